This is an optimization exercise on Yosys and OpenROAD, whose aim is small area, a short achievable clock period and few clock cycles, not a production implementation. Where RTL was checked, it was by simulation tests only, not by an equivalence proof against the original. Runs are listed by start time; runs that overlapped did not see each other's results, and the first one shown may already differ from the original design. Not every run is shown, and edits may drop behaviour that the tests do not exercise. Function not checked in runs 2 and 3: the RTL went through the layout flow alone. No activity file was given, so power comes from the tool's default toggle rates.

==> flow/design.v <==
module crc_frame_codec (
    input  wire        clk,
    input  wire        rst,
    input  wire        cmd_valid,
    output wire        cmd_ready,
    input  wire [3:0]  cmd_op,
    input  wire [7:0]  cmd_reg,
    input  wire [7:0]  cmd_byte,
    input  wire [8:0]  cmd_len,
    input  wire        buf_we,
    input  wire [7:0]  buf_addr,
    input  wire [7:0]  buf_wdata,
    input  wire [7:0]  rd_addr,
    output reg  [7:0]  rd_data,
    output reg         done,
    output reg  [2:0]  err,
    output reg  [15:0] rval,
    output reg         fault,
    output reg         tx_valid,
    output reg  [7:0]  tx_data,
    input  wire        tx_ready,
    input  wire        tx_fail,
    input  wire        rx_valid,
    input  wire [7:0]  rx_data,
    output wire        rx_ready,
    input  wire        rx_fail,
    input  wire        expire
);
    localparam [7:0]  SOF_BYTE = 8'hAA;
    localparam [6:0]  DEV_ADDR = 7'h40;
    localparam [15:0] CRC_INIT = 16'hFFFF;
    localparam [3:0] OP_CRC_INIT   = 4'h1;
    localparam [3:0] OP_CRC_UPDATE = 4'h2;
    localparam [3:0] OP_CRC_READ   = 4'h3;
    localparam [3:0] OP_ENC_WRITE  = 4'h4;
    localparam [3:0] OP_ENC_READ   = 4'h5;
    localparam [3:0] OP_DECODE     = 4'h6;
    localparam [3:0] OP_XACT_WRITE = 4'h7;
    localparam [3:0] OP_XACT_READ  = 4'h8;
    localparam [3:0] OP_RELEASE    = 4'hF;
    localparam [2:0] E_OK       = 3'd0;
    localparam [2:0] E_INVALID  = 3'd1;
    localparam [2:0] E_TIMEOUT  = 3'd2;
    localparam [2:0] E_CHECKSUM = 3'd3;
    localparam [2:0] E_PROTOCOL = 3'd4;
    localparam [2:0] E_ADDRESS  = 3'd5;
    localparam [2:0] E_TRANSPORT= 3'd6;
    localparam [2:0] S_IDLE = 3'd0;
    localparam [2:0] S_DISP = 3'd1;
    localparam [2:0] S_TX   = 3'd2;
    localparam [2:0] S_HUNT = 3'd3;
    localparam [2:0] S_HDR  = 3'd4;
    localparam [2:0] S_PAY  = 3'd5;
    localparam [2:0] S_CRC  = 3'd6;
    function [15:0] crc_step;
        input [15:0] c;
        input [7:0]  b;
        integer i;
        reg [15:0] r;
        begin
            r = c;
            for (i = 7; i >= 0; i = i - 1) begin
                if (r[15] ^ b[i])
                    r = {r[14:0], 1'b0} ^ 16'h1021;
                else
                    r = {r[14:0], 1'b0};
            end
            crc_step = r;
        end
    endfunction
    reg [2:0]  state;
    reg        released;
    reg [3:0]  op_r;
    reg [7:0]  reg_r;
    reg [7:0]  byte_r;
    reg [8:0]  len_r;
    reg [15:0] gcrc;
    reg        rw_r;         
    reg        then_rx;      
    reg [8:0]  idx;          
    reg [15:0] fcrc;         
    reg [1:0]  hcnt;         
    reg        addr_ok;
    reg        reg_ok;
    reg [7:0]  pcnt;         
    reg        ccnt;         
    reg [7:0]  cb0;          
    reg [7:0]  txmem [0:254];
    reg [7:0]  rxmem [0:254];
    assign cmd_ready = (state == S_IDLE);
    assign rx_ready  = (state == S_HUNT) || (state == S_HDR) ||
                       (state == S_PAY)  || (state == S_CRC);
    wire tx_take  = (state == S_TX) && tx_valid && tx_ready;
    wire rx_take  = rx_ready && rx_valid;
    wire [8:0] plen = rw_r ? 9'd0 : {1'b0, len_r[7:0]};
    wire [15:0] fcrc_next = ((idx >= 9'd1) && (idx <= 9'd3 + plen)) ?
                            crc_step(fcrc, tx_data) : fcrc;
    wire [8:0]  nidx = idx + 9'd1;
    wire [8:0]  pidx = nidx - 9'd4;
    reg  [7:0]  nbyte;
    always @(*) begin
        if (nidx == 9'd1)
            nbyte = {DEV_ADDR, rw_r};
        else if (nidx == 9'd2)
            nbyte = reg_r;
        else if (nidx == 9'd3)
            nbyte = len_r[7:0];
        else if (nidx < 9'd4 + plen)
            nbyte = txmem[pidx[7:0]];
        else if (nidx == 9'd4 + plen)
            nbyte = fcrc_next[15:8];
        else
            nbyte = fcrc_next[7:0];
    end
    wire [15:0] rx_crc_next = crc_step(fcrc, rx_data);
    always @(posedge clk) begin
        if (rst) begin
            state    <= S_IDLE;
            released <= 1'b0;
            done     <= 1'b0;
            err      <= E_OK;
            rval     <= 16'h0000;
            fault    <= 1'b0;
            gcrc     <= CRC_INIT;
            tx_valid <= 1'b0;
            tx_data  <= 8'h00;
            op_r     <= 4'h0;
            reg_r    <= 8'h00;
            byte_r   <= 8'h00;
            len_r    <= 9'd0;
            rw_r     <= 1'b0;
            then_rx  <= 1'b0;
            idx      <= 9'd0;
            fcrc     <= CRC_INIT;
            hcnt     <= 2'd0;
            addr_ok  <= 1'b0;
            reg_ok   <= 1'b0;
            pcnt     <= 8'd0;
            ccnt     <= 1'b0;
            cb0      <= 8'h00;
        end else begin
            case (state)
            S_IDLE: begin
                if (cmd_valid) begin
                    if (released) begin
                        fault <= 1'b1;
                    end else begin
                        op_r   <= cmd_op;
                        reg_r  <= cmd_reg;
                        byte_r <= cmd_byte;
                        len_r  <= cmd_len;
                        done   <= 1'b0;
                        state  <= S_DISP;
                    end
                end
            end
            S_DISP: begin
                case (op_r)
                OP_CRC_INIT: begin
                    gcrc <= CRC_INIT;
                    begin err <= E_OK; done <= 1'b1; state <= S_IDLE; end
                end
                OP_CRC_UPDATE: begin
                    gcrc <= crc_step(gcrc, byte_r);
                    begin err <= E_OK; done <= 1'b1; state <= S_IDLE; end
                end
                OP_CRC_READ: begin
                    rval <= gcrc;
                    begin err <= E_OK; done <= 1'b1; state <= S_IDLE; end
                end
                OP_ENC_WRITE, OP_ENC_READ, OP_XACT_WRITE, OP_XACT_READ: begin
                    if (len_r > 9'd255 ||
                        (len_r == 9'd0 &&
                         (op_r == OP_XACT_WRITE || op_r == OP_XACT_READ))) begin
                        begin err <= E_INVALID; done <= 1'b1; state <= S_IDLE; end
                    end else begin
                        rw_r     <= (op_r == OP_ENC_READ) || (op_r == OP_XACT_READ);
                        then_rx  <= (op_r == OP_XACT_READ);
                        idx      <= 9'd0;
                        fcrc     <= CRC_INIT;
                        tx_data  <= SOF_BYTE;
                        tx_valid <= 1'b1;
                        state    <= S_TX;
                    end
                end
                OP_DECODE: begin
                    if (len_r > 9'd255) begin
                        begin err <= E_INVALID; done <= 1'b1; state <= S_IDLE; end
                    end else begin
                        state <= S_HUNT;
                    end
                end
                OP_RELEASE: begin
                    released <= 1'b1;
                    begin err <= E_OK; done <= 1'b1; state <= S_IDLE; end
                end
                default: begin
                    begin err <= E_INVALID; done <= 1'b1; state <= S_IDLE; end
                end
                endcase
            end
            S_TX: begin
                if (expire) begin
                    tx_valid <= 1'b0;
                    begin err <= E_TIMEOUT; done <= 1'b1; state <= S_IDLE; end
                end else if (tx_fail) begin
                    tx_valid <= 1'b0;
                    begin err <= E_TRANSPORT; done <= 1'b1; state <= S_IDLE; end
                end else if (tx_take) begin
                    fcrc <= fcrc_next;
                    if (idx == 9'd5 + plen) begin
                        tx_valid <= 1'b0;
                        if (then_rx)
                            state <= S_HUNT;
                        else
                            begin err <= E_OK; done <= 1'b1; state <= S_IDLE; end
                    end else begin
                        idx     <= nidx;
                        tx_data <= nbyte;
                    end
                end
            end
            default: begin
                if (expire) begin
                    begin err <= E_TIMEOUT; done <= 1'b1; state <= S_IDLE; end
                end else if (rx_fail) begin
                    begin err <= E_TRANSPORT; done <= 1'b1; state <= S_IDLE; end
                end else if (rx_take) begin
                    case (state)
                    S_HUNT: begin
                        if (rx_data == SOF_BYTE) begin
                            fcrc    <= CRC_INIT;
                            hcnt    <= 2'd0;
                            pcnt    <= 8'd0;
                            ccnt    <= 1'b0;
                            state   <= S_HDR;
                        end
                    end
                    S_HDR: begin
                        fcrc <= rx_crc_next;
                        hcnt <= hcnt + 2'd1;
                        if (hcnt == 2'd0)
                            addr_ok <= (rx_data[7:1] == DEV_ADDR);
                        else if (hcnt == 2'd1)
                            reg_ok <= (rx_data == reg_r);
                        else begin
                            if (!addr_ok)
                                begin err <= E_ADDRESS; done <= 1'b1; state <= S_IDLE; end
                            else if (!reg_ok || rx_data != len_r[7:0])
                                begin err <= E_PROTOCOL; done <= 1'b1; state <= S_IDLE; end
                            else if (len_r[7:0] == 8'd0)
                                state <= S_CRC;
                            else
                                state <= S_PAY;
                        end
                    end
                    S_PAY: begin
                        fcrc <= rx_crc_next;
                        rxmem[pcnt] <= rx_data;
                        pcnt <= pcnt + 8'd1;
                        if (pcnt + 8'd1 == len_r[7:0])
                            state <= S_CRC;
                    end
                    default: begin
                        ccnt <= 1'b1;
                        if (!ccnt)
                            cb0 <= rx_data;
                        else if ({cb0, rx_data} == fcrc)
                            begin err <= E_OK; done <= 1'b1; state <= S_IDLE; end
                        else
                            begin err <= E_CHECKSUM; done <= 1'b1; state <= S_IDLE; end
                    end
                    endcase
                end
            end
            endcase
        end
    end
    always @(posedge clk) begin
        if (buf_we && state == S_IDLE && buf_addr != 8'd255)
            txmem[buf_addr] <= buf_wdata;
    end
    always @(posedge clk) begin
        rd_data <= (rd_addr == 8'd255) ? 8'h00 : rxmem[rd_addr];
    end
endmodule
==> flow/run.sh <==
#!/bin/bash
# synth_recipe.tcl (not shown) runs the flow's synth.tcl, then flattens the netlist and writes it again
# the make line also repeats each setting of config.mk as NAME=value (left out here)
make -C /OpenROAD-flow-scripts/flow DESIGN_CONFIG=/design/flow/config.mk WORK_HOME=/design/flow/orfs CLKGATE_MAP_FILE= SYNTH_SCRIPT=/design/flow/synth_recipe.tcl finish
==> flow/config.mk <==
export PLATFORM = sky130hd
export DESIGN_NAME = crc_frame_codec
export DESIGN_NICKNAME = crc_frame_codec
export VERILOG_FILES = /design/flow/design.v
export SDC_FILE = /design/flow/constraint.sdc
export NUM_CORES = 4
export LEC_CHECK = 0
export CAP_MARGIN = 20
export CORE_MARGIN = 2
export CORE_UTILIZATION = 40
export SLEW_MARGIN = 20
==> flow/constraint.sdc <==
create_clock -name core_clock -period 10.0 [get_ports {clk}]
set_input_delay 2.0000 -clock core_clock [delete_from_list [all_inputs] [get_ports {clk}]]
set_output_delay 2.0000 -clock core_clock [all_outputs]
set_load 0.01 [all_outputs]
==> flow_summary.json, run 1 <==
{
  "hpwl_mm": 267,
  "via_per_inst": 5.87,
  "wl_per_cell_um": 31.3,
  "final.fill_count": 34500,
  "ir_worst_vdd_uv": 156,
  "place_congestion": 0.845,
  "grt_pass1_vias": 83600,
  "critical_path.max_stage_delay_ps": 910,
  "maxCapViolCount": 0,
  "power.density_nw_per_um2": 194,
  "multi_input_area_um2": 39500,
  "cts_tree": "built",
  "path_buf_inv": 4,
  "regArea_um2": 125000,
  "path_common_cell": "buf_4",
  "setup_violations": 0,
  "synth-warning-count": 1,
  "synth_top_flop_cell": "edfxtp_1",
  "io_pins": 110,
  "clkTransAtPathRegs_ps": 70,
  "cts_setup_buffers": 0,
  "netlist-cell-type-count": 82,
  "synth_seq_cells": 4215,
  "port_buffers": 109,
  "cp.arrival_ps": 7130,
  "cts_buffers": 415,
  "grt_first_pass_wirelength_mm": 631,
  "drv_slew": 0,
  "finalWirelength_mm": 443,
  "insertion_delay_ps": 990,
  "crit_slowest_cell": "a2111oi_0",
  "period_share_pct": 62.6,
  "fmax_mhz": 160,
  "maxSlewHeadroom_pct": 21.4,
  "overflow": 0,
  "drive_gt1_share_pct": 23.9,
  "clk_path_buf_depth": 4,
  "power.total_w": 0.0364,
  "syn_to_final_growth_pct": 12.5,
  "h-tree-depth": 5,
  "min_path_type": "reg -> reg",
  "holdBufCountCts": 0,
  "cp.required_ps": 10880,
  "dr_total_vias": 82900,
  "rsz0062_at_grt": "false",
  "die_area_um2": 423000,
  "path_delay_family": "compound AO/OA/AOI/OAI gates",
  "synth-edff-count": 4080,
  "hold_viol_final": 0,
  "grt.total_usage_pct": 20.5,
  "synth.largest_area_cell": "edfxtp_1",
  "cp_cell_sequence": "ha_1 > xor2_4 > buf_12 > inv_4 > ha_4 > buf_4 > buf_4 > mux4_2 > and2_1 > a2111oi_0 > a211oi_1 > a31oi_1 > o221ai_1 > o211a_1",
  "worstSetupEndpointType": "flop",
  "fin_setup_tns_ps": 0,
  "skew_ps": 51.5,
  "crit_path_max_fanout": 63,
  "cts.sinks": 4215,
  "antenna_found_initial": 12,
  "post_cts_resized": 0,
  "synth_top_area_share_pct": 73.4,
  "drt_iter0_drc": 10400,
  "synth.cell_area_um2": 167000,
  "die_h_um": 650,
  "drc": 0,
  "coreArea_um2": 416000,
  "die_x_um": 650,
  "status": "no timing/DRC/antenna violations",
  "syn_inst": 8117,
  "syn_area_per_cell_um2": 20.6,
  "layout_min_cycle_time_ps": 6260,
  "synth_area_leaders": "edfxtp_1 73%, mux4_2 16%, dfxtp_1 1.6%",
  "cts_root_buffer": "clkbuf_16",
  "crit_type": "reg -> reg",
  "dr.pass1.iters": 5,
  "ant_nets": 0,
  "grt_start_max_net_pins": 151,
  "fin_nets": 8395,
  "critPathLaunchType": "flop",
  "ys_seq_area_share_pct": 75.0,
  "p_leak_nw": 56.4,
  "async_flop_share_pct": 0,
  "num_rows": 237,
  "initial_core_util_pct": 40.1,
  "tightest_slew_ps": 1180
}
==> cell type report <==
type / instances / share of cell area, %
diodes: 3 / 0.00399
clock inverters: 263 / 1.40
well taps: 5497 / 3.66
repair buffers: 277 / 1.42
flip-flops and latches: 4215 / 66.6
inverters: 33 / 0.0672
clock buffers: 495 / 5.79
multi-input cells: 3352 / 21.0
==> where the power goes <==
part           switching [W]  total, W  internal [W]
logic               0.000899   0.00137      0.000474
clock network        0.00666    0.0156       0.00891
registers          0.0000633    0.0195        0.0194
==> path summary, 6_finish.rpt <==
check	startpoint	end	slack (ps)	depth (start not counted)
worst min-delay path	rval[13]$_SDFFE_PP0P_	rval[13]$_SDFFE_PP0P_	450	2
worst max register to register	idx[0]$_SDFFE_PP0P_	tx_data[3]$_SDFFE_PP0P_	3740	14
worst max-delay path	idx[0]$_SDFFE_PP0P_	tx_data[3]$_SDFFE_PP0P_	3740	14
worst min register to register	rval[13]$_SDFFE_PP0P_	rval[13]$_SDFFE_PP0P_	450	2
==> layout by cell type, fill, tap and decap left out, types with 15 or more instances in the layout <==
cell type           n
clkinv_2           73
bufinv_16          44
nand2b_1           20
buf_12             19
a21oi_1           114
inv_1              29
buf_4             147
mux2i_1           102
edfxtp_1         4080
and2_1             17
and3_1             17
a221oi_1           23
dfxtp_1           134
nand3_1            90
a22o_1             18
clkdlybuf4s50_1    86
nor4_1             17
xor2_1             38
clkbuf_16         423
clkinv_1           93
xnor2_1           108
o21ai_0            76
nor3_1             36
a32oi_1            19
mux4_2           1197
clkbuf_1           68
a211oi_1           35
nor2_1            602
o22ai_1            30
or3_1              15
a22oi_1            78
nand2_1           388
nand4_1            46
ha_1               29
clkinvlp_4         19
nor2b_1            25
==> Yosys cell counts, drive strengths merged (17+ instances only) <==
master  instances
edfxtp       4080
mux4         1197
nor2          607
nand2         397
clkbuf        291
buf           226
dfxtp         135
a21oi         115
xnor2         109
mux2i         102
nand3          97
a22oi          78
o21ai          77
nand4          46
nor3           40
xor2           40
a211oi         36
ha             31
inv            31
o22ai          30
a221oi         25
nor2b          25
nor4           21
nand2b         20
a32oi          19
a22o           18
and2           17
and3           17
==> stage by stage <==
stage                     hold WS (ps)  cell area (um^2)  instances  util (%)  setup slack [ps]
after floorplan                    432            167000       8117         -              5180
after global placement             450            174000      13400      41.9              2830
after detailed placement           449            174000      13400      41.9              3120
after CTS                          457            188000      14100      45.2              3620
after global routing               480            188000      14100      45.2              3700
final                              453            188000      14100      45.2              3740
==> worst reg2reg max path: cells and delay by family, from the launching register on <==
family	cells	cell delay, ps
flops	1	700
simple gates	1	180
fa+ha+maj	2	920
xor+xnor	1	200
buf+inv	4	1620
mux	1	360
compound gates	5	2210
==> metal layers <==
metal  vias up  global-route usage (%)  part of all wire [%]
met5         -                       0                0.0061
met4         4                    7.01                   3.7
met3       686                    3.38                   7.5
met2      3878                    33.4                    49
met1     44400                    28.2                    40
li1      33900                       -                     -
==> logic make-up after synthesis <==
group / share of synthesized area (%)
flops: 75.0
mux: 16.8
buf+inv: 1.50
fa+ha+maj: 0.232
compound gates: 2.16
xor+xnor: 0.809
simple gates: 3.47
==> registers in the layout, summed over array words and instances, names as in the netlist, 2 cells and up <==
signal,cells
byte_r,8
cb0,8
err,3
fcrc,16
gcrc,16
hcnt,2
idx,9
len_r,9
op_r,4
pcnt,8
rd_data,8
reg_r,8
rval,16
rxmem,2040
state,3
tx_data,8
txmem,2040
Testbench counts, summed over its fixed seeds: cycles 88,608.
==> run 2, diff against run 1 <==
==> flow/design.v (replaced) <==
module crc_frame_codec (
    input  wire        clk,
    input  wire        rst,
    input  wire        cmd_valid,
    output wire        cmd_ready,
    input  wire [3:0]  cmd_op,
    input  wire [7:0]  cmd_reg,
    input  wire [7:0]  cmd_byte,
    input  wire [8:0]  cmd_len,
    input  wire        buf_we,
    input  wire [7:0]  buf_addr,
    input  wire [7:0]  buf_wdata,
    input  wire [7:0]  rd_addr,
    output reg  [7:0]  rd_data,
    output reg         done,
    output reg  [2:0]  err,
    output reg  [15:0] rval,
    output reg         fault,
    output reg         tx_valid,
    output reg  [7:0]  tx_data,
    input  wire        tx_ready,
    input  wire        tx_fail,
    input  wire        rx_valid,
    input  wire [7:0]  rx_data,
    output reg         rx_ready,
    input  wire        rx_fail,
    input  wire        expire
);
    localparam [7:0]  SOF_BYTE = 8'hAA;
    localparam [6:0]  DEV_ADDR = 7'h40;
    localparam [15:0] CRC_INIT = 16'hFFFF;
    localparam [3:0] OP_CRC_INIT   = 4'h1;
    localparam [3:0] OP_CRC_UPDATE = 4'h2;
    localparam [3:0] OP_CRC_READ   = 4'h3;
    localparam [3:0] OP_ENC_WRITE  = 4'h4;
    localparam [3:0] OP_ENC_READ   = 4'h5;
    localparam [3:0] OP_DECODE     = 4'h6;
    localparam [3:0] OP_XACT_WRITE = 4'h7;
    localparam [3:0] OP_XACT_READ  = 4'h8;
    localparam [3:0] OP_RELEASE    = 4'hF;
    localparam [2:0] E_OK       = 3'd0;
    localparam [2:0] E_INVALID  = 3'd1;
    localparam [2:0] E_TIMEOUT  = 3'd2;
    localparam [2:0] E_CHECKSUM = 3'd3;
    localparam [2:0] E_PROTOCOL = 3'd4;
    localparam [2:0] E_ADDRESS  = 3'd5;
    localparam [2:0] E_TRANSPORT= 3'd6;
    localparam [2:0] T_SOF = 3'd0;
    localparam [2:0] T_ADR = 3'd1;
    localparam [2:0] T_REG = 3'd2;
    localparam [2:0] T_LEN = 3'd3;
    localparam [2:0] T_PAY = 3'd4;
    localparam [2:0] T_CRH = 3'd5;
    localparam [2:0] T_CRL = 3'd6;
    localparam [2:0] R_HUNT = 3'd0;
    localparam [2:0] R_H0   = 3'd1;
    localparam [2:0] R_H1   = 3'd2;
    localparam [2:0] R_H2   = 3'd3;
    localparam [2:0] R_PAY  = 3'd4;
    localparam [2:0] R_C0   = 3'd5;
    localparam [2:0] R_C1   = 3'd6;
    function [15:0] crc_step;
        input [15:0] c;
        input [7:0]  b;
        integer i;
        reg [15:0] r;
        begin
            r = c;
            for (i = 7; i >= 0; i = i - 1) begin
                if (r[15] ^ b[i])
                    r = {r[14:0], 1'b0} ^ 16'h1021;
                else
                    r = {r[14:0], 1'b0};
            end
            crc_step = r;
        end
    endfunction
    reg        idle;         
    reg        released;
    reg [2:0]  tph;          
    reg [2:0]  rph;          
    reg        rw_r;         
    reg        then_rx;      
    reg [7:0]  reg_r;
    reg [7:0]  len_r;
    reg [7:0]  cnt;          
    reg [15:0] fcrc;         
    reg        addr_ok;
    reg        reg_ok;
    reg [7:0]  cb0;          
    reg [15:0] gcrc;
    reg        gpend;
    reg [7:0]  gbyte;
    reg [2039:0] txv;
    reg [2039:0] rxv;
    assign cmd_ready = idle;
    function [254:0] dec255;
        input [7:0] a;
        integer k;
        reg [15:0] hi, lo;
        begin
            for (k = 0; k < 16; k = k + 1) begin
                hi[k] = (a[7:4] == k);
                lo[k] = (a[3:0] == k);
            end
            for (k = 0; k < 255; k = k + 1)
                dec255[k] = hi[k >> 4] & lo[k & 15];
        end
    endfunction
    function [15:0] dec16;
        input [3:0] a;
        integer k;
        begin
            for (k = 0; k < 16; k = k + 1)
                dec16[k] = (a == k);
        end
    endfunction
    function [7:0] rd255;
        input [2039:0] v;
        input [7:0]    a;
        integer j, k;
        reg [15:0] hi, lo;
        reg [7:0]  row, r;
        begin
            hi = dec16(a[7:4]);
            lo = dec16(a[3:0]);
            r = 8'h00;
            for (j = 0; j < 16; j = j + 1) begin
                row = 8'h00;
                for (k = 0; k < 16; k = k + 1)
                    if (j * 16 + k < 255)
                        row = row | ({8{lo[k]}} & v[8*(j*16+k) +: 8]);
                r = r | ({8{hi[j]}} & row);
            end
            rd255 = r;
        end
    endfunction
    wire [7:0] tmem_rd = rd255(txv, cnt);
    wire [7:0] rmem_rd = rd255(rxv, rd_addr);
    always @(posedge clk)
        rd_data <= rmem_rd;
    wire [254:0] bsel = dec255(buf_addr);
    wire [254:0] wsel = dec255(cnt);
    wire         bw   = buf_we && idle;
    wire         rw   = rx_ready && rx_valid && (rph == R_PAY);
    genvar gi;
    generate
        for (gi = 0; gi < 255; gi = gi + 1) begin : g_buf
            always @(posedge clk) begin
                if (bw && bsel[gi])
                    txv[8*gi +: 8] <= buf_wdata;
                if (rw && wsel[gi])
                    rxv[8*gi +: 8] <= rx_data;
            end
        end
    endgenerate
    wire        tx_take  = tx_valid && tx_ready;
    wire        tx_cov   = (tph == T_ADR) || (tph == T_REG) ||
                           (tph == T_LEN) || (tph == T_PAY);
    wire [15:0] ncrc     = crc_step(fcrc, tx_valid ? tx_data : rx_data);
    wire [7:0]  cnt_inc  = cnt + 8'd1;
    wire        tx_plast = rw_r || (cnt == len_r);    
    reg  [7:0]  tx_nbyte;
    reg  [2:0]  tx_nph;
    always @(*) begin
        case (tph)
        T_SOF: begin tx_nbyte = {DEV_ADDR, rw_r}; tx_nph = T_ADR; end
        T_ADR: begin tx_nbyte = reg_r;            tx_nph = T_REG; end
        T_REG: begin tx_nbyte = len_r;            tx_nph = T_LEN; end
        T_CRH: begin tx_nbyte = fcrc[7:0];        tx_nph = T_CRL; end
        default: begin
            if (tx_plast) begin
                tx_nbyte = ncrc[15:8]; tx_nph = T_CRH;
            end else begin
                tx_nbyte = tmem_rd;    tx_nph = T_PAY;
            end
        end
        endcase
    end
    wire rx_take = rx_ready && rx_valid;
    always @(posedge clk) begin
        if (gpend)
            gcrc <= crc_step(gcrc, gbyte);
        gpend <= 1'b0;
        if (rst) begin
            idle     <= 1'b1;
            released <= 1'b0;
            done     <= 1'b0;
            fault    <= 1'b0;
            tx_valid <= 1'b0;
            rx_ready <= 1'b0;
        end else if (idle) begin
            reg_r <= cmd_reg;
            len_r <= cmd_len[7:0];
            gbyte <= cmd_byte;
            cnt   <= 8'd0;
            tph   <= T_SOF;
            rph   <= R_HUNT;
            fcrc  <= CRC_INIT;
            rw_r  <= (cmd_op == OP_ENC_READ) || (cmd_op == OP_XACT_READ);
            then_rx <= (cmd_op == OP_XACT_READ);
            tx_data <= SOF_BYTE;
            if (cmd_valid) begin
                if (released) begin
                    fault <= 1'b1;
                end else begin
                    done <= 1'b1;
                    err  <= E_OK;
                    case (cmd_op)
                    OP_CRC_INIT: begin
                        gcrc  <= CRC_INIT;
                    end
                    OP_CRC_UPDATE: begin
                        gpend <= 1'b1;
                    end
                    OP_CRC_READ: begin
                        rval <= gpend ? crc_step(gcrc, gbyte) : gcrc;
                    end
                    OP_ENC_WRITE, OP_ENC_READ: begin
                        if (cmd_len[8]) begin
                            err <= E_INVALID;
                        end else begin
                            done     <= 1'b0;
                            idle     <= 1'b0;
                            tx_valid <= 1'b1;
                        end
                    end
                    OP_XACT_WRITE, OP_XACT_READ: begin
                        if (cmd_len[8] || cmd_len[7:0] == 8'd0) begin
                            err <= E_INVALID;
                        end else begin
                            done     <= 1'b0;
                            idle     <= 1'b0;
                            tx_valid <= 1'b1;
                        end
                    end
                    OP_DECODE: begin
                        if (cmd_len[8]) begin
                            err <= E_INVALID;
                        end else begin
                            done     <= 1'b0;
                            idle     <= 1'b0;
                            rx_ready <= 1'b1;
                        end
                    end
                    OP_RELEASE: begin
                        released <= 1'b1;
                    end
                    default: begin
                        err <= E_INVALID;
                    end
                    endcase
                end
            end
        end else if (tx_valid) begin
            if (expire) begin
                tx_valid <= 1'b0;
                idle     <= 1'b1;
                done     <= 1'b1;
                err      <= E_TIMEOUT;
            end else if (tx_fail) begin
                tx_valid <= 1'b0;
                idle     <= 1'b1;
                done     <= 1'b1;
                err      <= E_TRANSPORT;
            end else if (tx_ready) begin
                if (tx_cov)
                    fcrc <= ncrc;
                if (tph == T_CRL) begin
                    tx_valid <= 1'b0;
                    if (then_rx) begin
                        rx_ready <= 1'b1;
                    end else begin
                        idle <= 1'b1;
                        done <= 1'b1;
                        err  <= E_OK;
                    end
                end
                tph     <= tx_nph;
                tx_data <= tx_nbyte;
                if (tph == T_LEN || tph == T_PAY)
                    cnt <= cnt_inc;
            end
        end else begin
            if (expire) begin
                rx_ready <= 1'b0;
                idle     <= 1'b1;
                done     <= 1'b1;
                err      <= E_TIMEOUT;
            end else if (rx_fail) begin
                rx_ready <= 1'b0;
                idle     <= 1'b1;
                done     <= 1'b1;
                err      <= E_TRANSPORT;
            end else if (rx_valid) begin
                case (rph)
                R_HUNT: begin
                    if (rx_data == SOF_BYTE) begin
                        fcrc <= CRC_INIT;
                        rph  <= R_H0;
                    end
                end
                R_H0: begin
                    fcrc <= ncrc;
                    addr_ok <= (rx_data[7:1] == DEV_ADDR);
                    rph     <= R_H1;
                end
                R_H1: begin
                    fcrc <= ncrc;
                    reg_ok <= (rx_data == reg_r);
                    rph    <= R_H2;
                end
                R_H2: begin
                    fcrc <= ncrc;
                    cnt    <= 8'd0;
                    if (!addr_ok) begin
                        rx_ready <= 1'b0;
                        idle     <= 1'b1;
                        done     <= 1'b1;
                        err      <= E_ADDRESS;
                    end else if (!reg_ok || rx_data != len_r) begin
                        rx_ready <= 1'b0;
                        idle     <= 1'b1;
                        done     <= 1'b1;
                        err      <= E_PROTOCOL;
                    end else if (len_r == 8'd0) begin
                        rph <= R_C0;
                    end else begin
                        rph <= R_PAY;
                    end
                end
                R_PAY: begin
                    fcrc <= ncrc;
                    cnt    <= cnt_inc;
                    if (cnt_inc == len_r)
                        rph <= R_C0;
                end
                R_C0: begin
                    cb0 <= rx_data;
                    rph <= R_C1;
                end
                default: begin
                    rx_ready <= 1'b0;
                    idle     <= 1'b1;
                    done     <= 1'b1;
                    err      <= ({cb0, rx_data} == fcrc) ? E_OK : E_CHECKSUM;
                end
                endcase
            end
        end
    end
endmodule
--- a/flow/config.mk
+++ b/flow/config.mk
@@ -9,3 +9,4 @@
 export CORE_MARGIN = 2
-export CORE_UTILIZATION = 40
+export CORE_UTILIZATION = 55
+export SETUP_SLACK_MARGIN = 5
 export SLEW_MARGIN = 20
==> run 2 against run 1 <==
- critical endpoint is now rd_data[1]$_DFF_P_
- final area shrank 4.2%
- largest cell class unchanged
- maximum frequency increased by 20%
- highest routed layer unchanged
- die area shrank 30%
- via count up 24%
==> flow_summary.json, run 2 <==
{
  "setup_violations": 0,
  "place_congestion": 1.00,
  "fin_util_pct": 62.5,
  "drive_gt1_share_pct": 12.9,
  "crit_slowest_cell": "o21ai_0",
  "synth.largest_area_cell": "edfxtp_1",
  "drt_iter0_drc": 20400,
  "min_to": "rx_ready$_SDFFE_PP0P_",
  "hpwl_mm": 374,
  "die_x_um": 542,
  "ant_nets": 0,
  "coreArea_um2": 288000,
  "insertion_delay_ps": 1020,
  "clkTransAtPathRegs_ps": 60,
  "worst-r2r-setup-slack_ps": 4810,
  "tightest_slew_ps": 1310,
  "synth_area_leaders": "edfxtp_1 79%, a22oi_1 3.6%, nor2_1 1.7%",
  "syn_area_per_cell_um2": 17.0,
  "skew_ps": 36.8,
  "syn_to_final_growth_pct": 12.9,
  "port_buffers": 109,
  "crit_type": "in -> reg",
  "h-tree-depth": 5,
  "die_h_um": 542,
  "min-delay-start": "rx_ready$_SDFFE_PP0P_",
  "synth-edff-count": 4173,
  "via_per_inst": 7.43,
  "holdBufCountCts": 0,
  "cts_buffers": 424,
  "rsz0062_at_grt": "true",
  "synth_top_flop_cell": "edfxtp_1",
  "worstReg2RegEnd": "tx_data[4]$_SDFFCE_PP0P_",
  "status": "no timing/DRC/antenna violations",
  "grt.total_usage_pct": 41.8,
  "antenna_found_initial": 49,
  "layout_min_cycle_time_ps": 5220,
  "reg2reg_depth": 12,
  "ys_seq_area_share_pct": 79.0,
  "fmax_mhz": 192,
  "power.density_nw_per_um2": 207,
  "synth-warning-count": 1,
  "worstSetupEndpointType": "flop",
  "fin_setup_tns_ps": 0,
  "drv_slew": 0,
  "yosysMostFrequentCell": "edfxtp_1",
  "grt_start_max_net_pins": 198,
  "ir_worst_vdd_uv": 158,
  "largest_registers": "rxv: 2040 flops, txv: 2040 flops",
  "drc": 0,
  "cp.required_ps": 10860,
  "overflow": 0,
  "final_common_cell": "edfxtp_1",
  "grt_first_pass_wirelength_mm": 833,
  "clk_path_buf_depth": 4,
  "synth.cell_area_um2": 159000,
  "cp_cell_sequence": "buf_8 > buf_6 > nor4b_2 > buf_12 > a22oi_1 > o211ai_1 > a221o_1 > o21ai_0 > o21ai_0 > a2111oi_0 > nand4_1",
  "cts_tree": "built",
  "cts.sinks": 4204,
  "fin_nets": 9716,
  "path_common_cell": "o21ai_0",
  "synth_top_area_share_pct": 78.6,
  "cp.arrival_ps": 6080,
  "dp_cells": 13000,
  "num_rows": 197,
  "syn_inst": 9369,
  "io_pins": 110,
  "min_path_type": "reg -> reg",
  "cts_root_buffer": "clkbuf_16",
  "initial_core_util_pct": 55.3,
  "crit_path_max_fanout": 61,
  "critical_path.max_stage_delay_ps": 880,
  "finalWirelength_mm": 622,
  "netlist-cell-type-count": 92,
  "maxCapViolCount": 0,
  "r2r-start": "cnt[2]$_SDFFCE_PP0P_",
  "final_cell_mix": "4173 x edfxtp_1, 771 x a22oi_1, 673 x nor2_1, 428 x clkbuf_16, 366 x nand2_1",
  "grt_pass1_vias": 95700,
  "dr_total_vias": 103000,
  "maxSlewHeadroom_pct": 12.3,
  "synth_commonest_cells": "4173 x edfxtp_1, 772 x a22oi_1, 737 x nor2_1",
  "dr.pass1.iters": 12,
  "fin_cells": 13800,
  "wl_per_cell_um": 45.0,
  "critPathLaunchType": "primary input",
  "holdPathStages": 2,
  "async_flop_share_pct": 0,
  "p_leak_nw": 55.4,
  "synth_seq_cells": 4204,
  "die_area_um2": 294000,
  "hold_viol_final": 0,
  "period_share_pct": 52.2
}
[run 2: cell count changes in the layout (fill, tap and decap cells not counted), moves of 64 or more]
cell,before,now
mux2i_1,102,206
a21oi_1,114,186
buf_4,147,322
a222oi_1,1,223
edfxtp_1,4080,4173
a22o_1,18,289
a31oi_1,10,74
dfxtp_1,134,30
a22oi_1,78,771
a221oi_1,23,270
nor2_1,602,673
o21ai_0,76,277
mux2_2,12,104
mux4_2,1197,6
[run 2: critical path, delay by kind of cell]
kind,cells,cell delay [ps]
buffers and inverters,3,970
AO/OA/AOI/OAI,6,2440
AND/OR/NAND/NOR,2,270
[run 2: cell families after synthesis]
group / synth area share, %
adder cells (fa/ha/maj): 0.0314
XOR/XNOR: 0.555
AO/OA/AOI/OAI: 11.8
flip-flops: 79.0
buffers and inverters: 1.83
multiplexers: 2.18
AND/OR/NAND/NOR: 4.57
[run 2: power by group]
group / total [W] / switching [W] / internal (W)
logic: 0.00217 / 0.00162 / 0.000551
registers: 0.0195 / 0.0000537 / 0.0194
clock network: 0.0156 / 0.00685 / 0.00878
[run 2: stage by stage]
step	hold WS [ps]	worst slack [ps]	power [W]	cell area, um^2
3_3_place_gp	462	2450	0.0219	166000
6_report	518	4780	0.0373	180000
4_1_cts	517	4910	0.0372	180000
5_1_grt	550	4780	0.0379	180000
2_1_floorplan	480	5380	0.0207	159000
3_5_place_dp	504	2820	0.0219	166000
[run 2: repair_timing]
action | in CTS | in global routing
setup endpoints to repair | 15 | 12
setup buffers | 11 | 0
cloned | 2 | 0
pin swaps | 2 | 2
gates resized for setup | 52 | 22
[run 2: layout make-up]
cell class / instances / area (um^2)
inverter: 20 / 85.1
antenna: 40 / 100
timing repair buffer: 473 / 4300
clock inverter: 248 / 2250
fill: 20700 / 108000
clock buffer: 527 / 11200
tap: 3781 / 4730
sequential: 4204 / 126000
multi-input combinational: 4519 / 31400
[run 2: metal layers]
| layer | share of wire, % | track usage (%) | wire length, um | vias up |
|---|---|---|---|---|
| met5 | 0.062 | 0.247 | 384 | - |
| met2 | 44 | 62.0 | 275000 | 9367 |
| met1 | 34 | 53.9 | 210000 | 51900 |
| met3 | 13 | 10.1 | 80800 | 2200 |
| li1 | - | - | - | 39100 |
| met4 | 9.0 | 31.2 | 56200 | 44 |
[run 2: worst max-delay path by stage]
stage,start,end,slack [ps],cells past startpoint
CTS,rd_addr[1],rd_data[3]$_DFF_P_,4910,10
global placement,rd_addr[1],rd_data[3]$_DFF_P_,2450,10
floorplan,rst,rval[0]$_DFFE_PP_,5380,3
detailed placement,rd_addr[1],rd_data[3]$_DFF_P_,2820,10
finish,rd_addr[1],rd_data[1]$_DFF_P_,4780,11
global route,rd_addr[0],rd_data[1]$_DFF_P_,4780,10
==> run 3, diff against run 2 <==
--- a/flow/design.v
+++ b/flow/design.v
@@ -109,10 +109,2 @@
     endfunction
-    function [15:0] dec16;
-        input [3:0] a;
-        integer k;
-        begin
-            for (k = 0; k < 16; k = k + 1)
-                dec16[k] = (a == k);
-        end
-    endfunction
     function [7:0] rd255;
@@ -120,17 +112,4 @@
         input [7:0]    a;
-        integer j, k;
-        reg [15:0] hi, lo;
-        reg [7:0]  row, r;
         begin
-            hi = dec16(a[7:4]);
-            lo = dec16(a[3:0]);
-            r = 8'h00;
-            for (j = 0; j < 16; j = j + 1) begin
-                row = 8'h00;
-                for (k = 0; k < 16; k = k + 1)
-                    if (j * 16 + k < 255)
-                        row = row | ({8{lo[k]}} & v[8*(j*16+k) +: 8]);
-                r = r | ({8{hi[j]}} & row);
-            end
-            rd255 = r;
+            rd255 = (a == 8'd255) ? 8'h00 : v[8*a +: 8];
         end
==> run 3 against run 2 <==
- via count is 25% lower
- register-to-register slack better by 290 ps
- core utilization is 0.44 points lower
- highest routed layer unchanged
- maximum frequency is 4.6% higher
- combinational power is 9.7% lower
==> flow_summary.json, run 3 <==
{
  "p_leak_nw": 55.6,
  "ys_seq_area_share_pct": 77.2,
  "final_common_cell": "edfxtp_1",
  "syn_to_final_growth_pct": 12.0,
  "fin_setup_tns_ps": 0,
  "drc": 0,
  "cp.arrival_ps": 5790,
  "cts_tree": "built",
  "layout_min_cycle_time_ps": 4990,
  "status": "no timing/DRC/antenna violations",
  "h-tree-depth": 5,
  "cp.required_ps": 10800,
  "synth_commonest_cells": "4173 x edfxtp_1, 1157 x mux4_2, 602 x nor2_1",
  "critPathLaunchType": "primary input",
  "timing.final.ws_setup_ps": 5010,
  "netlist-cell-type-count": 66,
  "syn_area_per_cell_um2": 22.0,
  "cts_buffers": 421,
  "synth_seq_cells": 4204,
  "fin_nets": 7734,
  "clk_path_buf_depth": 4,
  "setup_violations": 0,
  "yosysMostFrequentCell": "edfxtp_1",
  "skew_ps": 30.8,
  "num_rows": 199,
  "synth_top_area_share_pct": 76.8,
  "reg2reg_depth": 9,
  "worst-r2r-setup-slack_ps": 5100,
  "crit_type": "in -> reg",
  "antenna_found_initial": 11,
  "dp_cells": 11200,
  "drt_iter0_drc": 8663,
  "hpwl_mm": 240,
  "initial_core_util_pct": 55.4,
  "synth-warning-count": 1,
  "wl_per_cell_um": 33.9,
  "port_buffers": 109,
  "insertion_delay_ps": 950,
  "ir_worst_vdd_uv": 170,
  "worstSetupEndpointType": "flop",
  "dr_total_vias": 77000,
  "dr.pass1.iters": 5,
  "min_path_type": "reg -> reg",
  "cts_setup_buffers": 0,
  "synth_area_leaders": "edfxtp_1 77%, mux4_2 16%, nor2_1 1.4%",
  "die_x_um": 549,
  "worstReg2RegEnd": "tx_data[7]$_SDFFCE_PP1P_",
  "via_per_inst": 6.44,
  "place_congestion": 0.829,
  "drive_gt1_share_pct": 25.1,
  "synth_top_flop_cell": "edfxtp_1",
  "maxCapViolCount": 0,
  "setup.worst_path.start": "rd_addr[1]",
  "largest_registers": "rxv: 2040 flops, txv: 2040 flops",
  "dp_slack_ps": 3870,
  "ant_nets": 0,
  "fin_cells": 12000,
  "synth-edff-count": 4173,
  "crit_path_max_fanout": 125,
  "final_cell_mix": "4173 x edfxtp_1, 1157 x mux4_2, 597 x nor2_1, 429 x clkbuf_16, 202 x a22oi_1",
  "grt_start_max_net_pins": 192,
  "holdBufCountCts": 0,
  "cts_root_buffer": "clkbuf_16",
  "drv_slew": 0,
  "whs_ps": 474,
  "hold_viol_final": 0,
  "cts.sinks": 4204,
  "async_flop_share_pct": 0,
  "period_share_pct": 49.9,
  "crit_path_end": "rd_data[7]$_SDFF_PN0_",
  "fmax_mhz": 201,
  "synth.cell_area_um2": 163000,
  "rsz0062_at_grt": "false",
  "grt_pass1_vias": 77900,
  "coreArea_um2": 295000,
  "die_area_um2": 301000,
  "clkTransAtPathRegs_ps": 60,
  "synth.largest_area_cell": "edfxtp_1",
  "io_pins": 110,
  "grt_first_pass_wirelength_mm": 579,
  "r2r-start": "cnt[1]$_SDFFCE_PP0P_",
  "overflow": 0,
  "syn_inst": 7419,
  "finalWirelength_mm": 405,
  "maxSlewHeadroom_pct": 15.1,
  "die_h_um": 549,
  "power.density_nw_per_um2": 204,
  "grt.total_usage_pct": 27.0,
  "tightest_slew_ps": 1240
}
[run 3: cell type report]
class,instances,area (um^2)
sequential,4204,126000
fill,20000,112000
multi-input combinational,2756,35400
clock buffer,535,11200
tap,3919,4900
clock inverter,255,2640
timing repair buffer,260,2610
inverter,17,63.8
antenna,6,15.0
[run 3: per-stage QoR]
step           area, um^2  power, W  utilization, %
2_1_floorplan      163000    0.0209               -
3_3_place_gp       169000    0.0218            57.3
3_5_place_dp       169000    0.0218            57.3
4_1_cts            183000    0.0375            62.0
5_1_grt            183000    0.0383            62.0
6_report           183000    0.0373            62.0
[run 3: what timing repair did]
action / CTS / global route
hold endpoints to repair: 0 / 0
setup endpoints to repair: 11 / 1
resized for setup: 16 / 1
gates cloned: 0 / 0
pin swaps: 0 / 0
[run 3: kinds of logic (layout without fill, tap and decap cells)]
group                    Yosys count  in the layout  synth area share (%)
AO/OA/AOI/OAI                    519            519                  2.18
XOR/XNOR                          97             97                 0.521
adder cells (fa/ha/maj)            4              4                0.0307
buffers and inverters            459           1067                  1.24
flip-flops                      4204           4204                  77.2
multiplexers                    1243           1243                  16.5
other                              0              6                     0
AND/OR/NAND/NOR                  893            893                  2.29
[run 3: worst min-delay path by stage]
stage / startpoint / endpoint / slack, ps / depth (start not counted)
6_report: fault$_SDFFE_PP0P_ / fault$_SDFFE_PP0P_ / 470 / 2
5_1_grt: fault$_SDFFE_PP0P_ / fault$_SDFFE_PP0P_ / 500 / 2
4_1_cts: fault$_SDFFE_PP0P_ / fault$_SDFFE_PP0P_ / 480 / 2
3_5_place_dp: fault$_SDFFE_PP0P_ / fault$_SDFFE_PP0P_ / 470 / 2
3_3_place_gp: fault$_SDFFE_PP0P_ / fault$_SDFFE_PP0P_ / 450 / 2
2_1_floorplan: released$_SDFFE_PP0P_ / released$_SDFFE_PP0P_ / 490 / 1
[run 3: critical path, stage by stage]
cell	delay (ps)
buf_8	590
buf_12	620
mux4_2	460
mux4_2	550
mux4_2	560
a22oi_1	570
nand2_1	150
[run 3: metal layers]
metal / global-route usage, % / vias up / routed length, um
met1: 38.4 / 41800 / 164000
met2: 44.5 / 2950 / 203000
met4: 7.37 / 14 / 11300
li1: - / 31700 / -
met5: 0 / - / 102
met3: 3.79 / 565 / 26300
[run 3: power breakdown]
part	internal (W)	total, W	switching (W)
registers	0.0194	0.0195	0.0000548
clock network	0.00926	0.0159	0.00660
logic	0.000735	0.00196	0.00122
==> run 4, diff against run 3 <==
--- a/flow/design.v
+++ b/flow/design.v
@@ -116,3 +116,2 @@
     endfunction
-    wire [7:0] tmem_rd = rd255(txv, cnt);
     wire [7:0] rmem_rd = rd255(rxv, rd_addr);
@@ -153,3 +152,3 @@
             end else begin
-                tx_nbyte = tmem_rd;    tx_nph = T_PAY;
+                tx_nbyte = tpre;       tx_nph = T_PAY;
             end
@@ -159,2 +158,17 @@
     wire rx_take = rx_ready && rx_valid;
+    reg  [7:0]  tpre;
+    reg  [7:0]  tra;
+    wire [7:0]  tmem_rd = rd255(txv, tra);
+    always @(posedge clk) begin
+        if (idle) begin
+            tra <= 8'd0;
+        end else if (tph == T_SOF || tph == T_ADR || tph == T_REG) begin
+            tpre <= tmem_rd;
+            if (tph == T_REG && tx_ready)
+                tra <= 8'd1;
+        end else if (tx_ready && (tph == T_LEN || tph == T_PAY) && !tx_plast) begin
+            tpre <= tmem_rd;
+            tra  <= tra + 8'd1;
+        end
+    end
     always @(posedge clk) begin
==> flow/flow/run.sh (new file) <==
#!/bin/bash
set -uo pipefail
bash standard.sh SETUP_SLACK_MARGIN=6.5 \
  "BUFFER_PORTS_ARGS=-buffer_cell sky130_fd_sc_hd__buf_4" \
  finish > standard_flow.log 2>&1
rc=$?
echo "standard.sh exit $rc"
exit $rc
==> flow/standard.sh (new file) <==
#!/bin/bash
# synth_recipe.tcl (not shown) runs the flow's synth.tcl, then flattens the netlist and writes it again
# the make line also repeats each setting of config.mk as NAME=value (left out here)
make -C /OpenROAD-flow-scripts/flow DESIGN_CONFIG=/design/flow/config.mk WORK_HOME=/design/flow/orfs CLKGATE_MAP_FILE= SYNTH_SCRIPT=/design/flow/synth_recipe.tcl "${@:-finish}"
--- a/flow/config.mk
+++ b/flow/config.mk
@@ -9,3 +9,5 @@
 export CORE_MARGIN = 2
-export CORE_UTILIZATION = 55
+export CORE_UTILIZATION = 50
+export CTS_CLUSTER_DIAMETER = 100
+export CTS_CLUSTER_SIZE = 30
 export SETUP_SLACK_MARGIN = 5
removed: flow/run.sh
==> run 4 against run 3 <==
- critical endpoint is now rd_data[3]$_SDFF_PN0_
- synthesized area up 0.88%
- still clean on timing, DRC and antenna
- clock skew increased by 14 ps
- via count grew 2.4%
- sequential power about the same
- largest power group unchanged
- highest routed layer unchanged
- synthesized cell count grew 3.4%
- critical path depth rose by 1
- clock-buffer cell count down 332
- die area up 11%
- maximum frequency increased by 32%
- flip-flop and latch count rose by 16
==> flow_summary.json, run 4 <==
{
  "status": "no timing/DRC/antenna violations",
  "synth_seq_cells": 4220,
  "via_per_inst": 6.47,
  "synth.largest_area_cell": "edfxtp_1",
  "drv_slew": 0,
  "async_flop_share_pct": 0,
  "dr.pass1.iters": 7,
  "final_common_cell": "edfxtp_1",
  "grt_pass1_vias": 77900,
  "synth-warning-count": 1,
  "synth_top_area_share_pct": 76.3,
  "syn_to_final_growth_pct": 10.0,
  "p_leak_nw": 52.9,
  "port_buffers": 109,
  "yosysMostFrequentCell": "edfxtp_1",
  "syn_area_per_cell_um2": 21.5,
  "seqPwrFrac_pct": 66.3,
  "fin_nets": 7875,
  "critPathLaunchType": "primary input",
  "synth.cell_area_um2": 165000,
  "dr_total_vias": 78900,
  "cp.required_ps": 10780,
  "min_path_type": "reg -> reg",
  "cp.arrival_ps": 4560,
  "power.density_nw_per_um2": 163,
  "multi_input_area_um2": 38600,
  "die_x_um": 578,
  "clkTransAtPathRegs_ps": 110,
  "power_switching_w": 0.00624,
  "grt_start_max_net_pins": 187,
  "maxSlewHeadroom_pct": 14.4,
  "clock_power_share_pct": 28.4,
  "swShare_pct": 21.1,
  "rsz0062_at_grt": "true",
  "tightest_slew_ps": 1280,
  "largest_registers": "rxv: 2040 flops, txv: 2040 flops",
  "maxCapViolCount": 0,
  "fin_util_pct": 55.3,
  "syn_inst": 7669,
  "whs_ps": 518,
  "synth_top_flop_cell": "edfxtp_1",
  "period_share_pct": 37.8,
  "cts.sinks": 4220,
  "drc": 0,
  "setup_violations": 0,
  "ys_seq_area_share_pct": 76.8,
  "skew_ps": 44.9,
  "final_cell_mix": "4181 x edfxtp_1, 1103 x mux4_2, 322 x nor2_2, 218 x mux2i_1, 203 x buf_4",
  "die_h_um": 578,
  "ant_nets": 0,
  "worstSetupEndpointType": "flop",
  "h-tree-depth": 4,
  "crit_type": "in -> reg",
  "insertion_delay_ps": 910,
  "synth-edff-count": 4181,
  "synth_commonest_cells": "4181 x edfxtp_1, 1103 x mux4_2, 605 x nor2_1",
  "finalWirelength_mm": 429,
  "final.fill_count": 24400,
  "initial_core_util_pct": 50.3,
  "grt.total_usage_pct": 25.6,
  "wl_per_cell_um": 35.2,
  "coreArea_um2": 327000,
  "dp_cells": 11800,
  "power.total_w": 0.0295,
  "hold_viol_final": 0,
  "crit_path_max_fanout": 26,
  "drive_gt1_share_pct": 29.6,
  "place_congestion": 0.855,
  "grt_first_pass_wirelength_mm": 604,
  "layout_min_cycle_time_ps": 3780,
  "ir_worst_vdd_uv": 156,
  "pwr-share-comb_pct": 5.3,
  "p_int_w": 0.0233,
  "drt_iter0_drc": 9877,
  "regArea_um2": 126000,
  "clk_path_buf_depth": 4,
  "antenna_found_initial": 10,
  "synth_area_leaders": "edfxtp_1 76%, mux4_2 15%, nor2_1 1.4%",
  "cts_buffers": 164,
  "die_area_um2": 334000,
  "num_rows": 210,
  "fin_cells": 12200,
  "overflow": 0,
  "hpwl_mm": 244,
  "netlist-cell-type-count": 64,
  "fmax_mhz": 265,
  "fin_setup_tns_ps": 0,
  "cts_tree": "built",
  "cts_root_buffer": "clkbuf_16",
  "io_pins": 110
}
-- run 4: cell count changes in the layout (fill, tap and decap cells not counted), sizes merged, moves of 58 or more --
cell	delta
a211oi	+58
a22oi	-193
buf	+213
clkbuf	-333
clkdlybuf4s50	-87
clkinv	-174
mux2i	+161
nand2	+75
o22ai	+67
-- run 4: timing repair --
item | 4_1_cts | 5_1_grt
hold buffers | 0 | 0
pin swaps | 34 | 23
resized for setup | 511 | 115
gates cloned | 63 | 4
endpoints found under the setup margin | 2970 | 2413
setup buffers | 78 | 32
-- run 4: logic make-up after synthesis --
family | share of synthesized area (%)
flops | 76.8
fa+ha+maj | 0.0380
mux | 16.6
buf+inv | 1.28
xor+xnor | 0.559
compound gates | 1.97
simple gates | 2.74
-- run 4: power groups by stage --
stage / logic, W / registers, W / clock network, W
2_1_floorplan: 0.000727 / 0.0199 / 0
3_3_place_gp: 0.00135 / 0.0199 / 0
3_5_place_dp: 0.00138 / 0.0199 / 0
4_1_cts: 0.00156 / 0.0195 / 0.00852
5_1_grt: 0.00166 / 0.0196 / 0.00904
6_report: 0.00158 / 0.0195 / 0.00837
-- run 4: critical path, cell delays in order --
cell       delay (ps)
clkbuf_8          280
inv_6             350
nor2_4            100
buf_4             260
a32oi_1           570
o2111ai_1         380
o22ai_4           370
a221oi_2          120
-- run 4: final timing paths --
path	start	endpoint	slack, ps	cells past startpoint
setup / recovery	rd_addr[4]	rd_data[3]$_SDFF_PN0_	6220	8
hold / removal	fault$_SDFFE_PP0P_	fault$_SDFFE_PP0P_	520	2
setup reg to reg	tra[0]$_SDFFE_PP0P_	tpre[7]$_SDFFCE_PN0P_	6430	10
hold reg to reg	fault$_SDFFE_PP0P_	fault$_SDFFE_PP0P_	520	2
-- run 4: per-stage QoR --
| stage | instance area (um^2) | setup slack (ps) |
|---|---|---|
| 5_1_grt | 181000 | 6190 |
| 6_report | 181000 | 6220 |
| 3_5_place_dp | 171000 | 4010 |
| 2_1_floorplan | 166000 | 6010 |
| 4_1_cts | 180000 | 6290 |
| 3_3_place_gp | 171000 | 4080 |
-- run 4: area by class of cell --
class	count	share of cell area (%)
timing repair buffer	412	3.29
inverter	18	0.0401
clock buffer	203	2.44
sequential	4220	69.8
clock inverter	11	0.0733
multi-input combinational	2984	21.3
antenna	2	0.00276
tap	4346	3.00
-- run 4: per-layer routing --
metal / part of all wire (%) / wire length [um] / vias to the layer above / track usage [%]
met5: 0.0096 / 41 / - / 0
met4: 3.0 / 12800 / 6 / 6.89
met3: 7.1 / 30300 / 480 / 2.90
met2: 49 / 212000 / 3482 / 41.9
met1: 40 / 174000 / 43000 / 36.9
li1: - / - / 31900 / -
Testbench counts for the RTL of run 4, summed over its fixed seeds: cycles 81,727.
==> run 5, diff against run 4 <==
--- a/flow/design.v
+++ b/flow/design.v
@@ -89,3 +89,3 @@
     reg        reg_ok;
-    reg [7:0]  cb0;          
+    reg        hi_ok;        
     reg [15:0] gcrc;
@@ -331,3 +331,3 @@
                 R_C0: begin
-                    cb0 <= rx_data;
+                    hi_ok <= (rx_data == fcrc[15:8]);
                     rph <= R_C1;
@@ -338,3 +338,3 @@
                     done     <= 1'b1;
-                    err      <= ({cb0, rx_data} == fcrc) ? E_OK : E_CHECKSUM;
+                    err      <= (hi_ok && rx_data == fcrc[7:0]) ? E_OK : E_CHECKSUM;
                 end
--- a/flow/config.mk
+++ b/flow/config.mk
@@ -10,5 +10,6 @@
 export CORE_UTILIZATION = 50
-export CTS_CLUSTER_DIAMETER = 100
-export CTS_CLUSTER_SIZE = 30
+export CTS_CLUSTER_DIAMETER = 60
+export CTS_CLUSTER_SIZE = 24
 export SETUP_SLACK_MARGIN = 5
 export SLEW_MARGIN = 20
+export TNS_END_PERCENT = 20
==> run 5 against run 4 <==
- clock skew is 6.5 ps lower
- global-route usage increased by 0.072 points
- core utilization is 1.3 points higher
- still clean
==> flow_summary.json, run 5 <==
{
  "status": "no timing/DRC/antenna violations",
  "h-tree-depth": 5,
  "drv_slew": 0,
  "rsz0062_at_grt": "true",
  "synth_seq_cells": 4213,
  "cts.sinks": 4213,
  "io_pins": 110,
  "synth-warning-count": 1,
  "largest_registers": "rxv: 2040 flops, txv: 2040 flops",
  "grt.total_usage_pct": 25.6,
  "worstSetupEndpointType": "flop",
  "grt_first_pass_wirelength_mm": 607,
  "seqPwrFrac_pct": 57.7,
  "synth_area_leaders": "edfxtp_1 76%, mux4_2 15%, mux2i_1 1.5%",
  "cp.arrival_ps": 4730,
  "power.density_nw_per_um2": 182,
  "drt_iter0_drc": 9116,
  "coreArea_um2": 327000,
  "grt_pass1_vias": 79900,
  "drc": 0,
  "power_switching_w": 0.00763,
  "clock_power_share_pct": 37.6,
  "maxSlewHeadroom_pct": 13.8,
  "crit_path_max_fanout": 6,
  "cp.required_ps": 10830,
  "synth-edff-count": 4174,
  "yosysMostFrequentCell": "edfxtp_1",
  "p_leak_nw": 55.3,
  "drive_gt1_share_pct": 30.9,
  "critPathLaunchType": "primary input",
  "pwr-share-comb_pct": 4.7,
  "worst-r2r-setup-slack_ps": 6320,
  "worstReg2RegEnd": "tpre[7]$_SDFFCE_PN0P_",
  "min_to": "fault$_SDFFE_PP0P_",
  "initial_core_util_pct": 50.2,
  "skew_ps": 38.5,
  "die_area_um2": 334000,
  "grt_start_max_net_pins": 155,
  "crit_type": "in -> reg",
  "async_flop_share_pct": 0,
  "cts_root_buffer": "clkbuf_16",
  "final_cell_mix": "4174 x edfxtp_1, 1114 x mux4_2, 343 x nor2_1, 301 x clkbuf_16, 229 x mux2i_1",
  "tightest_slew_ps": 1290,
  "finalWirelength_mm": 429,
  "period_share_pct": 39.0,
  "dr.pass1.iters": 6,
  "wl_per_cell_um": 34.5,
  "fin_nets": 7914,
  "cts_tree": "built",
  "final_common_cell": "edfxtp_1",
  "synth.cell_area_um2": 165000,
  "fmax_mhz": 256,
  "netlist-cell-type-count": 71,
  "swShare_pct": 22.6,
  "fin_setup_tns_ps": 0,
  "min_path_type": "reg -> reg",
  "cts_buffers": 285,
  "synth_commonest_cells": "4174 x edfxtp_1, 1114 x mux4_2, 622 x nor2_1",
  "place_congestion": 0.852,
  "synth_top_flop_cell": "edfxtp_1",
  "hold_viol_final": 0,
  "min-delay-start": "fault$_SDFFE_PP0P_",
  "port_buffers": 109,
  "syn_inst": 7612,
  "via_per_inst": 6.37,
  "synth.largest_area_cell": "edfxtp_1",
  "num_rows": 210,
  "ant_nets": 0,
  "whs_ps": 496,
  "clk_path_buf_depth": 4,
  "fin_util_pct": 56.6,
  "layout_min_cycle_time_ps": 3900,
  "dp_slack_ps": 3790,
  "antenna_found_initial": 15,
  "setup_violations": 0,
  "holdPathStages": 2,
  "insertion_delay_ps": 950,
  "syn_to_final_growth_pct": 12.6,
  "r2r-start": "tra[0]$_SDFFE_PP0P_",
  "maxCapViolCount": 0,
  "syn_area_per_cell_um2": 21.6,
  "p_int_w": 0.0262,
  "reg2reg_depth": 7,
  "holdBufCountCts": 0,
  "dpl_cell_area_um2": 171000,
  "fin_area_um2": 185000,
  "synth_top_area_share_pct": 76.2,
  "die_h_um": 578,
  "die_x_um": 578,
  "hpwl_mm": 247,
  "ys_seq_area_share_pct": 76.7,
  "overflow": 0,
  "timing.final.ws_setup_ps": 6100,
  "ir_worst_vdd_uv": 139,
  "dr_total_vias": 79000,
  "clkTransAtPathRegs_ps": 90
}
[run 5: changes by cell type in the layout (fill, tap and decap cells not counted), moves of 25 or more]
| cell | change |
|---|---|
| a211oi_1 | -45 |
| buf_4 | +25 |
| buf_6 | -34 |
| clkbuf_16 | +125 |
| clkinv_8 | +33 |
| inv_6 | +42 |
| nand2_1 | -33 |
| nor2_1 | +152 |
| nor2_2 | -101 |
| nor2_4 | -34 |
[run 5: metrics by stage]
stage / power (W) / instances
after floorplan: 0.0206 / 7612
after global placement: 0.0213 / 11800
after detailed placement: 0.0213 / 11800
after CTS: 0.0339 / 12400
after global routing: 0.0347 / 12400
final: 0.0338 / 12400
[run 5: kinds of logic (layout without fill, tap and decap cells)]
logic type / after synthesis / count (layout) / synth area share (%)
fa+ha+maj: 5 / 5 / 0.0380
mux: 1400 / 1400 / 17.0
compound gates: 444 / 444 / 1.85
xor+xnor: 105 / 105 / 0.559
buf+inv: 469 / 925 / 1.35
other cells: 0 / 1 / 0
simple gates: 976 / 976 / 2.52
flops: 4213 / 4213 / 76.7
[run 5: layer usage]
layer | track usage, % | vias up | routed length [um]
met5 | 0 | - | 88
met4 | 8.55 | 12 | 15200
met3 | 3.39 | 640 | 28900
met2 | 43.2 | 3329 | 217000
met1 | 34.9 | 42800 | 168000
li1 | - | 32300 | -
[run 5: how the worst max path moves through the flow]
| stage | startpoint | to | slack [ps] | cells after the start |
|---|---|---|---|---|
| 2_1_floorplan | rd_addr[0] | rd_data[6]$_SDFF_PN0_ | 5950 | 10 |
| 3_3_place_gp | rd_addr[1] | rd_data[1]$_SDFF_PN0_ | 3730 | 8 |
| 3_5_place_dp | rd_addr[0] | rd_data[3]$_SDFF_PN0_ | 3790 | 7 |
| 4_1_cts | rd_addr[0] | rd_data[1]$_SDFF_PN0_ | 6140 | 10 |
| 5_1_grt | rd_addr[0] | rd_data[1]$_SDFF_PN0_ | 6160 | 8 |
| 6_report | rd_addr[0] | rd_data[1]$_SDFF_PN0_ | 6100 | 8 |
[run 5: timing repair]
item | in CTS | in global routing
cloned | 46 | 6
setup buffers | 55 | 21
gates resized for setup | 421 | 166
pin swaps | 19 | 19
setup endpoints to repair | 3145 | 3094
[run 5: final cells by class]
class	count	area [um^2]
fill	24100	142000
sequential	4213	126000
multi-input combinational	2930	38200
clock buffer	308	7430
tap	4346	5440
timing repair buffer	386	5340
clock inverter	208	2480
inverter	23	86.3
antenna	1	2.50
[run 5: worst max-delay path: stages]
cell	delay, ps
buf_16	130
buf_12	120
buf_16	140
mux4_2	570
mux4_2	570
a2111oi_4	750
a21oi_2	120
o221a_1	300
[run 5: power groups by stage]
stage	registers, W	clock network, W	logic (W)
floorplan	0.0199	0	0.000751
global placement	0.0199	0	0.00138
detailed placement	0.0199	0	0.00141
CTS	0.0195	0.0129	0.00156
global route	0.0195	0.0135	0.00166
finish	0.0195	0.0127	0.00157
Testbench counts for the RTL of run 5, summed over its fixed seeds: cycles 81,727.
==> run 6, diff against run 5 <==
--- a/flow/design.v
+++ b/flow/design.v
@@ -119,5 +119,13 @@
         rd_data <= rmem_rd;
-    wire [254:0] bsel = dec255(buf_addr);
+    reg        bw_q;
+    reg [7:0]  ba_q;
+    reg [7:0]  bd_q;
+    always @(posedge clk) begin
+        bw_q <= buf_we && idle && !rst;
+        ba_q <= buf_addr;
+        bd_q <= buf_wdata;
+    end
+    wire [254:0] bsel = dec255(ba_q);
     wire [254:0] wsel = dec255(cnt);
-    wire         bw   = buf_we && idle;
+    wire         bw   = bw_q;
     wire         rw   = rx_ready && rx_valid && (rph == R_PAY);
@@ -128,3 +136,3 @@
                 if (bw && bsel[gi])
-                    txv[8*gi +: 8] <= buf_wdata;
+                    txv[8*gi +: 8] <= bd_q;
                 if (rw && wsel[gi])
--- a/flow/config.mk
+++ b/flow/config.mk
@@ -10,6 +10,5 @@
 export CORE_UTILIZATION = 50
-export CTS_CLUSTER_DIAMETER = 60
-export CTS_CLUSTER_SIZE = 24
+export CTS_CLUSTER_DIAMETER = 80
+export CTS_CLUSTER_SIZE = 30
 export SETUP_SLACK_MARGIN = 5
 export SLEW_MARGIN = 20
-export TNS_END_PERCENT = 20
==> run 6 against run 5 <==
- first-iteration DRC count up 13%
- worst setup slack improved by 230 ps
- clock-buffer cell count shrank 96
- synthesized cell count is 5.5% higher
- highest routed layer unchanged
==> flow_summary.json, run 6 <==
{
  "dp_slack_ps": 4080,
  "largest_registers": "rxv: 2040 flops, txv: 2040 flops",
  "rsz0062_at_grt": "true",
  "setup_violations": 0,
  "port_buffers": 109,
  "netlist-cell-type-count": 84,
  "hpwl_mm": 256,
  "overflow": 0,
  "path_delay_family": "multiplexers",
  "maxSlewHeadroom_pct": 5.67,
  "skew_ps": 46.9,
  "wl_per_cell_um": 35.0,
  "grt_pass1_vias": 80100,
  "drive_gt1_share_pct": 26.9,
  "via_per_inst": 6.46,
  "ir_worst_vdd_uv": 188,
  "synth-warning-count": 1,
  "num_rows": 211,
  "worstSetupEndpointType": "flop",
  "grt.busiest_layer": "met2",
  "clk_path_buf_depth": 4,
  "coreArea_um2": 330000,
  "period_share_pct": 36.7,
  "async_flop_share_pct": 0,
  "holdBufCountCts": 0,
  "ant_nets": 0,
  "path_common_cell": "buf_16",
  "grt_start_max_net_pins": 190,
  "h-tree-depth": 4,
  "grt_use_met1_pct": 36.0,
  "finalWirelength_mm": 443,
  "grt_first_pass_wirelength_mm": 619,
  "grt.total_usage_pct": 25.8,
  "initial_core_util_pct": 50.2,
  "drv_slew": 0,
  "fmax_mhz": 272,
  "cp.arrival_ps": 4470,
  "cp.required_ps": 10800,
  "fin_nets": 8266,
  "yosysMostFrequentCell": "edfxtp_1",
  "synth_top_flop_cell": "edfxtp_1",
  "cp_cell_sequence": "buf_16 > buf_12 > buf_16 > buf_12 > buf_16 > buf_6 > buf_4 > mux4_2 > mux4_2 > a221oi_4 > a221oi_2",
  "status": "no timing/DRC/antenna violations",
  "timing.final.ws_setup_ps": 6330,
  "cts.sinks": 4230,
  "cts_tree": "built",
  "drc": 0,
  "fin_setup_tns_ps": 0,
  "p_leak_nw": 54.9,
  "crit_type": "in -> reg",
  "cts_root_buffer": "clkbuf_16",
  "final_common_cell": "edfxtp_1",
  "synth_commonest_cells": "4174 x edfxtp_1, 942 x mux4_2, 663 x nor2_1",
  "use_met2_pct": 42.8,
  "synth_area_leaders": "edfxtp_1 76%, mux4_2 13%, mux2i_1 1.7%",
  "dr.pass1.iters": 6,
  "syn_inst": 8030,
  "critical_path.max_stage_delay_ps": 560,
  "maxCapViolCount": 0,
  "die_x_um": 580,
  "use_met3_pct": 2.87,
  "drt_iter0_drc": 10300,
  "ys_seq_area_share_pct": 76.3,
  "clkTransAtPathRegs_ps": 120,
  "power.density_nw_per_um2": 167,
  "power.total_w": 0.0307,
  "hold_viol_final": 0,
  "io_pins": 110,
  "synth.cell_area_um2": 166000,
  "cts_buffers": 184,
  "crit_slowest_cell": "mux4_2",
  "syn_to_final_growth_pct": 10.5,
  "synth.largest_area_cell": "edfxtp_1",
  "insertion_delay_ps": 940,
  "synth-edff-count": 4174,
  "min_path_type": "reg -> reg",
  "syn_area_per_cell_um2": 20.6,
  "tightest_slew_ps": 1410,
  "final_cell_mix": "4174 x edfxtp_1, 942 x mux4_2, 410 x nor2_1, 278 x mux2i_1, 249 x buf_4",
  "crit_path_max_fanout": 9,
  "antenna_found_initial": 5,
  "die_area_um2": 336000,
  "layout_min_cycle_time_ps": 3670,
  "synth_seq_cells": 4230,
  "die_h_um": 580,
  "critPathLaunchType": "primary input",
  "dr_total_vias": 81900,
  "place_congestion": 0.879,
  "synth_top_area_share_pct": 75.6,
  "path_buf_inv": 7
}
## run 6: final cells by class
type / count / area (um^2)
antenna: 3 / 7.51
inverter: 18 / 101
sequential: 4230 / 127000
multi-input combinational: 3313 / 39100
clock buffer: 212 / 4830
tap: 4366 / 5460
fill: 24700 / 147000
timing repair buffer: 444 / 5970
clock inverter: 95 / 1130
## run 6: worst paths after layout
path	startpoint	end	slack [ps]	depth (start not counted)
worst max-delay path	rd_addr[0]	rd_data[2]$_SDFF_PN0_	6330	11
worst min-delay path	fault$_SDFFE_PP0P_	fault$_SDFFE_PP0P_	510	2
worst max register to register	tra[1]$_SDFFE_PP0P_	tpre[3]$_SDFFCE_PN0P_	6450	8
worst min register to register	fault$_SDFFE_PP0P_	fault$_SDFFE_PP0P_	510	2
## run 6: worst register-to-register path: stages (launching register included)
cell and delay [ps]:
dfxtp_4 570, buf_12 170, buf_16 230, buf_12 440, mux4_2 420, a221oi_2 440
o21ai_1 240, a2111oi_4 550, o32ai_4 220
## run 6: where the power goes
group	internal, W	switching, W
Clock	0.00385	0.00564
Combinational	0.000578	0.000993
Sequential	0.0195	0.0000923
## run 6: what timing repair did
item | 4_1_cts | 5_1_grt
resized for setup | 449 | 228
cloned | 39 | 14
endpoints found under the setup margin | 1550 | 1453
setup buffers | 57 | 54
pin swaps | 21 | 40
## run 6: kinds of logic (layout without fill, tap and decap cells)
group	count (synthesis)	after routing	share of synthesized area [%]
fa+ha+maj	5	5	0.0378
simple gates	1156	1156	3.03
other cells	0	3	0
xor+xnor	103	103	0.561
buf+inv	487	769	1.87
compound gates	763	763	3.26
mux	1286	1286	14.9
flops	4230	4230	76.3
## run 6: metrics by stage
stage | util [%] | cells | hold slack [ps] | cell area [um^2]
finish | 55.5 | 12700 | 505 | 183000
global route | 55.5 | 12700 | 527 | 183000
CTS | 54.9 | 12600 | 504 | 181000
detailed placement | 51.9 | 12200 | 479 | 171000
global placement | 51.9 | 12200 | 454 | 171000
floorplan | - | 8030 | 477 | 167000
## run 6: metal layers
layer	part of all wire, %	vias up
met5	0.0038	-
li1	-	33400
met1	39	44200
met4	3.9	2
met3	7.0	612
met2	50	3639
Testbench counts for the RTL of run 6, summed over its fixed seeds: cycles 81,727.
==> run 7, diff against run 6 <==
--- a/flow/design.v
+++ b/flow/design.v
@@ -91,4 +91,2 @@
     reg [15:0] gcrc;
-    reg        gpend;
-    reg [7:0]  gbyte;
     reg [2039:0] txv;
@@ -96,2 +94,10 @@
     assign cmd_ready = idle;
+    function [15:0] dec16;
+        input [3:0] a;
+        integer k;
+        begin
+            for (k = 0; k < 16; k = k + 1)
+                dec16[k] = (a == k);
+        end
+    endfunction
     function [254:0] dec255;
@@ -116,3 +122,20 @@
     endfunction
-    wire [7:0] rmem_rd = rd255(rxv, rd_addr);
+    wire [15:0]  rd_lo = dec16(rd_addr[3:0]);
+    wire [15:0]  rd_hi = dec16(rd_addr[7:4]);
+    wire [127:0] rd_row;
+    genvar ri;
+    generate
+        for (ri = 0; ri < 16; ri = ri + 1) begin : g_rrow
+            if (ri < 15) begin : g_full
+                crc_frame_codec_sel16 u_row (
+                    .sel(rd_lo), .d(rxv[128*ri +: 128]), .q(rd_row[8*ri +: 8]));
+            end else begin : g_last
+                crc_frame_codec_sel16 u_row (
+                    .sel(rd_lo), .d({8'h00, rxv[128*ri +: 120]}),
+                    .q(rd_row[8*ri +: 8]));
+            end
+        end
+    endgenerate
+    wire [7:0] rmem_rd;
+    crc_frame_codec_sel16 u_rcol (.sel(rd_hi), .d(rd_row), .q(rmem_rd));
     always @(posedge clk)
@@ -182,5 +205,2 @@
     always @(posedge clk) begin
-        if (gpend)
-            gcrc <= crc_step(gcrc, gbyte);
-        gpend <= 1'b0;
         if (rst) begin
@@ -195,3 +215,2 @@
             len_r <= cmd_len[7:0];
-            gbyte <= cmd_byte;
             cnt   <= 8'd0;
@@ -214,6 +233,6 @@
                     OP_CRC_UPDATE: begin
-                        gpend <= 1'b1;
+                        gcrc  <= crc_step(gcrc, cmd_byte);
                     end
                     OP_CRC_READ: begin
-                        rval <= gpend ? crc_step(gcrc, gbyte) : gcrc;
+                        rval <= gcrc;
                     end
@@ -352,2 +371,14 @@
     end
+endmodule
+module crc_frame_codec_sel16 (
+    input  wire [15:0]  sel,
+    input  wire [127:0] d,
+    output reg  [7:0]   q
+);
+    integer k;
+    always @(*) begin
+        q = 8'h00;
+        for (k = 0; k < 16; k = k + 1)
+            q = q | ({8{sel[k]}} & d[8*k +: 8]);
+    end
 endmodule
--- a/flow/config.mk
+++ b/flow/config.mk
@@ -14 +14,2 @@
 export SLEW_MARGIN = 20
+export SYNTH_HIERARCHICAL = 1
==> run 7 against run 6 <==
- hold slack got worse by 35 ps
- worst setup slack got worse by 36 ps
- largest power group unchanged
- global-route usage rose by 0.87 points
- largest cell class unchanged
- synthesized area fell by 2.4%
- non-clock buffer count fell by 72
- total power fell by 1.8%
- die area fell by 2.4%
==> flow_summary.json, run 7 <==
{
  "final_common_cell": "edfxtp_1",
  "maxCapViolCount": 0,
  "clk_path_buf_depth": 4,
  "setup_violations": 0,
  "synth_top_area_share_pct": 77.7,
  "antenna_found_initial": 14,
  "grt.total_usage_pct": 26.7,
  "place_congestion": 0.879,
  "clkTransAtPathRegs_ps": 110,
  "drc": 0,
  "hold_viol_final": 0,
  "grt_pass1_vias": 80600,
  "worstReg2RegEnd": "tpre[0]$_SDFFCE_PN0P_",
  "drv_slew": 0,
  "synth-warning-count": 8,
  "fin_area_um2": 178000,
  "seqPwrFrac_pct": 64.8,
  "yosysMostFrequentCell": "edfxtp_1",
  "clock_power_share_pct": 31.4,
  "synth_seq_cells": 4221,
  "drt_iter0_drc": 12000,
  "syn_inst": 8193,
  "cts_tree": "built",
  "holdPathStages": 0,
  "insertion_delay_ps": 930,
  "synth_top_flop_cell": "edfxtp_1",
  "p_int_w": 0.0236,
  "swShare_pct": 21.6,
  "skew_ps": 62.5,
  "die_area_um2": 328000,
  "status": "no timing/DRC/antenna violations",
  "synth.largest_area_cell": "edfxtp_1",
  "cp.required_ps": 10780,
  "p_leak_nw": 52.4,
  "tightest_slew_ps": 1280,
  "crit_path_max_fanout": 13,
  "fin_cells": 12600,
  "synth_commonest_cells": "4182 x edfxtp_1, 626 x nor2_1, 559 x a22o_1",
  "synth-edff-count": 4182,
  "maxSlewHeadroom_pct": 14.3,
  "crit_type": "in -> reg",
  "r2r-start": "tra[2]$_SDFFE_PP0P_",
  "cts_root_buffer": "clkbuf_16",
  "dr_total_vias": 83800,
  "power.density_nw_per_um2": 170,
  "grt_first_pass_wirelength_mm": 621,
  "io_pins": 110,
  "h-tree-depth": 4,
  "critPathLaunchType": "primary input",
  "cts.sinks": 4221,
  "pwr-share-comb_pct": 3.8,
  "ir_worst_vdd_uv": 175,
  "min_path_type": "reg -> reg",
  "layout_min_cycle_time_ps": 3710,
  "dr.pass1.iters": 6,
  "netlist-cell-type-count": 75,
  "overflow": 0,
  "die_x_um": 573,
  "dp_cells": 12200,
  "holdBufCountCts": 0,
  "largest_registers": "rxv: 2040 flops, txv: 2040 flops",
  "dpl_cell_area_um2": 166000,
  "ys_seq_area_share_pct": 78.2,
  "async_flop_share_pct": 0,
  "min-delay-start": "gcrc[6]$_SDFFCE_PP1P_",
  "cp.arrival_ps": 4500,
  "syn_to_final_growth_pct": 9.94,
  "final_cell_mix": "4182 x edfxtp_1, 541 x a22o_1, 484 x mux4_2, 375 x nor2_1, 301 x a221oi_1",
  "worstSetupEndpointType": "flop",
  "wl_per_cell_um": 36.2,
  "grt_start_max_net_pins": 196,
  "hpwl_mm": 249,
  "coreArea_um2": 321000,
  "num_rows": 208,
  "fin_nets": 8277,
  "ant_nets": 0,
  "fin_setup_tns_ps": 0,
  "die_h_um": 573,
  "min_to": "rval[6]$_DFFE_PP_",
  "reg2reg_depth": 9,
  "period_share_pct": 37.1,
  "via_per_inst": 6.63,
  "synth.cell_area_um2": 162000,
  "drive_gt1_share_pct": 21.9,
  "initial_core_util_pct": 50.3,
  "cts_buffers": 183,
  "finalWirelength_mm": 457,
  "power_switching_w": 0.00650,
  "synth_area_leaders": "edfxtp_1 78%, mux4_2 6.7%, a22o_1 3.0%",
  "rsz0062_at_grt": "true",
  "worst-r2r-setup-slack_ps": 6500,
  "port_buffers": 109,
  "syn_area_per_cell_um2": 19.7,
  "fmax_mhz": 269
}
## run 7: power by group through the flow
| stage | Sequential [W] | Combinational, W | Clock [W] |
|---|---|---|---|
| 6_report | 0.0195 | 0.00116 | 0.00945 |
| 5_1_grt | 0.0195 | 0.00120 | 0.0101 |
| 4_1_cts | 0.0195 | 0.00110 | 0.00954 |
| 3_5_place_dp | 0.0199 | 0.000992 | 0 |
| 3_3_place_gp | 0.0199 | 0.000975 | 0 |
| 2_1_floorplan | 0.0199 | 0.000436 | 0 |
## run 7: timing repair
item                       4_1_cts  5_1_grt
gates resized for setup        687      162
cloned                          29       23
pin swaps                       77       83
setup endpoints to repair     2155      841
setup buffers                   47       14
## run 7: cells by family after synthesis
logic type,Yosys count,share of synthesized area (%)
other,1,0.00232
buffers and inverters,575,2.38
xor gates and xnor gates,103,0.567
adders and majority gates,5,0.0387
muxes,645,7.75
and+or+nand+nor,1134,3.12
DFF,4221,78.2
AOI/OAI and AO/OA,1509,7.98
## run 7: through the flow
step	hold WS, ps	util (%)	total power (W)	setup slack [ps]
5_1_grt	499	55.3	0.0308	6420
2_1_floorplan	447	-	0.0204	6300
4_1_cts	484	54.9	0.0302	6370
3_3_place_gp	453	51.7	0.0209	4150
3_5_place_dp	458	51.7	0.0209	4170
6_report	470	55.3	0.0301	6290
## run 7: how the worst max path moves through the flow
stage,startpoint,endpoint,slack [ps],cells after the start
detailed placement,rd_addr[1],rd_data[4]$_DFF_P_,4170,11
global route,tx_data[4]$_SDFFCE_PP0P_,tx_data[4],6420,1
global placement,rd_addr[1],rd_data[7]$_DFF_P_,4150,11
floorplan,rd_addr[2],rd_data[0]$_DFF_P_,6300,8
CTS,tra[2]$_SDFFE_PP0P_,tpre[6]$_SDFFCE_PN0P_,6370,9
finish,rd_addr[2],rd_data[5]$_DFF_P_,6290,9
## run 7: critical path, cell delays in order
cell	delay [ps]
buf_12	130
nand2b_4	210
nor2_4	190
clkbuf_16	280
a22o_1	220
a221oi_1	620
nand4_1	230
a221oi_2	430
nand4_1	150
## run 7: final cells by class
cell class | count | area, um^2
Antenna cell | 11 | 27.5
Clock buffer | 208 | 4780
Clock inverter | 90 | 1080
Fill cell | 24100 | 144000
Inverter | 16 | 65.1
Multi-Input combinational cell | 3408 | 35100
Sequential cell | 4221 | 126000
Tap cell | 4305 | 5390
Timing Repair Buffer | 372 | 4840
## run 7: modules after synthesis, one instance, submodules excluded
module / flip-flops and latches / area [um^2]
crc_frame_codec: 4221 / 148000
crc_frame_codec_sel16: 0 / 778
## run 7: layer usage
metal | wire [um] | GRT usage, %
met5 | 29 | 0
met4 | 19500 | 9.43
met3 | 40100 | 3.96
met2 | 222000 | 43.5
met1 | 175000 | 37.0
Testbench counts for the RTL of run 7, summed over its fixed seeds: cycles 81,727.
==> run 8, diff against run 7 <==
--- a/flow/design.v
+++ b/flow/design.v
@@ -115,9 +115,2 @@
     endfunction
-    function [7:0] rd255;
-        input [2039:0] v;
-        input [7:0]    a;
-        begin
-            rd255 = (a == 8'd255) ? 8'h00 : v[8*a +: 8];
-        end
-    endfunction
     wire [15:0]  rd_lo = dec16(rd_addr[3:0]);
@@ -191,3 +184,20 @@
     reg  [7:0]  tra;
-    wire [7:0]  tmem_rd = rd255(txv, tra);
+    wire [15:0]  tr_lo = dec16(tra[3:0]);
+    wire [15:0]  tr_hi = dec16(tra[7:4]);
+    wire [127:0] tr_row;
+    genvar ti;
+    generate
+        for (ti = 0; ti < 16; ti = ti + 1) begin : g_trow
+            if (ti < 15) begin : g_full
+                crc_frame_codec_sel16 u_row (
+                    .sel(tr_lo), .d(txv[128*ti +: 128]), .q(tr_row[8*ti +: 8]));
+            end else begin : g_last
+                crc_frame_codec_sel16 u_row (
+                    .sel(tr_lo), .d({8'h00, txv[128*ti +: 120]}),
+                    .q(tr_row[8*ti +: 8]));
+            end
+        end
+    endgenerate
+    wire [7:0]  tmem_rd;
+    crc_frame_codec_sel16 u_tcol (.sel(tr_hi), .d(tr_row), .q(tmem_rd));
     always @(posedge clk) begin
==> run 8 against run 7 <==
- total power increased by 0.50%
- via count increased by 4.1%
- global-route usage increased by 1.6 points
- combinational power increased by 3%
- worst setup slack got worse by 53 ps
- non-clock buffer count increased by 62
- clock skew decreased by 9.1 ps
- die area decreased by 1.7%
- wire length increased by 3.6%
- critical endpoint is now rd_data[6]$_DFF_P_
==> flow_summary.json, run 8 <==
{
  "reg2reg_depth": 10,
  "synth_top_area_share_pct": 79.1,
  "grt_start_max_net_pins": 192,
  "insertion_delay_ps": 940,
  "multi_input_area_um2": 31900,
  "layout_min_cycle_time_ps": 3760,
  "min_to": "rval[10]$_DFFE_PP_",
  "grt.total_usage_pct": 28.4,
  "synth-warning-count": 8,
  "cts_root_buffer": "clkbuf_16",
  "crit_slowest_cell": "a221oi_4",
  "r2r-start": "tra[0]$_SDFFE_PP0P_",
  "h-tree-depth": 4,
  "cp.required_ps": 10770,
  "fin_setup_tns_ps": 0,
  "drc": 0,
  "holdBufCountCts": 0,
  "dr_total_vias": 87300,
  "netlist-cell-type-count": 65,
  "worst-r2r-setup-slack_ps": 6480,
  "crit_path_max_fanout": 44,
  "status": "no timing/DRC/antenna violations",
  "final_cell_mix": "4182 x edfxtp_1, 1075 x a22o_1, 639 x a221oi_1, 396 x a221oi_2, 331 x nor2_1",
  "ant_nets": 0,
  "cp_cell_sequence": "buf_12 > nand2b_4 > nor3_4 > buf_12 > buf_16 > a22o_1 > a221oi_2 > nand4_1 > a22o_1 > a221oi_4 > nand4_1",
  "synth_top_flop_cell": "edfxtp_1",
  "cts_tree": "built",
  "synth.largest_area_cell": "edfxtp_1",
  "timing.final.ws_setup_ps": 6240,
  "cp.arrival_ps": 4540,
  "regArea_um2": 126000,
  "dr.pass1.iters": 8,
  "initial_core_util_pct": 50.3,
  "place_congestion": 0.873,
  "num_rows": 206,
  "holdPathStages": 0,
  "clk_path_buf_depth": 4,
  "drv_slew": 0,
  "die_x_um": 568,
  "cts.sinks": 4221,
  "yosysMostFrequentCell": "edfxtp_1",
  "antenna_found_initial": 15,
  "power.total_w": 0.0303,
  "finalWirelength_mm": 473,
  "path_buf_inv": 3,
  "die_h_um": 568,
  "crit_type": "in -> reg",
  "ys_seq_area_share_pct": 79.6,
  "setup_violations": 0,
  "period_share_pct": 37.6,
  "hpwl_mm": 255,
  "wl_per_cell_um": 37.2,
  "synth_commonest_cells": "4182 x edfxtp_1, 1089 x a22o_1, 922 x a221oi_1",
  "die_area_um2": 322000,
  "drt_iter0_drc": 12800,
  "synth_xor_area_share_pct": 0.568,
  "worstSetupEndpointType": "flop",
  "via_per_inst": 6.86,
  "synth_comb_area_leader": "compound AO/OA/AOI/OAI gates",
  "largest_registers": "rxv: 2040 flops, txv: 2040 flops",
  "final_common_cell": "edfxtp_1",
  "worstReg2RegEnd": "tpre[2]$_DFFE_PP_",
  "synth_compound_area_share_pct": 13.1,
  "tightest_slew_ps": 1320,
  "cts_buffers": 187,
  "dp_cells": 12200,
  "grt_first_pass_wirelength_mm": 650,
  "overflow": 0,
  "synth_seq_cells": 4221,
  "path_delay_family": "compound AO/OA/AOI/OAI gates",
  "critPathLaunchType": "primary input",
  "synth_area_leaders": "edfxtp_1 79%, a22o_1 6.0%, a221oi_1 5.1%",
  "clkTransAtPathRegs_ps": 110,
  "rsz0062_at_grt": "true",
  "p_leak_nw": 52.6,
  "dpl_cell_area_um2": 162000,
  "syn_area_per_cell_um2": 18.8,
  "port_buffers": 109,
  "maxSlewHeadroom_pct": 11.6,
  "min-delay-start": "gcrc[10]$_SDFFCE_PP1P_",
  "syn_to_final_growth_pct": 10.5,
  "coreArea_um2": 315000,
  "dp_slack_ps": 4280,
  "fin_nets": 8515,
  "synth-simple-area-share_pct": 3.40,
  "synth.cell_area_um2": 159000,
  "hold_viol_final": 0,
  "fin_cells": 12700,
  "power.density_nw_per_um2": 173,
  "fin_area_um2": 175000,
  "io_pins": 110,
  "fmax_mhz": 266,
  "grt_pass1_vias": 82800,
  "final.fill_count": 23800,
  "critical_path.max_stage_delay_ps": 330,
  "min_path_type": "reg -> reg",
  "synthMuxAreaShare_pct": 0.0843,
  "drive_gt1_share_pct": 18.6,
  "synth-edff-count": 4182,
  "skew_ps": 53.4,
  "synth_fa_ha_area_share_pct": 0.0630,
  "maxCapViolCount": 0,
  "syn_inst": 8437,
  "async_flop_share_pct": 0,
  "ir_worst_vdd_uv": 164
}
## run 8: changes by cell type in the layout (fill, tap and decap cells not counted), sizes merged, moves of 65 or more
cell / delta
buf: +65
nand4: +142
mux2i: -140
mux4: -484
a221oi: +516
nand2: -82
a21oi: -71
a22o: +530
## run 8: cells by family (layout without fill, tap and decap cells)
kind of cell / after synthesis / after routing
XOR/XNOR: 103 / 103
AND/OR/NAND/NOR: 1148 / 1167
AO/OA/AOI/OAI: 2271 / 2271
flip-flops: 4221 / 4221
multiplexers: 13 / 13
buffers and inverters: 672 / 753
adder cells (fa/ha/maj): 8 / 8
other: 1 / 31
## run 8: metrics by stage
stage / util (%) / hold slack [ps]
global route: 55.6 / 492
finish: 55.6 / 483
floorplan: - / 447
detailed placement: 51.3 / 460
global placement: 51.3 / 454
CTS: 55.0 / 483
## run 8: how the worst max path moves through the flow
stage / slack [ps] / cells past startpoint / start / to
after floorplan: 6300 / 8 / rd_addr[2] / rd_data[0]$_DFF_P_
after global placement: 4300 / 10 / rd_addr[2] / rd_data[7]$_DFF_P_
after detailed placement: 4280 / 10 / rd_addr[2] / rd_data[7]$_DFF_P_
after CTS: 6130 / 5 / rx_valid / rxv[1481]$_DFFE_PP_
after global routing: 6280 / 5 / rx_valid / rxv[630]$_DFFE_PP_
final: 6240 / 11 / rd_addr[0] / rd_data[6]$_DFF_P_
## run 8: layout make-up
| cell class | instances | share of cell area, % |
|---|---|---|
| Sequential cell | 4221 | 72.1 |
| Multi-Input combinational cell | 3578 | 18.2 |
| Timing Repair Buffer | 434 | 3.32 |
| Tap cell | 4160 | 2.97 |
| Clock buffer | 217 | 2.83 |
| Clock inverter | 87 | 0.610 |
| Inverter | 15 | 0.0321 |
| Antenna cell | 15 | 0.0214 |
## run 8: power by group
group / internal (W) / switching [W]
clock network: 0.00391 / 0.00566
logic: 0.000338 / 0.000863
registers: 0.0194 / 0.0000649
total: 0.0237 / 0.00659
## run 8: worst register-to-register path: cells and delay by family (launching register included)
kind | cells | cell delay, ps
flip-flops | 1 | 410
buffers and inverters | 3 | 640
adder cells (fa/ha/maj) | 1 | 280
AO/OA/AOI/OAI | 3 | 1270
AND/OR/NAND/NOR | 3 | 670
## run 8: timing repair
item | in CTS | in global routing
pin swaps | 113 | 66
resized for setup | 671 | 284
endpoints found under the setup margin | 2068 | 2148
cloned | 73 | 12
setup buffers | 64 | 22
## run 8: per-module statistics from Yosys (local to each module, per instance)
module	cells	flops+latches	cell area (um^2)
crc_frame_codec	5445	4221	132000
crc_frame_codec_sel16	88	0	778
## run 8: layer usage
metal  track usage [%]  share of wire [%]
met3              3.69                8.5
met5                 0             0.0074
met4              10.7                4.7
met1              38.7                 38
met2              46.8                 49
Testbench counts for the RTL of run 8, summed over its fixed seeds: cycles 81,727.
==> run 9, diff against run 8 <==
==> flow/flow/run.sh (replaced) <==
#!/bin/bash
set -uo pipefail
bash standard.sh SETUP_SLACK_MARGIN=6.3 \
  "BUFFER_PORTS_ARGS=-buffer_cell sky130_fd_sc_hd__buf_4" \
  finish > standard_flow.log 2>&1
rc=$?
echo "standard.sh exit $rc"
exit $rc
==> run 9 against run 8 <==
- largest power group unchanged
- sequential share of layout area grew 1.6 points
- final cell count shrank 0.67%
- die area is the same
- via count shrank 1.1%
- clock power shrank 2.5%
- still clean on timing, DRC and antenna
- critical path type unchanged
- maximum frequency shrank 7.0%
- synthesized cell count is the same
- final area shrank 2.2%
==> flow_summary.json, run 9 <==
{
  "status": "no timing/DRC/antenna violations",
  "layout_min_cycle_time_ps": 4050,
  "ant_nets": 0,
  "multi_input_area_um2": 30000,
  "cts_root_buffer": "clkbuf_16",
  "drv_slew": 0,
  "whs_ps": 481,
  "drc": 0,
  "min_path_type": "reg -> reg",
  "setup.worst_path.start": "rx_valid",
  "num_rows": 206,
  "synth_top_area_share_pct": 79.1,
  "finalWirelength_mm": 459,
  "p_leak_nw": 51.2,
  "power.density_nw_per_um2": 174,
  "cts_buffers": 181,
  "synth_xor_area_share_pct": 0.568,
  "syn_to_final_growth_pct": 8.08,
  "h-tree-depth": 4,
  "holdPathStages": 0,
  "synth_area_leaders": "edfxtp_1 79%, a22o_1 6.0%, a221oi_1 5.1%",
  "ys_seq_area_share_pct": 79.6,
  "regArea_um2": 126000,
  "synthMuxAreaShare_pct": 0.0843,
  "via_per_inst": 6.83,
  "initial_core_util_pct": 50.3,
  "maxSlewHeadroom_pct": 11.8,
  "worstReg2RegEnd": "rxv[278]$_DFFE_PP_",
  "period_share_pct": 40.5,
  "cts.sinks": 4221,
  "reg2reg_depth": 7,
  "worstSetupEndpointType": "flop",
  "drive_gt1_share_pct": 14.4,
  "synth_commonest_cells": "4182 x edfxtp_1, 1089 x a22o_1, 922 x a221oi_1",
  "synth.largest_area_cell": "edfxtp_1",
  "synth_fa_ha_area_share_pct": 0.0630,
  "synth-warning-count": 8,
  "netlist-cell-type-count": 65,
  "async_flop_share_pct": 0,
  "final.fill_count": 24100,
  "drt_iter0_drc": 12200,
  "synth_comb_area_leader": "compound AO/OA/AOI/OAI gates",
  "dr.pass1.iters": 6,
  "skew_ps": 49.7,
  "cp.required_ps": 10520,
  "grt.total_usage_pct": 27.4,
  "yosysMostFrequentCell": "edfxtp_1",
  "synth_top_flop_cell": "edfxtp_1",
  "hpwl_mm": 253,
  "ir_worst_vdd_uv": 198,
  "largest_registers": "rxv: 2040 flops, txv: 2040 flops",
  "crit_type": "in -> reg",
  "synth_seq_cells": 4221,
  "hold_viol_final": 0,
  "worst-r2r-setup-slack_ps": 6070,
  "fin_util_pct": 54.4,
  "rsz0062_at_grt": "true",
  "die_h_um": 568,
  "synth-simple-area-share_pct": 3.40,
  "insertion_delay_ps": 910,
  "tightest_slew_ps": 1320,
  "grt_start_max_net_pins": 196,
  "place_congestion": 0.861,
  "synth.cell_area_um2": 159000,
  "coreArea_um2": 315000,
  "crit_path_end": "rxv[278]$_DFFE_PP_",
  "cp.arrival_ps": 4570,
  "antenna_found_initial": 18,
  "r2r-start": "rph[2]$_SDFFCE_PP0P_",
  "clk_path_buf_depth": 4,
  "power.total_w": 0.0299,
  "die_x_um": 568,
  "port_buffers": 109,
  "grt_pass1_vias": 82500,
  "syn_inst": 8437,
  "cts_tree": "built",
  "io_pins": 110,
  "fmax_mhz": 247,
  "synth_compound_area_share_pct": 13.1,
  "fin_nets": 8436,
  "crit_path_max_fanout": 16,
  "wl_per_cell_um": 36.3,
  "fin_setup_tns_ps": 0,
  "grt_first_pass_wirelength_mm": 631,
  "clkTransAtPathRegs_ps": 110,
  "syn_area_per_cell_um2": 18.8,
  "holdBufCountCts": 0,
  "setup_violations": 0,
  "critPathLaunchType": "primary input",
  "synth-edff-count": 4182,
  "final_common_cell": "edfxtp_1",
  "maxCapViolCount": 0,
  "overflow": 0,
  "die_area_um2": 322000,
  "final_cell_mix": "4182 x edfxtp_1, 1077 x a22o_1, 756 x a221oi_1, 467 x nor2_1, 296 x a221oi_2",
  "dr_total_vias": 86300
}
## run 9: changes by cell type in the layout (fill, tap and decap cells not counted), moves of 42 or more
cell / change
a221oi_1: +117
nor2_2: -50
nor2_4: -87
a221oi_2: -100
nor2_1: +136
buf_16: -42
## run 9: worst max-delay path, cell delays in order
cell,delay [ps]
buf_4,100
nand3_1,290
nor3b_2,280
buf_4,240
nand2_1,650
nor2_1,960
## run 9: final cells by class
cell class                 instances  share of cell area (%)
sequential                      4221                    73.6
tap                             4160                    3.03
inverter                          15                  0.0328
multi-input combinational       3580                    17.5
antenna                           18                  0.0262
clock inverter                    68                   0.546
timing repair buffer             359                    2.46
clock buffer                     221                    2.79
## run 9: power breakdown
part           total [W]  switching [W]  internal, W
registers         0.0195      0.0000690       0.0194
clock network    0.00933        0.00543      0.00390
logic            0.00109       0.000799     0.000293
## run 9: timing repair
action,4_1_cts,5_1_grt
gates resized for setup,360,164
endpoints found under the setup margin,959,792
setup buffers,38,20
pin swaps,78,35
gates cloned,44,9
## run 9: worst min-delay path by stage
stage | startpoint | to
after floorplan | gcrc[12]$_SDFFCE_PP1P_ | rval[12]$_DFFE_PP_
after global placement | gcrc[7]$_SDFFCE_PP1P_ | rval[7]$_DFFE_PP_
after detailed placement | gcrc[10]$_SDFFCE_PP1P_ | rval[10]$_DFFE_PP_
after CTS | gcrc[12]$_SDFFCE_PP1P_ | rval[12]$_DFFE_PP_
after global routing | gcrc[12]$_SDFFCE_PP1P_ | rval[12]$_DFFE_PP_
final | gcrc[12]$_SDFFCE_PP1P_ | rval[12]$_DFFE_PP_
## run 9: modules after synthesis (local to each module, per instance)
module	times used	area [um^2]	cells
crc_frame_codec_sel16	34	778	88
crc_frame_codec	1	132000	5445
## run 9: per-stage QoR
step           instances  setup WS [ps]  cell area, um^2
6_report           12600           5950           172000
5_1_grt            12600           5930           172000
4_1_cts            12600           6040           171000
3_5_place_dp       12200           4360           162000
3_3_place_gp       12200           4060           162000
2_1_floorplan       8452           6300           159000
## run 9: metal layers
metal	global-route usage, %	wire length [um]	share of wire, %	up-vias
met5	0	37	0.0081	-
met4	9.76	18400	4.0	6
li1	-	-	-	35400
met2	45.3	225000	49	4667
met1	37.0	175000	38	45600
met3	4.24	40700	8.9	691
## run 9: kinds of logic after synthesis
family,Yosys count
AOI/OAI and AO/OA,2271
xor gates and xnor gates,103
adders and majority gates,8
buffers and inverters,672
DFF,4221
muxes,13
other,1
and+or+nand+nor,1148
==> run 10, diff against run 9 <==
==> flow/flow/run.sh (replaced) <==
#!/bin/bash
set -uo pipefail
bash standard.sh SETUP_SLACK_MARGIN=6.5 \
  "BUFFER_PORTS_ARGS=-buffer_cell sky130_fd_sc_hd__buf_4" \
  finish > standard_flow.log 2>&1
rc=$?
echo "standard.sh exit $rc"
exit $rc
--- a/flow/config.mk
+++ b/flow/config.mk
@@ -13,3 +13,3 @@
 export SETUP_SLACK_MARGIN = 5
-export SLEW_MARGIN = 20
+export SLEW_MARGIN = 60
 export SYNTH_HIERARCHICAL = 1
==> run 10 against run 9 <==
- final area grew 3.4%
- synthesized area is the same
- clock-buffer cell count shrank 2
- clock skew grew 7.4 ps
- via count grew 0.27%
- register-to-register slack gained 420 ps
- synthesized cell count is the same
- combinational power grew 17%
- largest power group unchanged
- still clean on timing, DRC and antenna
- global-route usage grew 0.25 points
==> flow_summary.json, run 10 <==
{
  "status": "no timing/DRC/antenna violations",
  "grt_first_pass_wirelength_mm": 639,
  "synth_commonest_cells": "4182 x edfxtp_1, 1089 x a22o_1, 922 x a221oi_1",
  "regArea_um2": 126000,
  "worstSetupEndpointType": "flop",
  "synth.cell_area_um2": 159000,
  "port_buffers": 109,
  "clk_path_buf_depth": 4,
  "via_per_inst": 6.75,
  "cp.arrival_ps": 4530,
  "grt.total_usage_pct": 27.6,
  "final_common_cell": "edfxtp_1",
  "hpwl_mm": 270,
  "synth-edff-count": 4182,
  "synth_top_area_share_pct": 79.1,
  "synth_top_flop_cell": "edfxtp_1",
  "initial_core_util_pct": 50.3,
  "syn_to_final_growth_pct": 11.8,
  "maxCapViolCount": 0,
  "io_pins": 110,
  "die_h_um": 568,
  "period_share_pct": 37.3,
  "h-tree-depth": 4,
  "clkTransAtPathRegs_ps": 110,
  "final_cell_mix": "4182 x edfxtp_1, 1078 x a22o_1, 704 x a221oi_1, 458 x nor2_2, 344 x a221oi_2",
  "syn_inst": 8437,
  "ys_seq_area_share_pct": 79.6,
  "skew_ps": 57.1,
  "cts.sinks": 4221,
  "hold_viol_final": 0,
  "syn_area_per_cell_um2": 18.8,
  "cts_buffers": 182,
  "cts_tree": "built",
  "setup_violations": 0,
  "drt_iter0_drc": 12100,
  "drv_slew": 0,
  "synth_seq_cells": 4221,
  "finalWirelength_mm": 459,
  "multi_input_area_um2": 32000,
  "largest_registers": "rxv: 2040 flops, txv: 2040 flops",
  "netlist-cell-type-count": 65,
  "antenna_found_initial": 10,
  "wl_per_cell_um": 35.8,
  "synth.largest_area_cell": "edfxtp_1",
  "synth_area_leaders": "edfxtp_1 79%, a22o_1 6.0%, a221oi_1 5.1%",
  "grt_start_max_net_pins": 100,
  "overflow": 0,
  "layout_min_cycle_time_ps": 3730,
  "fmax_mhz": 268,
  "cts_root_buffer": "clkbuf_16",
  "drc": 0,
  "die_area_um2": 322000,
  "insertion_delay_ps": 930,
  "place_congestion": 0.873,
  "tightest_slew_ps": 685,
  "grt_pass1_vias": 83200,
  "ant_nets": 0,
  "rsz0062_at_grt": "true",
  "die_x_um": 568,
  "num_rows": 206,
  "dr.pass1.iters": 6,
  "async_flop_share_pct": 0,
  "fin_setup_tns_ps": 0,
  "crit_type": "in -> reg",
  "p_leak_nw": 53.5,
  "whs_ps": 483,
  "synth-warning-count": 8,
  "final.fill_count": 23500,
  "maxSlewHeadroom_pct": 54.4,
  "yosysMostFrequentCell": "edfxtp_1",
  "crit_path_max_fanout": 8,
  "min_path_type": "reg -> reg",
  "ir_worst_vdd_uv": 160,
  "critPathLaunchType": "primary input",
  "dr_total_vias": 86600,
  "fin_nets": 8621,
  "power.density_nw_per_um2": 169,
  "drive_gt1_share_pct": 22.1,
  "cp.required_ps": 10800,
  "coreArea_um2": 315000
}
[run 10: cell counts after synthesis]
Identical to the previous run, type by type.
[run 10: metal layers]
| metal | GRT usage (%) | wire length (um) | up-vias |
|---|---|---|---|
| met5 | 0 | 46 | - |
| met4 | 9.37 | 18800 | 8 |
| met3 | 3.54 | 37600 | 682 |
| met2 | 46.1 | 226000 | 4390 |
| met1 | 37.7 | 177000 | 45600 |
| li1 | - | - | 35900 |
[run 10: cells by family after synthesis]
kind of cell	after synthesis	share of synthesized area (%)
buf+inv	672	3.24
mux	13	0.0843
xor+xnor	103	0.568
flops	4221	79.6
other cells	1	0.00236
fa+ha+maj	8	0.0630
compound gates	2271	13.1
simple gates	1148	3.40
[run 10: worst paths after layout]
path	start	endpoint	slack, ps	cells past startpoint
min reg2reg	gcrc[0]$_SDFFCE_PP1P_	rval[0]$_DFFE_PP_	480	0
min	gcrc[0]$_SDFFCE_PP1P_	rval[0]$_DFFE_PP_	480	0
max	rd_addr[3]	rd_data[6]$_DFF_P_	6270	12
max reg2reg	tra[1]$_SDFFE_PP0P_	tpre[5]$_DFFE_PP_	6490	12
[run 10: area by class of cell]
type / count / share of cell area [%]
multi-input combinational: 3562 / 18.0
inverter: 15 / 0.0317
sequential: 4221 / 71.2
clock inverter: 80 / 0.521
timing repair buffer: 561 / 4.54
clock buffer: 219 / 2.72
antenna: 7 / 0.00987
tap: 4160 / 2.93
[run 10: what timing repair did]
action / in CTS / in global routing
resized for setup: 371 / 107
setup buffers: 69 / 16
hold buffers: 0 / 0
pin swaps: 91 / 62
gates cloned: 52 / 11
setup endpoints to repair: 114 / 42
[run 10: through the flow]
stage               utilization [%]  setup slack (ps)  instances  cell area (um^2)  total power, W
floorplan                         -              6300       8452            159000          0.0204
finish                         56.3              6270      12800            178000          0.0301
CTS                            55.8              6300      12800            176000          0.0301
detailed placement             52.7              4460      12400            166000          0.0210
global placement               51.3              4300      12200            162000          0.0209
global route                   56.3              6300      12800            178000          0.0308
[run 10: Yosys stat by module, one instance, submodules excluded]
module	times used	cells inside	flops+latches	area [um^2]
crc_frame_codec_sel16	34	88	0	778
crc_frame_codec	1	5445	4221	132000
[run 10: critical path, stage by stage]
cell	delay [ps]
buf_12	100
nand2b_4	150
buf_6	120
buf_6	100
nor2_4	60
buf_12	160
buf_16	170
a22o_4	270
a221oi_4	210
nand4_1	500
a221oi_4	510
nand4_1	150
[run 10: where the power goes]
part           internal [W]  switching, W
logic              0.000392      0.000888
registers            0.0194     0.0000456
clock network       0.00375       0.00556
total                0.0236       0.00649
==> run 11, diff against run 10 <==
--- a/flow/design.v
+++ b/flow/design.v
@@ -115,2 +115,9 @@
     endfunction
+    function [7:0] rd255;
+        input [2039:0] v;
+        input [7:0]    a;
+        begin
+            rd255 = (a == 8'd255) ? 8'h00 : v[8*a +: 8];
+        end
+    endfunction
     wire [15:0]  rd_lo = dec16(rd_addr[3:0]);
@@ -184,20 +191,3 @@
     reg  [7:0]  tra;
-    wire [15:0]  tr_lo = dec16(tra[3:0]);
-    wire [15:0]  tr_hi = dec16(tra[7:4]);
-    wire [127:0] tr_row;
-    genvar ti;
-    generate
-        for (ti = 0; ti < 16; ti = ti + 1) begin : g_trow
-            if (ti < 15) begin : g_full
-                crc_frame_codec_sel16 u_row (
-                    .sel(tr_lo), .d(txv[128*ti +: 128]), .q(tr_row[8*ti +: 8]));
-            end else begin : g_last
-                crc_frame_codec_sel16 u_row (
-                    .sel(tr_lo), .d({8'h00, txv[128*ti +: 120]}),
-                    .q(tr_row[8*ti +: 8]));
-            end
-        end
-    endgenerate
-    wire [7:0]  tmem_rd;
-    crc_frame_codec_sel16 u_tcol (.sel(tr_hi), .d(tr_row), .q(tmem_rd));
+    wire [7:0]  tmem_rd = rd255(txv, tra);
     always @(posedge clk) begin
==> run 11 against run 10 <==
- combinational power hardly changed
- final cell count decreased by 0.45%
- via count fell by 2.8%
- global-route usage is 1.1 points lower
- hold slack hardly changed
- register-to-register slack got worse by 40 ps
- total power fell by 0.17%
- clock skew down 6.2 ps
- first-iteration DRC count is 8.0% lower
- final area up 1.8%
- worst setup slack better by 81 ps
- largest power group unchanged
==> flow_summary.json, run 11 <==
{
  "crit_path_max_fanout": 55,
  "syn_area_per_cell_um2": 19.7,
  "maxCapViolCount": 0,
  "die_x_um": 573,
  "maxSlewHeadroom_pct": 54.7,
  "place_congestion": 0.879,
  "synth_area_leaders": "edfxtp_1 78%, mux4_2 6.7%, a22o_1 3.0%",
  "dr_total_vias": 84200,
  "use_met3_pct": 3.16,
  "syn_inst": 8193,
  "ir_worst_vdd_uv": 163,
  "power.density_nw_per_um2": 166,
  "worstSetupEndpointType": "flop",
  "grt_pass1_vias": 80900,
  "pwr-share-comb_pct": 4.2,
  "cts_root_buffer": "clkbuf_16",
  "power.total_w": 0.0300,
  "p_int_w": 0.0236,
  "period_share_pct": 36.5,
  "crit_type": "in -> reg",
  "swShare_pct": 21.5,
  "die_h_um": 573,
  "drive_gt1_share_pct": 26.6,
  "grt.total_usage_pct": 26.5,
  "coreArea_um2": 321000,
  "fin_setup_tns_ps": 0,
  "synth_commonest_cells": "4182 x edfxtp_1, 626 x nor2_1, 559 x a22o_1",
  "dr.pass1.iters": 13,
  "rsz0062_at_grt": "true",
  "io_pins": 110,
  "die_area_um2": 328000,
  "synth.cell_area_um2": 162000,
  "clock_power_share_pct": 30.9,
  "fin_nets": 8429,
  "holdBufCountCts": 0,
  "yosysMostFrequentCell": "edfxtp_1",
  "largest_registers": "rxv: 2040 flops, txv: 2040 flops",
  "cp.arrival_ps": 4440,
  "cts.sinks": 4221,
  "synth_top_flop_cell": "edfxtp_1",
  "cts_buffers": 179,
  "cp.required_ps": 10780,
  "drv_slew": 0,
  "hpwl_mm": 261,
  "seqPwrFrac_pct": 64.9,
  "syn_to_final_growth_pct": 11.9,
  "overflow": 0,
  "num_rows": 208,
  "netlist-cell-type-count": 75,
  "drc": 0,
  "fmax_mhz": 274,
  "skew_ps": 51.0,
  "synth-warning-count": 8,
  "synth.largest_area_cell": "edfxtp_1",
  "power_switching_w": 0.00645,
  "status": "no timing/DRC/antenna violations",
  "layout_min_cycle_time_ps": 3650,
  "final_common_cell": "edfxtp_1",
  "ys_seq_area_share_pct": 78.2,
  "synth_seq_cells": 4221,
  "port_buffers": 109,
  "p_leak_nw": 53.8,
  "initial_core_util_pct": 50.3,
  "insertion_delay_ps": 940,
  "cts_tree": "built",
  "critPathLaunchType": "primary input",
  "ant_nets": 0,
  "grt_first_pass_wirelength_mm": 618,
  "min_path_type": "reg -> reg",
  "async_flop_share_pct": 0,
  "drt_iter0_drc": 11100,
  "grt_use_met1_pct": 36.8,
  "synth_top_area_share_pct": 77.7,
  "hold_viol_final": 0,
  "grt_start_max_net_pins": 100,
  "finalWirelength_mm": 452,
  "antenna_found_initial": 8,
  "via_per_inst": 6.59,
  "grt.busiest_layer": "met2",
  "clk_path_buf_depth": 4,
  "setup_violations": 0,
  "synth-edff-count": 4182,
  "clkTransAtPathRegs_ps": 110,
  "wl_per_cell_um": 35.4,
  "final_cell_mix": "4182 x edfxtp_1, 542 x a22o_1, 484 x mux4_2, 475 x nor2_2, 342 x a221oi_1",
  "tightest_slew_ps": 678,
  "h-tree-depth": 4,
  "use_met2_pct": 43.4
}
-- run 11: cell count changes in the layout (fill, tap and decap cells not counted), sizes merged, moves of 58 or more --
cell,delta
a21oi,+71
a221oi,-516
a22o,-530
a22oi,+62
mux2i,+140
mux4,+484
nand2,+82
nand4,-142
o21ai,+58
-- run 11: per-stage QoR --
step | util, % | cell area, um^2 | hold slack, ps | std cells | setup slack (ps)
6_report | 56.3 | 181000 | 482 | 12800 | 6350
5_1_grt | 56.3 | 181000 | 503 | 12800 | 6410
4_1_cts | 55.6 | 179000 | 485 | 12700 | 6430
3_5_place_dp | 53.0 | 170000 | 458 | 12300 | 4720
3_3_place_gp | 51.7 | 166000 | 453 | 12200 | 4150
2_1_floorplan | - | 162000 | 447 | 8200 | 6300
-- run 11: cell families (layout without fill, tap and decap cells) --
| kind of cell | count (synthesis) | in the layout | share of synthesized area [%] |
|---|---|---|---|
| DFF | 4221 | 4221 | 78.2 |
| buffers and inverters | 575 | 833 | 2.38 |
| AOI/OAI and AO/OA | 1509 | 1509 | 7.98 |
| adders and majority gates | 5 | 5 | 0.0387 |
| and+or+nand+nor | 1134 | 1134 | 3.12 |
| muxes | 645 | 645 | 7.75 |
| xor gates and xnor gates | 103 | 103 | 0.567 |
| other | 1 | 12 | 0.00232 |
-- run 11: layout make-up --
class,count,area (um^2)
sequential,4221,126000
clock inverter,82,1020
fill,23700,141000
inverter,16,65.1
multi-input combinational,3404,35500
timing repair buffer,532,7760
antenna,4,10.0
clock buffer,203,4630
tap,4305,5390
-- run 11: per-module statistics from Yosys, one instance, submodules excluded --
| module | copies in the design | cells | cell area (um^2) | flops+latches |
|---|---|---|---|---|
| crc_frame_codec_sel16 | 17 | 88 | 778 | 0 |
| crc_frame_codec | 1 | 6697 | 148000 | 4221 |
-- run 11: final timing paths --
check / startpoint / to / slack, ps / cells after the start
worst max-delay path: rd_addr[0] / rd_data[1]$_DFF_P_ / 6350 / 9
worst min register to register: gcrc[14]$_SDFFCE_PP1P_ / rval[14]$_DFFE_PP_ / 480 / 0
worst max register to register: tra[1]$_SDFFE_PP0P_ / tpre[6]$_SDFFCE_PN0P_ / 6450 / 9
worst min-delay path: gcrc[14]$_SDFFCE_PP1P_ / rval[14]$_DFFE_PP_ / 480 / 0
-- run 11: what timing repair did --
action | in CTS | in global routing
pin swaps | 84 | 60
setup buffers | 31 | 39
gates resized for setup | 314 | 89
endpoints found under the setup margin | 52 | 40
cloned | 34 | 29
-- run 11: power by group through the flow --
| stage | registers [W] | clock network, W | logic (W) |
|---|---|---|---|
| 4_1_cts | 0.0195 | 0.00936 | 0.00118 |
| 6_report | 0.0195 | 0.00926 | 0.00126 |
| 5_1_grt | 0.0195 | 0.00988 | 0.00131 |
| 3_3_place_gp | 0.0199 | 0 | 0.000975 |
| 3_5_place_dp | 0.0199 | 0 | 0.00110 |
| 2_1_floorplan | 0.0199 | 0 | 0.000436 |
-- run 11: critical path, stage by stage --
cell and delay [ps]:
buf_6 160, nand2b_4 210, nor2_4 60, buf_12 180, a22o_1 260, a221oi_2 260, nand4_1 610, a221oi_2 500
nand4_1 120
-- run 11: layer usage --
layer	vias up	routed length [um]
met5	-	29
met2	4022	221000
met4	4	19300
met1	45000	176000
met3	654	35500
li1	34500	-
Testbench counts for the RTL of run 11, summed over its fixed seeds: cycles 81,727.

==> port drivers added, routing unchanged <==
The results above use ideal ports. As a check the final layouts listed here were re-extracted and re-timed, cells and wires unchanged.
Step 1: set_driving_cell puts a clkbuf_16 on clk and a buf_2 on each other input, an assumption about the parent block.
Step 2 times the ports against the registers' clock, not the clock port: input delays grow and output delays shrink by t, the midpoint of the rising clock arrivals with the driver on.
Three values: ideal, step 1, step 2; two values: the first two.
| run | t, ns | setup slack, ns | hold slack, ns | worst register clock-pin slew, ns | cell pins on the clock port's net |
|---|---|---|---|---|---|
| run 1 | 1.070 | 3.744 / 3.744 / 3.140 | 0.453 / 0.453 / 0.453 | 0.07 / 0.07 | 1 |
| run 2 | 1.122 | 4.783 / 4.813 / 3.727 | 0.518 / 0.518 / 0.518 | 0.07 / 0.07 | 1 |
| run 3 | 1.042 | 5.013 / 5.062 / 4.021 | 0.474 / 0.474 / 0.474 | 0.07 / 0.07 | 1 |
| run 4 | 0.991 | 6.220 / 6.043 / 5.052 | 0.518 / 0.518 / 0.518 | 0.12 / 0.12 | 1 |
| run 5 | 1.026 | 6.097 / 5.832 / 4.807 | 0.496 / 0.496 / 0.496 | 0.10 / 0.10 | 1 |
| run 6 | 1.016 | 6.325 / 6.203 / 5.188 | 0.505 / 0.505 / 0.505 | 0.12 / 0.12 | 1 |
| run 7 | 1.000 | 6.289 / 6.323 / 5.323 | 0.470 / 0.470 / 0.470 | 0.12 / 0.12 | 1 |
| run 8 | 1.010 | 6.237 / 6.226 / 5.216 | 0.483 / 0.483 / 0.483 | 0.12 / 0.12 | 1 |
| run 9 | 0.992 | 5.954 / 5.993 / 5.001 | 0.481 / 0.481 / 0.481 | 0.12 / 0.12 | 1 |
| run 10 | 1.003 | 6.267 / 6.250 / 5.273 | 0.483 / 0.483 / 0.483 | 0.12 / 0.12 | 1 |
| run 11 | 1.012 | 6.347 / 6.379 / 5.367 | 0.482 / 0.482 / 0.482 | 0.12 / 0.12 | 1 |
After both steps setup and hold are still met in every run listed. The setup slack of run 5, which loses most, moves by -0.265 ns with the drivers and by -1.290 ns with both steps.
